Source: an optimization exercise on an open RTL-to-GDS flow (aim: small area, a short achievable clock period and few clock cycles). Production flows keep margins and buffers that such runs may drop.
Where RTL was checked, it was by simulation tests only, not by an equivalence proof against the original.
Order is by start time. A run may have started before the one above it ended, and the first run may already hold edits.
The series may have gaps, and a smaller design here may also do less where the tests do not look.
For runs 2 to 4, only the layout was checked, not whether the RTL still works.
Power is estimated from default activity; no workload was simulated.

<file path="design/flow/config.mk">
export PLATFORM = sky130hd
export DESIGN_NAME = g2p_poly
export DESIGN_NICKNAME = g2p_poly
export VERILOG_FILES = /design/flow/design.v
export SDC_FILE = /design/flow/constraint.sdc
export NUM_CORES = 4
export LEC_CHECK = 0
export CAP_MARGIN = 20
export CORE_MARGIN = 2
export CORE_UTILIZATION = 40
export SLEW_MARGIN = 20
</file>
<file path="design/flow/constraint.sdc">
create_clock -name core_clock -period 8.0 [get_ports {clk}]
set_input_delay 1.6000 -clock core_clock [delete_from_list [all_inputs] [get_ports {clk}]]
set_output_delay 1.6000 -clock core_clock [all_outputs]
set_load 0.01 [all_outputs]
</file>
<file path="design/flow/design.v">
module g2p_poly (
    input  wire        clk,
    input  wire        rst,         
    input  wire        cmd_valid,
    input  wire [31:0] cmd,
    input  wire [63:0] opa,
    input  wire [63:0] opb,
    output wire        cmd_ready,
    output reg         done,
    output reg  [3:0]  code,
    output reg         none,
    output reg  [63:0] res_lo,
    output reg  [63:0] res_hi
);
    localparam [31:0] OP_PDEG = 32'h1;
    localparam [31:0] OP_PADD = 32'h2;
    localparam [31:0] OP_PMUL = 32'h3;
    localparam [31:0] OP_PREM = 32'h4;
    localparam [31:0] OP_PIRR = 32'h5;
    localparam [3:0] C_OK       = 4'd0;
    localparam [3:0] C_ILLEGAL  = 4'd1;
    localparam [3:0] C_CONTRACT = 4'd9;
    localparam [5:0] IRR_MAX_DEG = 6'd16;
    localparam [1:0] S_IDLE = 2'd0;
    localparam [1:0] S_MUL  = 2'd1;
    localparam [1:0] S_REM  = 2'd2;
    localparam [1:0] S_IRR  = 2'd3;
    function [5:0] deg64;
        input [63:0] v;
        integer i;
        begin
            deg64 = 6'd0;
            for (i = 0; i < 64; i = i + 1)
                if (v[i]) deg64 = i[5:0];
        end
    endfunction
    reg [1:0]   state;
    assign cmd_ready = (state == S_IDLE);
    reg [127:0] mul_acc;
    reg [127:0] mul_a;
    reg [63:0]  mul_b;
    reg [63:0]  rem_a;
    reg [63:0]  rem_m;
    reg [5:0]   rem_dm;
    wire [5:0]  rem_da   = deg64(rem_a);
    wire        rem_fin  = (rem_a == 64'd0) || (rem_da < rem_dm);
    wire [63:0] rem_next = rem_a ^ (rem_m << (rem_da - rem_dm));
    reg [63:0]  irr_m;
    reg [17:0]  irr_f;
    reg [17:0]  irr_lim;
    wire [17:0] irr_f_nx = irr_f + 18'd1;
    wire [5:0]  opa_deg = deg64(opa);
    wire [5:0]  opb_deg = deg64(opb);
    always @(posedge clk) begin
        if (rst) begin
            state   <= S_IDLE;
            done    <= 1'b0;
            code    <= C_OK;
            none    <= 1'b0;
            res_lo  <= 64'd0;
            res_hi  <= 64'd0;
            mul_acc <= 128'd0;
            mul_a   <= 128'd0;
            mul_b   <= 64'd0;
            rem_a   <= 64'd0;
            rem_m   <= 64'd0;
            rem_dm  <= 6'd0;
            irr_m   <= 64'd0;
            irr_f   <= 18'd0;
            irr_lim <= 18'd0;
        end else begin
            done <= 1'b0;
            case (state)
                S_IDLE: begin
                    if (cmd_valid) begin
                        case (cmd)
                            OP_PDEG: begin
                                done   <= 1'b1;
                                code   <= C_OK;
                                none   <= (opa == 64'd0);
                                res_lo <= {58'd0, opa_deg};
                                res_hi <= 64'd0;
                            end
                            OP_PADD: begin
                                done   <= 1'b1;
                                code   <= C_OK;
                                none   <= 1'b0;
                                res_lo <= opa ^ opb;
                                res_hi <= 64'd0;
                            end
                            OP_PMUL: begin
                                mul_acc <= 128'd0;
                                mul_a   <= {64'd0, opa};
                                mul_b   <= opb;
                                state   <= S_MUL;
                            end
                            OP_PREM: begin
                                if (opb == 64'd0) begin
                                    done <= 1'b1;
                                    code <= C_CONTRACT;
                                end else begin
                                    rem_a  <= opa;
                                    rem_m  <= opb;
                                    rem_dm <= opb_deg;
                                    state  <= S_REM;
                                end
                            end
                            OP_PIRR: begin
                                if (opa_deg > IRR_MAX_DEG) begin
                                    done <= 1'b1;
                                    code <= C_CONTRACT;
                                end else if (opa_deg <= 6'd1) begin
                                    done   <= 1'b1;
                                    code   <= C_OK;
                                    none   <= 1'b0;
                                    res_lo <= {63'd0, opa_deg[0]};
                                    res_hi <= 64'd0;
                                end else begin
                                    irr_m   <= opa;
                                    irr_f   <= 18'd2;
                                    irr_lim <= 18'd1 << (opa_deg[5:1] + 5'd1);
                                    rem_a   <= opa;
                                    rem_m   <= 64'd2;
                                    rem_dm  <= 6'd1;
                                    state   <= S_IRR;
                                end
                            end
                            default: begin
                                done <= 1'b1;
                                code <= C_ILLEGAL;
                            end
                        endcase
                    end
                end
                S_MUL: begin
                    if (mul_b == 64'd0) begin
                        done   <= 1'b1;
                        code   <= C_OK;
                        none   <= 1'b0;
                        res_lo <= mul_acc[63:0];
                        res_hi <= mul_acc[127:64];
                        state  <= S_IDLE;
                    end else begin
                        if (mul_b[0]) mul_acc <= mul_acc ^ mul_a;
                        mul_a <= mul_a << 1;
                        mul_b <= mul_b >> 1;
                    end
                end
                S_REM: begin
                    if (rem_fin) begin
                        done   <= 1'b1;
                        code   <= C_OK;
                        none   <= 1'b0;
                        res_lo <= rem_a;
                        res_hi <= 64'd0;
                        state  <= S_IDLE;
                    end else begin
                        rem_a <= rem_next;
                    end
                end
                S_IRR: begin
                    if (!rem_fin) begin
                        rem_a <= rem_next;
                    end else if (rem_a == 64'd0) begin
                        done   <= 1'b1;
                        code   <= C_OK;
                        none   <= 1'b0;
                        res_lo <= 64'd0;
                        res_hi <= 64'd0;
                        state  <= S_IDLE;
                    end else if (irr_f_nx == irr_lim) begin
                        done   <= 1'b1;
                        code   <= C_OK;
                        none   <= 1'b0;
                        res_lo <= 64'd1;
                        res_hi <= 64'd0;
                        state  <= S_IDLE;
                    end else begin
                        irr_f  <= irr_f_nx;
                        rem_a  <= irr_m;
                        rem_m  <= {46'd0, irr_f_nx};
                        rem_dm <= deg64({46'd0, irr_f_nx});
                    end
                end
            endcase
        end
    end
endmodule
</file>
<file path="design/flow/run.sh">
#!/bin/bash
# synth_recipe.tcl (not shown) runs the flow's synth.tcl, then flattens the netlist and writes it again
# the make line also repeats each setting of config.mk as NAME=value (left out here)
make -C /OpenROAD-flow-scripts/flow DESIGN_CONFIG=/design/flow/config.mk WORK_HOME=/design/flow/orfs CLKGATE_MAP_FILE= SYNTH_SCRIPT=/design/flow/synth_recipe.tcl finish
</file>
==> key figures, run 1 <==
Logic synthesis
  • Synth top area share: 36.5%
  • Yosys reg bits: 688
  • Post-synth EDFFs: 0
  • Synth Warn #: 1
  • Synth area leaders: dfxtp_1 (37%), nor2_1 (5.5%), mux2i_1 (5.4%)
  • Yosys cell types: between 80 and 90
  • Leading area contributor after synthesis: dfxtp_1
  • Ys flop type: dfxtp_1
  • Mapped Area: 37700 µm²
  • Seq/Total Area, Yosys: a little over a third
  • Post-Syn Instances: 4655
  • Ys async rst share: 0%
  • Synthesized area per cell: 8.10 µm²

STA
  • Setup Skew: 0.0297 ns
  • Final WS setup: 1.66 ns
  • Period utilisation layout: roughly four fifths
  • Min Tclk post-route: 6.34 ns
  • Final TNS setup: 0 ns
  • Slew Limit Fails: 0
  • RSZ-0062 raised after global routing: false
  • Final Setup Violations: 0
  • Fmax: 0.158 GHz
  • Normalized max-slew margin: 27.3%
  • Worst-Margin Slew: 1.08 ns
  • Fin. Hold Viols: 0

Global route
  • Met1 Use GR: between 40% and 50%
  • Antenna violations before repair: 8
  • GRT Max-Usage Layer: met2
  • Global-route wire length before repair: 218000 µm
  • GRT met3 Usage: 6.38%
  • Vias in the first global route: 33200
  • Overflow after GRT: 0
  • Met2 Usage GRT: 44.0%
  • GRT Total Usage: around 29%
  • Largest net degree at the start of global routing: about 190

Placement
  • Final RePlAce weighted congestion: 1.01
  • Count of input and output buffers: 295
  • Dpl hpwl: between 100000 and 150000 µm
  • Post-place setup slack: 1.52 ns

Drt
  • 1st-pass router iterations: 8
  • Final antenna-violating net count: 0
  • Vias per cell: 6.05
  • DRC Markers: 0
  • DR iter-0 viols: 4013
  • WL/cell: 24.6 µm
  • Vias: 36000
  • Routed WL: about 150000 µm

Clock network
  • Sink Count: roughly 700
  • Post-CTS Setup Bufs: 0
  • Number of CTS-inserted buffers: 79
  • Worst skew pair latency: approximately 0.66 ns
  • Cts hold-fix bufs: 0
  • Clock transition at path regs: 0.06 ns
  • CTS resizes: 0
  • CTS tree: done
  • Longest Clk Path Bufs: 3
  • Root Buffer: clkbuf_16
  • CTS HTree Levels: 3

Setup path
  • Crit path DAT: between 6 and 7 ns
  • Max FO, Critical Path: 32
  • Critical Path End Type: register
  • Startpoint types: register
  • CP peak stage delay: 0.62 ns
  • Worst path cell trace: nor2_1 -> o21ai_0 -> a211oi_1 -> o31ai_1 -> a211oi_1 -> o31a_1 -> nor3_1 -> o31ai_1 -> a31oi_1 -> o21ai_0 -> ha_1 -> and3b_1 -> o21ai_0 -> nand2_2 -> buf_4 -> mux4_2 -> mux2i_1 -> xor2_1 -> mux2_2 -> a222oi_1 -> a211oi_1
  • Kind of critical path: register to register
  • Slowest-stage cell, CP: o21ai_0
  • Worst Path Required: 8.51 ns

Layout
  • Area delta synth->final: 16.1%
  • Final #Nets: 4819
  • Fraction of layout cells with a size suffix above 1: 7.40%
  • Final core occ: 46.9%

Power and ir drop
  • Flop pwr share: 45.6%
  • Power Density: between 150 and 200 nW/µm²
  • Sw Pwr: 0.00183 W
  • Int Pwr: 0.00569 W
  • Total power: between 0.007 and 0.008 W
  • Logic gate share of total power: 5.4%
  • Sw Ratio: 24.3%
  • Peak VDD IR: ~130 µV
  • Lkg Pwr: 14.8 nW
  • Clock power frac: 49.0%

Outcome
  • Status: timing/DRC/antenna clean

Worst hold path
  • Worst min-delay path class: register to register

Floorplanning
  • Std-Cell Core Area: 93300 µm²
  • IO Count: about 300
  • Die ar.: between 90000 and 100000 µm²
  • Starting Density: 40.4%
  • Die X: about 310 µm
  • Chip height: 311 µm
  • Site row count: between 100 and 150

Run
  • Max Cap Violations: 0
final timing paths:
path	start	to	slack (ns)	depth (start not counted)
min reg2reg	irr_m[10]	irr_m[10]	0.45	2
max reg2reg	rem_a[4]	rem_a[63]	1.66	21
min	irr_m[10]	irr_m[10]	0.45	2
max	rem_a[4]	rem_a[63]	1.66	21
layout by cell type (no fill, tap or decap), types with 31 or more instances in the layout:
cell / n
mux2i_1: 204
a21oi_1: 322
a22oi_1: 90
clkbuf_16: 80
a211oi_1: 184
nand2b_1: 32
clkdlybuf4s50_1: 294
mux4_2: 70
nand3_1: 233
xor2_1: 154
o21ai_0: 173
nand2_1: 532
nor2_1: 553
xnor2_1: 118
a221o_1: 67
dfxtp_1: 688
o211ai_1: 31
buf_4: 56
nor4_1: 91
inv_1: 72
nor3_1: 105
and3_1: 75
worst max-delay path: cells and delay by family, from the launching register on:
family / cells / cell delay [ns]
muxes: 3 / 0.97
and+or+nand+nor: 4 / 0.86
DFF: 1 / 0.37
AOI/OAI and AO/OA: 11 / 3.05
buffers and inverters: 1 / 0.42
adders and majority gates: 1 / 0.37
xor gates and xnor gates: 1 / 0.14
layer usage:
layer | share of wire [%] | vias up
met1 | 44 | 17400
met4 | 3.3 | 4
met5 | 0.021 | -
li1 | - | 16700
met3 | 9.4 | 319
met2 | 44 | 1586
area by class of cell:
cell class                 instances  area (µm²)
fill                            9192       49600
inverter                          74         279
multi-input combinational       3444       22100
antenna                            1        2.50
tap                             1254        1570
timing repair buffer             357        3500
sequential                       688       13800
clock inverter                    27         309
clock buffer                     111        2280
power by group through the flow:
stage | registers, W | clock network (W) | logic, W
after global routing | 0.00343 | 0.00387 | 0.000424
after CTS | 0.00343 | 0.00375 | 0.000398
after floorplan | 0.00350 | 0 | 0.000170
final | 0.00343 | 0.00368 | 0.000408
after global placement | 0.00350 | 0 | 0.000397
after detailed placement | 0.00350 | 0 | 0.000396
kinds of logic after synthesis:
| group | count (synthesis) | synth area share (%) |
|---|---|---|
| XOR/XNOR | 274 | 6.37 |
| AND/OR/NAND/NOR | 1754 | 21.1 |
| adder cells (fa/ha/maj) | 12 | 0.418 |
| multiplexers | 284 | 9.90 |
| buffers and inverters | 524 | 5.54 |
| flip-flops | 688 | 36.5 |
| other | 1 | 0.00995 |
| AO/OA/AOI/OAI | 1118 | 20.2 |
synth_stat cells (28+ instances only):
library cell and instances:
nor2_1 557, o21ai_0 173, nor4_1 92, inv_1 73
a21oi_1 326, nor3_1 107, buf_2 35, o211ai_1 31
a22oi_1 90, xnor2_1 119, nand3_1 234, a221o_1 67
nand2b_1 32, mux2i_1 204, clkbuf_1 374, nand2_1 534
xor2_1 155, mux4_2 70, buf_1 28, a211oi_1 186
and3_1 75, dfxtp_1 688
flip-flops by register name (all words and copies together) (netlist names):
register,cells
mul_a,128
mul_acc,128
irr_m,64
mul_b,64
rem_a,64
rem_m,64
res_hi,64
res_lo,64
irr_f,18
irr_lim,18
rem_dm,6
code,2
state,2
done,1
none,1
through the flow:
stage / instance area [µm²] / hold slack, ns / instances
floorplan: 37700 / 0.429 / 4656
global placement: 41200 / 0.435 / 5817
detailed placement: 41200 / 0.442 / 5817
CTS: 43800 / 0.450 / 5955
global route: 43800 / 0.460 / 5956
finish: 43800 / 0.448 / 5956
Testbench counts, summed over its fixed seeds: cycles 131,678.
==> inputs of run 2 (changes only) <==
==> design/flow/design.v (replaced) <==
module g2p_poly (
    input  wire        clk,
    input  wire        rst,         
    input  wire        cmd_valid,
    input  wire [31:0] cmd,
    input  wire [63:0] opa,
    input  wire [63:0] opb,
    output wire        cmd_ready,
    output reg         done,
    output reg  [3:0]  code,
    output reg         none,
    output reg  [63:0] res_lo,
    output reg  [63:0] res_hi
);
    localparam [3:0] C_OK       = 4'd0;
    localparam [3:0] C_ILLEGAL  = 4'd1;
    localparam [3:0] C_CONTRACT = 4'd9;
    localparam [2:0] S_IDLE = 3'd0;
    localparam [2:0] S_MUL  = 3'd1;
    localparam [2:0] S_RSET = 3'd2;
    localparam [2:0] S_REM  = 3'd3;
    localparam [2:0] S_IRR  = 3'd4;
    localparam [2:0] S_RDN  = 3'd5;
    function [6:0] mu_tab;
        input [6:0] t;
        begin
            case (t)
                7'd0: mu_tab = 7'h00;
                7'd1: mu_tab = 7'h01;
                7'd2: mu_tab = 7'h02;
                7'd3: mu_tab = 7'h03;
                7'd4: mu_tab = 7'h04;
                7'd5: mu_tab = 7'h05;
                7'd6: mu_tab = 7'h06;
                7'd7: mu_tab = 7'h07;
                7'd8: mu_tab = 7'h08;
                7'd9: mu_tab = 7'h09;
                7'd10: mu_tab = 7'h0a;
                7'd11: mu_tab = 7'h0b;
                7'd12: mu_tab = 7'h0c;
                7'd13: mu_tab = 7'h0d;
                7'd14: mu_tab = 7'h0e;
                7'd15: mu_tab = 7'h0f;
                7'd16: mu_tab = 7'h12;
                7'd17: mu_tab = 7'h13;
                7'd18: mu_tab = 7'h10;
                7'd19: mu_tab = 7'h11;
                7'd20: mu_tab = 7'h16;
                7'd21: mu_tab = 7'h17;
                7'd22: mu_tab = 7'h14;
                7'd23: mu_tab = 7'h15;
                7'd24: mu_tab = 7'h1a;
                7'd25: mu_tab = 7'h1b;
                7'd26: mu_tab = 7'h18;
                7'd27: mu_tab = 7'h19;
                7'd28: mu_tab = 7'h1e;
                7'd29: mu_tab = 7'h1f;
                7'd30: mu_tab = 7'h1c;
                7'd31: mu_tab = 7'h1d;
                7'd32: mu_tab = 7'h2a;
                7'd33: mu_tab = 7'h2b;
                7'd34: mu_tab = 7'h28;
                7'd35: mu_tab = 7'h29;
                7'd36: mu_tab = 7'h2e;
                7'd37: mu_tab = 7'h2f;
                7'd38: mu_tab = 7'h2c;
                7'd39: mu_tab = 7'h2d;
                7'd40: mu_tab = 7'h22;
                7'd41: mu_tab = 7'h23;
                7'd42: mu_tab = 7'h20;
                7'd43: mu_tab = 7'h21;
                7'd44: mu_tab = 7'h26;
                7'd45: mu_tab = 7'h27;
                7'd46: mu_tab = 7'h24;
                7'd47: mu_tab = 7'h25;
                7'd48: mu_tab = 7'h39;
                7'd49: mu_tab = 7'h38;
                7'd50: mu_tab = 7'h3b;
                7'd51: mu_tab = 7'h3a;
                7'd52: mu_tab = 7'h3d;
                7'd53: mu_tab = 7'h3c;
                7'd54: mu_tab = 7'h3f;
                7'd55: mu_tab = 7'h3e;
                7'd56: mu_tab = 7'h31;
                7'd57: mu_tab = 7'h30;
                7'd58: mu_tab = 7'h33;
                7'd59: mu_tab = 7'h32;
                7'd60: mu_tab = 7'h35;
                7'd61: mu_tab = 7'h34;
                7'd62: mu_tab = 7'h37;
                7'd63: mu_tab = 7'h36;
                7'd64: mu_tab = 7'h7f;
                7'd65: mu_tab = 7'h7e;
                7'd66: mu_tab = 7'h7d;
                7'd67: mu_tab = 7'h7c;
                7'd68: mu_tab = 7'h7a;
                7'd69: mu_tab = 7'h7b;
                7'd70: mu_tab = 7'h78;
                7'd71: mu_tab = 7'h79;
                7'd72: mu_tab = 7'h75;
                7'd73: mu_tab = 7'h74;
                7'd74: mu_tab = 7'h77;
                7'd75: mu_tab = 7'h76;
                7'd76: mu_tab = 7'h70;
                7'd77: mu_tab = 7'h71;
                7'd78: mu_tab = 7'h72;
                7'd79: mu_tab = 7'h73;
                7'd80: mu_tab = 7'h69;
                7'd81: mu_tab = 7'h68;
                7'd82: mu_tab = 7'h6b;
                7'd83: mu_tab = 7'h6a;
                7'd84: mu_tab = 7'h6c;
                7'd85: mu_tab = 7'h6d;
                7'd86: mu_tab = 7'h6e;
                7'd87: mu_tab = 7'h6f;
                7'd88: mu_tab = 7'h63;
                7'd89: mu_tab = 7'h62;
                7'd90: mu_tab = 7'h61;
                7'd91: mu_tab = 7'h60;
                7'd92: mu_tab = 7'h66;
                7'd93: mu_tab = 7'h67;
                7'd94: mu_tab = 7'h64;
                7'd95: mu_tab = 7'h65;
                7'd96: mu_tab = 7'h5b;
                7'd97: mu_tab = 7'h5a;
                7'd98: mu_tab = 7'h59;
                7'd99: mu_tab = 7'h58;
                7'd100: mu_tab = 7'h5e;
                7'd101: mu_tab = 7'h5f;
                7'd102: mu_tab = 7'h5c;
                7'd103: mu_tab = 7'h5d;
                7'd104: mu_tab = 7'h51;
                7'd105: mu_tab = 7'h50;
                7'd106: mu_tab = 7'h53;
                7'd107: mu_tab = 7'h52;
                7'd108: mu_tab = 7'h54;
                7'd109: mu_tab = 7'h55;
                7'd110: mu_tab = 7'h56;
                7'd111: mu_tab = 7'h57;
                7'd112: mu_tab = 7'h4c;
                7'd113: mu_tab = 7'h4d;
                7'd114: mu_tab = 7'h4e;
                7'd115: mu_tab = 7'h4f;
                7'd116: mu_tab = 7'h49;
                7'd117: mu_tab = 7'h48;
                7'd118: mu_tab = 7'h4b;
                7'd119: mu_tab = 7'h4a;
                7'd120: mu_tab = 7'h46;
                7'd121: mu_tab = 7'h47;
                7'd122: mu_tab = 7'h44;
                7'd123: mu_tab = 7'h45;
                7'd124: mu_tab = 7'h43;
                7'd125: mu_tab = 7'h42;
                7'd126: mu_tab = 7'h41;
                7'd127: mu_tab = 7'h40;
                default: mu_tab = 7'h00;
            endcase
        end
    endfunction
    function [7:0] irr_rom;
        input [6:0] i;
        begin
            case (i)
                7'd0: irr_rom = 8'hc0;
                7'd1: irr_rom = 8'h60;
                7'd2: irr_rom = 8'ha0;
                7'd3: irr_rom = 8'h30;
                7'd4: irr_rom = 8'h90;
                7'd5: irr_rom = 8'hf0;
                7'd6: irr_rom = 8'h28;
                7'd7: irr_rom = 8'h48;
                7'd8: irr_rom = 8'h78;
                7'd9: irr_rom = 8'hb8;
                7'd10: irr_rom = 8'hd8;
                7'd11: irr_rom = 8'he8;
                7'd12: irr_rom = 8'h0c;
                7'd13: irr_rom = 8'h24;
                7'd14: irr_rom = 8'h5c;
                7'd15: irr_rom = 8'h6c;
                7'd16: irr_rom = 8'h84;
                7'd17: irr_rom = 8'h9c;
                7'd18: irr_rom = 8'hb4;
                7'd19: irr_rom = 8'hcc;
                7'd20: irr_rom = 8'hd4;
                7'd21: irr_rom = 8'h06;
                7'd22: irr_rom = 8'h12;
                7'd23: irr_rom = 8'h1e;
                7'd24: irr_rom = 8'h22;
                7'd25: irr_rom = 8'h3a;
                7'd26: irr_rom = 8'h4e;
                7'd27: irr_rom = 8'h56;
                7'd28: irr_rom = 8'h72;
                7'd29: irr_rom = 8'h7e;
                7'd30: irr_rom = 8'h82;
                7'd31: irr_rom = 8'h96;
                7'd32: irr_rom = 8'ha6;
                7'd33: irr_rom = 8'haa;
                7'd34: irr_rom = 8'hca;
                7'd35: irr_rom = 8'hde;
                7'd36: irr_rom = 8'he2;
                7'd37: irr_rom = 8'hee;
                7'd38: irr_rom = 8'hfa;
                7'd39: irr_rom = 8'h1b;
                7'd40: irr_rom = 8'h1d;
                7'd41: irr_rom = 8'h2b;
                7'd42: irr_rom = 8'h2d;
                7'd43: irr_rom = 8'h39;
                7'd44: irr_rom = 8'h3f;
                7'd45: irr_rom = 8'h4d;
                7'd46: irr_rom = 8'h5f;
                7'd47: irr_rom = 8'h63;
                7'd48: irr_rom = 8'h65;
                7'd49: irr_rom = 8'h69;
                7'd50: irr_rom = 8'h71;
                7'd51: irr_rom = 8'h77;
                7'd52: irr_rom = 8'h7b;
                7'd53: irr_rom = 8'h87;
                7'd54: irr_rom = 8'h8b;
                7'd55: irr_rom = 8'h8d;
                7'd56: irr_rom = 8'h9f;
                7'd57: irr_rom = 8'ha3;
                7'd58: irr_rom = 8'ha9;
                7'd59: irr_rom = 8'hb1;
                7'd60: irr_rom = 8'hbd;
                7'd61: irr_rom = 8'hc3;
                7'd62: irr_rom = 8'hcf;
                7'd63: irr_rom = 8'hd7;
                7'd64: irr_rom = 8'hdd;
                7'd65: irr_rom = 8'he7;
                7'd66: irr_rom = 8'hf3;
                7'd67: irr_rom = 8'hf5;
                7'd68: irr_rom = 8'hf9;
                default: irr_rom = 8'h00;
            endcase
        end
    endfunction
    function [6:0] irr_last;
        input [3:0] h;
        begin
            case (h)
                4'd2: irr_last = 7'd0;
                4'd3: irr_last = 7'd2;
                4'd4: irr_last = 7'd5;
                4'd5: irr_last = 7'd11;
                4'd6: irr_last = 7'd20;
                4'd7: irr_last = 7'd38;
                4'd8: irr_last = 7'd68;
                default: irr_last = 7'd0;
            endcase
        end
    endfunction
    function [5:0] deg64;
        input [63:0] v;
        integer i;
        begin
            deg64 = 6'd0;
            for (i = 0; i < 64; i = i + 1)
                if (v[i]) deg64 = i[5:0];
        end
    endfunction
    function [3:0] lzb64;
        input [63:0] v;
        integer i;
        begin
            lzb64 = 4'd8;
            for (i = 0; i < 8; i = i + 1)
                if (v[8*i +: 8] != 8'd0) lzb64 = 4'd7 - i[3:0];
        end
    endfunction
    function [70:0] clmul8;
        input [63:0] a;
        input [7:0]  c;
        integer i;
        begin
            clmul8 = 71'd0;
            for (i = 0; i < 8; i = i + 1)
                if (c[i]) clmul8 = clmul8 ^ ({7'd0, a} << i);
        end
    endfunction
    function [63:0] rolb;
        input [63:0] v;
        input [2:0]  k;
        reg [127:0] t;
        begin
            t = {v, v} >> (7'd64 - {1'b0, k, 3'b000});
            rolb = t[63:0];
        end
    endfunction
    reg [2:0]   state;
    assign cmd_ready = (state == S_IDLE);
    reg [63:0]  A;         
    reg [63:0]  B;         
    reg [3:0]   cnt;       
    reg [3:0]   bi;        
    reg [2:0]   tq;        
    reg [2:0]   jb;        
    reg [3:0]   cm;        
    reg [6:0]   mu;        
    reg [14:0]  aw;        
    reg [7:0]   win;       
    reg [6:0]   pidx;
    reg [6:0]   plast;
    reg [7:0]   p1_f;
    reg         p1_v, p1_l;
    reg [7:0]   p2_d;
    reg [7:0]   p2_f;
    reg         p2_v, p2_l;
    wire        is_deg = (cmd == 32'h1);
    wire        is_add = (cmd == 32'h2);
    wire        is_mul = (cmd == 32'h3);
    wire        is_rem = (cmd == 32'h4);
    wire        is_irr = (cmd == 32'h5);
    wire [5:0]  da_in  = deg64(opa);
    wire        a_zero = (opa == 64'd0);
    wire        b_zero = (opb == 64'd0);
    wire [3:0]  za     = lzb64(opa);
    wire [3:0]  zb     = lzb64(opb);
    wire        swap   = (za > zb);
    wire [3:0]  zm     = swap ? za : zb;
    reg  [63:0] sa;
    integer     si;
    always @(*) begin
        sa[63] = opa[63];
        for (si = 62; si >= 0; si = si - 1)
            sa[si] = sa[si+1] | opa[si];
    end
    wire        rem_small = |(opb & ~sa);
    wire        irr_big   = (opa[63:17] != 47'd0);
    wire        irr_le1   = (opa[63:2] == 62'd0);
    wire        irr_le3   = (opa[63:4] == 60'd0);
    wire        irr_odd   = ^opa[16:0];
    wire [6:0]  irr_lst   = irr_last(da_in[4:1]);
    wire [5:0]  dm_in = deg64(opb);
    wire [6:0]  xc    = {1'b0, da_in} - {1'b0, dm_in} + 7'd8;
    wire [3:0]  cb    = xc[6:3];
    wire [63:0] lmask = cm[3] ? {64{1'b1}} : ({64{1'b1}} >> {cm[2:0], 3'b000});
    wire        in_idle = (state == S_IDLE);
    wire        rdn     = (state == S_RDN);
    wire [63:0] rot = rolb(in_idle ? opb : (rdn ? res_lo : B),
                           in_idle ? zb[2:0] : (rdn ? (3'd0 - jb) : (3'd0 - cm[2:0])));
    wire [63:0] lo0   = rot & lmask;
    wire [21:0] awv   = A[62:41] >> tq;
    wire        remst = (state == S_REM);
    wire [14:0] qprod = clmul8({8'd0, 1'b1, mu[6:0]} , win);
    wire [7:0]  q     = qprod[14:7];
    wire [71:0] bx    = {8'd0, B};
    wire [15:0] b16   = bx[{bi[2:0], 3'b000} +: 16];
    wire [7:0]  bbyte = bi[3] ? 8'd0 : b16[7:0];
    wire [15:0] w0v   = b16 >> tq;
    wire [7:0]  chunk = remst ? q : bbyte;
    wire [7:0]  sin   = remst ? bbyte : 8'd0;
    wire [70:0] prod  = clmul8(A, chunk);
    wire [127:0] acc_n = {res_hi[55:0], res_lo, sin} ^ {57'd0, prod};
    wire [14:0] f1v   = res_lo[54:40] >> tq;
    reg  [7:0]  pw;
    integer     ii, jj;
    always @(*) begin
        for (jj = 0; jj < 8; jj = jj + 1) begin
            pw[7-jj] = 1'b0;
            for (ii = 0; ii < 8; ii = ii + 1)
                pw[7-jj] = pw[7-jj] ^ (q[ii] & aw[14-jj-ii]);
        end
    end
    wire [7:0]  win_n = f1v[7:0] ^ pw;
    reg [24:0]  s1;
    reg [15:0]  s2;
    integer     pp;
    always @(*) begin
        s1 = {A[16:0], 8'd0};
        for (pp = 24; pp >= 16; pp = pp - 1)
            if (s1[pp]) s1 = s1 ^ ({16'd0, 1'b1, p1_f} << (pp - 8));
        s2 = {p2_d, 8'd0};
        for (pp = 15; pp >= 8; pp = pp - 1)
            if (s2[pp]) s2 = s2 ^ ({7'd0, 1'b1, p2_f} << (pp - 8));
    end
    wire        p_hit = p2_v & (s2[7:0] == 8'd0);
    always @(posedge clk) begin
        if (rst) begin
            state  <= S_IDLE;
            done   <= 1'b0;
            code   <= C_OK;
            none   <= 1'b0;
            res_lo <= 64'd0;
            res_hi <= 64'd0;
        end else begin
            done <= 1'b0;
            case (state)
                S_IDLE: begin
                    if (cmd_valid) begin
                        if (is_deg) begin
                            done   <= 1'b1;
                            code   <= C_OK;
                            none   <= a_zero;
                            res_lo <= {58'd0, da_in};
                            res_hi <= 64'd0;
                        end else if (is_add) begin
                            done   <= 1'b1;
                            code   <= C_OK;
                            none   <= 1'b0;
                            res_lo <= opa ^ opb;
                            res_hi <= 64'd0;
                        end else if (is_mul) begin
                            res_lo <= 64'd0;
                            res_hi <= 64'd0;
                            A      <= swap ? opb : opa;
                            B      <= swap ? opa : opb;
                            cnt    <= 4'd8 - zm;
                            bi     <= 4'd7 - zm;
                            if (zm == 4'd8) begin
                                done <= 1'b1;
                                code <= C_OK;
                                none <= 1'b0;
                            end else begin
                                state <= S_MUL;
                            end
                        end else if (is_rem) begin
                            if (b_zero) begin
                                done <= 1'b1;
                                code <= C_CONTRACT;
                            end else if (rem_small) begin
                                done   <= 1'b1;
                                code   <= C_OK;
                                none   <= 1'b0;
                                res_lo <= opa;
                                res_hi <= 64'd0;
                            end else begin
                                A      <= rot;
                                B      <= opa;
                                jb     <= zb[2:0];
                                tq     <= dm_in[2:0];
                                cnt    <= cb;
                                cm     <= cb - zb;
                                bi     <= cb + 4'd6 - zb;
                                res_hi <= 64'd0;
                                state  <= S_RSET;
                            end
                        end else if (is_irr) begin
                            if (irr_big) begin
                                done <= 1'b1;
                                code <= C_CONTRACT;
                            end else if (irr_le1 | ~opa[0] | ~irr_odd | irr_le3) begin
                                done   <= 1'b1;
                                code   <= C_OK;
                                none   <= 1'b0;
                                res_lo <= {63'd0, irr_le1 ? opa[1] : (opa[0] & irr_odd)};
                                res_hi <= 64'd0;
                            end else begin
                                A     <= opa;
                                pidx  <= 7'd1;
                                plast <= irr_lst;
                                p1_f  <= irr_rom(7'd0);
                                p1_v  <= 1'b1;
                                p1_l  <= (irr_lst == 7'd0);
                                p2_v  <= 1'b0;
                                state <= S_IRR;
                            end
                        end else begin
                            done <= 1'b1;
                            code <= C_ILLEGAL;
                        end
                    end
                end
                S_MUL: begin
                    {res_hi, res_lo} <= acc_n;
                    cnt <= cnt - 4'd1;
                    bi  <= bi - 4'd1;
                    if (cnt == 4'd1) begin
                        done  <= 1'b1;
                        code  <= C_OK;
                        none  <= 1'b0;
                        state <= S_IDLE;
                    end
                end
                S_RSET: begin
                    res_lo <= lo0;
                    bi     <= cm - 4'd1;
                    aw     <= awv[14:0];
                    mu     <= mu_tab(awv[14:8]);
                    win    <= w0v[7:0];
                    state  <= S_REM;
                end
                S_REM: begin
                    {res_hi, res_lo} <= acc_n;
                    win <= win_n;
                    cnt <= cnt - 4'd1;
                    bi  <= bi - 4'd1;
                    if (cnt == 4'd1) begin
                        if (jb == 3'd0) begin
                            done  <= 1'b1;
                            code  <= C_OK;
                            none  <= 1'b0;
                            state <= S_IDLE;
                        end else begin
                            state <= S_RDN;
                        end
                    end
                end
                S_RDN: begin
                    res_lo <= rot;
                    done   <= 1'b1;
                    code   <= C_OK;
                    none   <= 1'b0;
                    state  <= S_IDLE;
                end
                S_IRR: begin
                    pidx <= pidx + 7'd1;
                    p1_f <= irr_rom(pidx);
                    p1_v <= p1_v & ~p1_l;
                    p1_l <= (pidx == plast);
                    p2_d <= s1[15:8];
                    p2_f <= p1_f;
                    p2_v <= p1_v;
                    p2_l <= p1_l;
                    res_lo <= {63'd0, ~p_hit};
                    res_hi <= 64'd0;
                    if (p_hit | (p2_v & p2_l)) begin
                        done   <= 1'b1;
                        code   <= C_OK;
                        none   <= 1'b0;
                        state  <= S_IDLE;
                    end
                end
                default: state <= S_IDLE;
            endcase
        end
    end
endmodule
==> key figures, run 2 <==
STA
  • Period utilisation layout: 96.3% (+17 points)
  • Normalized max-slew margin: 20.2% (-7.2 points)
  • Setup Skew: 0.0189 ns (-0.0108 ns)
  • Slew Limit Fails: 0 (unchanged)
  • Worst-Margin Slew: 1.18 ns (+0.104 ns)
  • Min Tclk post-route: 7.70 ns (+1.37 ns)
  • Fmax: 0.130 GHz (-18%)
  • Final WS setup: 0.297 ns (-1.37 ns)
  • Fin. Hold Viols: 0 (unchanged)
  • Final Setup Violations: 0 (unchanged)

Setup path
  • Max FO, Critical Path: 4 (-88%)
  • Kind of critical path: input port to register
  • Crit path DAT: 8.06 ns (+1.21 ns)
  • Critical Path Most Common Cell: o31ai_1
  • Worst Path Required: 8.36 ns (-0.15 ns)
  • Crit Reg-Reg Startpoint: p2_d[6]
  • Flop-to-flop setup slack: 1.52 ns (-0.14 ns)
  • RR Endpoint: res_lo[0]
  • Worst R2R Path Depth: 15 (-29%)
  • Critical Path End Type: register
  • CP peak stage delay: 0.48 ns (-0.14 ns)
  • Slowest-stage cell, CP: clkdlybuf4s50_1
  • Startpoint types: input port

Global route
  • Antenna violations before repair: 12 (+4)
  • Vias in the first global route: 34900 (+5.0%)
  • Overflow after GRT: 0 (unchanged)
  • Largest net degree at the start of global routing: 135 (-28%)
  • Global-route wire length before repair: 238000 µm (+9.3%)
  • GRT Total Usage: 33.2% (+4.1 points)

Clock network
  • Worst skew pair latency: 0.60 ns (-0.06 ns)
  • CTS HTree Levels: 2 (-1)
  • Longest Clk Path Bufs: 3 (unchanged)
  • Root Buffer: clkbuf_16
  • Number of CTS-inserted buffers: 45 (-43%)
  • Clock transition at path regs: 0.06 ns (about the same)
  • CTS tree: done
  • Sink Count: 360 (-48%)

Worst hold path
  • Hold Crit Depth: 0 (-2)
  • Worst min-delay path class: register to register
  • Min-Delay Endpoint: p2_l
  • Min-delay src: p1_l

Logic synthesis
  • Leading area contributor after synthesis: edfxtp_1
  • Seq/Total Area, Yosys: 25.1% (-11 points)
  • Synth top area share: 17.5% (-19 points)
  • Post-Syn Instances: 4997 (+7.3%)
  • Yosys reg bits: 360 (-48%)
  • Mapped Area: 37300 µm² (-1.0%)
  • Synth Warn #: 1 (unchanged)
  • Ys flop type: edfxtp_1
  • Synth area leaders: edfxtp_1 (17%), xnor2_1 (15%), nand2_1 (11%)
  • Ys async rst share: 0% (unchanged)
  • Yosys cell types: 99 (+13%)
  • Post-synth EDFFs: 217 (+217)
  • Synthesized area per cell: 7.47 µm² (-7.8%)
  • Most common cell in the synthesized netlist: nand2_1
  • List of most frequent post-synthesis cells: nand2_1 (1057), xnor2_1 (636), nor2_1 (465)

Placement
  • Count of input and output buffers: 295 (unchanged)
  • Final RePlAce weighted congestion: 1.08 (+7.3%)
  • Placed inst area: 41700 µm² (+1.3%)
  • Dpl hpwl: 124000 µm (+22%)
  • Post-place setup slack: -0.940 ns (-2.46 ns)

Layout
  • Final #Nets: 5282 (+9.6%)
  • Area delta synth->final: 16.1% (about the same)
  • Fraction of layout cells with a size suffix above 1: 8.54% (+1.1 points)
  • Most common cell after layout, fill and taps aside: nand2_1
  • FILL cells: 9246 (+0.59%)
  • Storage cell area: 9380 µm² (-32%)
  • Multi-input gate area: 26000 µm² (+18%)
  • Commonest cells after routing, fill and taps aside: nand2_1 (1055), xnor2_1 (634), nor2_1 (461), clkdlybuf4s50_1 (292), a21oi_1 (290)
  • Final core occ: 46.6% (-0.26 points)
  • Cell area after layout: 43300 µm² (-1.0%)

Power and ir drop
  • Lkg Pwr: 15.9 nW (+7.5%)
  • Power Density: 107 nW/µm² (-38%)
  • Int Pwr: 0.00335 W (-41%)
  • Clock power frac: 44.8% (-4.2 points)
  • Flop pwr share: 42.3% (-3.3 points)
  • Sw Pwr: 0.00128 W (-30%)
  • Logic gate share of total power: 12.9% (+7.5 points)
  • Peak VDD IR: 113 µV (-13%)
  • Sw Ratio: 27.6% (+3.3 points)

Floorplanning
  • IO Count: 298 (unchanged)
  • Std-Cell Core Area: 92900 µm² (-0.45%)
  • Site row count: 112 (unchanged)
  • Chip height: 309 µm (-0.50%)
  • Die X: 309 µm (-0.50%)
  • Starting Density: 40.2% (-0.23 points)
  • Die ar.: 95800 µm² (-0.99%)

Drt
  • Vias per cell: 6.03 (-0.29%)
  • DR iter-0 viols: 5560 (+39%)
  • Vias: 38400 (+6.6%)
  • DRC Markers: 0 (unchanged)
  • 1st-pass router iterations: 9 (+1)
  • Final antenna-violating net count: 0 (unchanged)
  • WL/cell: 25.9 µm (+5.5%)
  • Routed WL: 165000 µm (+13%)

Run
  • Max Cap Violations: 0 (unchanged)

Outcome
  • Status: timing/DRC/antenna clean
==> run 2: cell count changes in the layout (fill, tap and decap cells not counted), sizes merged, moves of 59 or more <==
cell    previous run  this run
a211oi           189        90
buf               63       186
dfxtp            688       143
edfxtp             0       217
mux2              10        69
nand2            534      1058
nand3            235        48
nor2             557       466
o21ai            181       272
xnor2            119       636
==> run 2: per-layer routing <==
layer / global-route usage (%) / vias up / part of all wire [%]
met5: 0 / - / 0.013
met4: 13.3 / 4 / 4.8
met3: 6.22 / 389 / 10
met2: 50.4 / 2191 / 43
met1: 46.3 / 18400 / 42
li1: - / 17400 / -
==> run 2: power groups by stage <==
stage / Clock (W) / Combinational, W / Sequential, W
global route: 0.00214 / 0.000620 / 0.00196
floorplan: 0 / 0.000262 / 0.00200
CTS: 0.00208 / 0.000563 / 0.00196
global placement: 0 / 0.000559 / 0.00200
detailed placement: 0 / 0.000559 / 0.00200
finish: 0.00207 / 0.000597 / 0.00196
==> run 2: how the worst max path moves through the flow <==
stage                 from    end  slack (ns)  cells after the start
floorplan           opa[2]  bi[3]        0.86                     32
global placement    opb[3]  bi[3]       -0.96                     32
detailed placement  opb[3]  bi[3]       -0.94                     32
CTS                 opa[2]  bi[3]        0.01                     35
global route        opb[5]  bi[3]       -0.01                     34
finish              opa[2]  bi[3]        0.30                     35
==> run 2: logic make-up (layout without fill, tap and decap cells) <==
logic type / Yosys count / count (layout) / synth area share (%)
multiplexers: 281 / 281 / 8.45
flip-flops: 360 / 360 / 25.1
buffers and inverters: 568 / 677 / 5.91
adder cells (fa/ha/maj): 49 / 49 / 1.68
other: 1 / 9 / 0.0100
AND/OR/NAND/NOR: 1820 / 1820 / 20.1
XOR/XNOR: 810 / 810 / 19.5
AO/OA/AOI/OAI: 1108 / 1108 / 19.2
==> run 2: stage by stage <==
step	power, W	TNS [ns]	cells	hold slack, ns
floorplan	0.00226	0	4998	0.421
global placement	0.00256	-2.00	6271	0.432
detailed placement	0.00256	-2.08	6273	0.443
CTS	0.00460	0	6358	0.458
global route	0.00472	-0.0111	6366	0.466
finish	0.00463	0	6368	0.456
==> run 2: area by class of cell <==
cell class              instances  share of cell area, %
multi-input cells            4070                   60.1
clock buffers                  56                   2.82
inverters                     113                  0.985
diodes                          7                 0.0404
well taps                    1254                   3.62
repair buffers                480                   10.3
clock inverters                28                  0.546
flip-flops and latches        360                   21.6
==> run 2: repair_timing <==
| item | in CTS | in global routing |
|---|---|---|
| endpoints found under the hold margin | 0 | 0 |
| setup buffers | 1 | 3 |
| resized for setup | 4 | 26 |
| hold buffers | 0 | 0 |
| pin swaps | 1 | 22 |
| setup endpoints to repair | 1 | 1 |
==> run 2: critical path: cells and delay by family <==
family,cells,cell delay [ns]
compound gates,15,2.69
xor+xnor,4,0.59
fa+ha+maj,5,1.17
buf+inv,5,1.02
simple gates,6,0.97
==> inputs of run 3 (changes only) <==
--- a/design/flow/design.v
+++ b/design/flow/design.v
@@ -250,4 +250,142 @@
         end
     endfunction
+    function [11:0] prem_tab;
+        input       ge;
+        input [2:0] za;
+        input [2:0] zb;
+        begin
+            case ({ge, za, zb})
+                7'd0: prem_tab = {4'd15, 4'd0, 4'd6};
+                7'd1: prem_tab = {4'd0, 4'd0, 4'd6};
+                7'd2: prem_tab = {4'd1, 4'd0, 4'd6};
+                7'd3: prem_tab = {4'd2, 4'd0, 4'd6};
+                7'd4: prem_tab = {4'd3, 4'd0, 4'd6};
+                7'd5: prem_tab = {4'd4, 4'd0, 4'd6};
+                7'd6: prem_tab = {4'd5, 4'd0, 4'd6};
+                7'd7: prem_tab = {4'd6, 4'd0, 4'd6};
+                7'd8: prem_tab = {4'd14, 4'd15, 4'd5};
+                7'd9: prem_tab = {4'd15, 4'd15, 4'd5};
+                7'd10: prem_tab = {4'd0, 4'd15, 4'd5};
+                7'd11: prem_tab = {4'd1, 4'd15, 4'd5};
+                7'd12: prem_tab = {4'd2, 4'd15, 4'd5};
+                7'd13: prem_tab = {4'd3, 4'd15, 4'd5};
+                7'd14: prem_tab = {4'd4, 4'd15, 4'd5};
+                7'd15: prem_tab = {4'd5, 4'd15, 4'd5};
+                7'd16: prem_tab = {4'd13, 4'd14, 4'd4};
+                7'd17: prem_tab = {4'd14, 4'd14, 4'd4};
+                7'd18: prem_tab = {4'd15, 4'd14, 4'd4};
+                7'd19: prem_tab = {4'd0, 4'd14, 4'd4};
+                7'd20: prem_tab = {4'd1, 4'd14, 4'd4};
+                7'd21: prem_tab = {4'd2, 4'd14, 4'd4};
+                7'd22: prem_tab = {4'd3, 4'd14, 4'd4};
+                7'd23: prem_tab = {4'd4, 4'd14, 4'd4};
+                7'd24: prem_tab = {4'd12, 4'd13, 4'd3};
+                7'd25: prem_tab = {4'd13, 4'd13, 4'd3};
+                7'd26: prem_tab = {4'd14, 4'd13, 4'd3};
+                7'd27: prem_tab = {4'd15, 4'd13, 4'd3};
+                7'd28: prem_tab = {4'd0, 4'd13, 4'd3};
+                7'd29: prem_tab = {4'd1, 4'd13, 4'd3};
+                7'd30: prem_tab = {4'd2, 4'd13, 4'd3};
+                7'd31: prem_tab = {4'd3, 4'd13, 4'd3};
+                7'd32: prem_tab = {4'd11, 4'd12, 4'd2};
+                7'd33: prem_tab = {4'd12, 4'd12, 4'd2};
+                7'd34: prem_tab = {4'd13, 4'd12, 4'd2};
+                7'd35: prem_tab = {4'd14, 4'd12, 4'd2};
+                7'd36: prem_tab = {4'd15, 4'd12, 4'd2};
+                7'd37: prem_tab = {4'd0, 4'd12, 4'd2};
+                7'd38: prem_tab = {4'd1, 4'd12, 4'd2};
+                7'd39: prem_tab = {4'd2, 4'd12, 4'd2};
+                7'd40: prem_tab = {4'd10, 4'd11, 4'd1};
+                7'd41: prem_tab = {4'd11, 4'd11, 4'd1};
+                7'd42: prem_tab = {4'd12, 4'd11, 4'd1};
+                7'd43: prem_tab = {4'd13, 4'd11, 4'd1};
+                7'd44: prem_tab = {4'd14, 4'd11, 4'd1};
+                7'd45: prem_tab = {4'd15, 4'd11, 4'd1};
+                7'd46: prem_tab = {4'd0, 4'd11, 4'd1};
+                7'd47: prem_tab = {4'd1, 4'd11, 4'd1};
+                7'd48: prem_tab = {4'd9, 4'd10, 4'd0};
+                7'd49: prem_tab = {4'd10, 4'd10, 4'd0};
+                7'd50: prem_tab = {4'd11, 4'd10, 4'd0};
+                7'd51: prem_tab = {4'd12, 4'd10, 4'd0};
+                7'd52: prem_tab = {4'd13, 4'd10, 4'd0};
+                7'd53: prem_tab = {4'd14, 4'd10, 4'd0};
+                7'd54: prem_tab = {4'd15, 4'd10, 4'd0};
+                7'd55: prem_tab = {4'd0, 4'd10, 4'd0};
+                7'd56: prem_tab = {4'd8, 4'd9, 4'd15};
+                7'd57: prem_tab = {4'd9, 4'd9, 4'd15};
+                7'd58: prem_tab = {4'd10, 4'd9, 4'd15};
+                7'd59: prem_tab = {4'd11, 4'd9, 4'd15};
+                7'd60: prem_tab = {4'd12, 4'd9, 4'd15};
+                7'd61: prem_tab = {4'd13, 4'd9, 4'd15};
+                7'd62: prem_tab = {4'd14, 4'd9, 4'd15};
+                7'd63: prem_tab = {4'd15, 4'd9, 4'd15};
+                7'd64: prem_tab = {4'd0, 4'd1, 4'd7};
+                7'd65: prem_tab = {4'd1, 4'd1, 4'd7};
+                7'd66: prem_tab = {4'd2, 4'd1, 4'd7};
+                7'd67: prem_tab = {4'd3, 4'd1, 4'd7};
+                7'd68: prem_tab = {4'd4, 4'd1, 4'd7};
+                7'd69: prem_tab = {4'd5, 4'd1, 4'd7};
+                7'd70: prem_tab = {4'd6, 4'd1, 4'd7};
+                7'd71: prem_tab = {4'd7, 4'd1, 4'd7};
+                7'd72: prem_tab = {4'd15, 4'd0, 4'd6};
+                7'd73: prem_tab = {4'd0, 4'd0, 4'd6};
+                7'd74: prem_tab = {4'd1, 4'd0, 4'd6};
+                7'd75: prem_tab = {4'd2, 4'd0, 4'd6};
+                7'd76: prem_tab = {4'd3, 4'd0, 4'd6};
+                7'd77: prem_tab = {4'd4, 4'd0, 4'd6};
+                7'd78: prem_tab = {4'd5, 4'd0, 4'd6};
+                7'd79: prem_tab = {4'd6, 4'd0, 4'd6};
+                7'd80: prem_tab = {4'd14, 4'd15, 4'd5};
+                7'd81: prem_tab = {4'd15, 4'd15, 4'd5};
+                7'd82: prem_tab = {4'd0, 4'd15, 4'd5};
+                7'd83: prem_tab = {4'd1, 4'd15, 4'd5};
+                7'd84: prem_tab = {4'd2, 4'd15, 4'd5};
+                7'd85: prem_tab = {4'd3, 4'd15, 4'd5};
+                7'd86: prem_tab = {4'd4, 4'd15, 4'd5};
+                7'd87: prem_tab = {4'd5, 4'd15, 4'd5};
+                7'd88: prem_tab = {4'd13, 4'd14, 4'd4};
+                7'd89: prem_tab = {4'd14, 4'd14, 4'd4};
+                7'd90: prem_tab = {4'd15, 4'd14, 4'd4};
+                7'd91: prem_tab = {4'd0, 4'd14, 4'd4};
+                7'd92: prem_tab = {4'd1, 4'd14, 4'd4};
+                7'd93: prem_tab = {4'd2, 4'd14, 4'd4};
+                7'd94: prem_tab = {4'd3, 4'd14, 4'd4};
+                7'd95: prem_tab = {4'd4, 4'd14, 4'd4};
+                7'd96: prem_tab = {4'd12, 4'd13, 4'd3};
+                7'd97: prem_tab = {4'd13, 4'd13, 4'd3};
+                7'd98: prem_tab = {4'd14, 4'd13, 4'd3};
+                7'd99: prem_tab = {4'd15, 4'd13, 4'd3};
+                7'd100: prem_tab = {4'd0, 4'd13, 4'd3};
+                7'd101: prem_tab = {4'd1, 4'd13, 4'd3};
+                7'd102: prem_tab = {4'd2, 4'd13, 4'd3};
+                7'd103: prem_tab = {4'd3, 4'd13, 4'd3};
+                7'd104: prem_tab = {4'd11, 4'd12, 4'd2};
+                7'd105: prem_tab = {4'd12, 4'd12, 4'd2};
+                7'd106: prem_tab = {4'd13, 4'd12, 4'd2};
+                7'd107: prem_tab = {4'd14, 4'd12, 4'd2};
+                7'd108: prem_tab = {4'd15, 4'd12, 4'd2};
+                7'd109: prem_tab = {4'd0, 4'd12, 4'd2};
+                7'd110: prem_tab = {4'd1, 4'd12, 4'd2};
+                7'd111: prem_tab = {4'd2, 4'd12, 4'd2};
+                7'd112: prem_tab = {4'd10, 4'd11, 4'd1};
+                7'd113: prem_tab = {4'd11, 4'd11, 4'd1};
+                7'd114: prem_tab = {4'd12, 4'd11, 4'd1};
+                7'd115: prem_tab = {4'd13, 4'd11, 4'd1};
+                7'd116: prem_tab = {4'd14, 4'd11, 4'd1};
+                7'd117: prem_tab = {4'd15, 4'd11, 4'd1};
+                7'd118: prem_tab = {4'd0, 4'd11, 4'd1};
+                7'd119: prem_tab = {4'd1, 4'd11, 4'd1};
+                7'd120: prem_tab = {4'd9, 4'd10, 4'd0};
+                7'd121: prem_tab = {4'd10, 4'd10, 4'd0};
+                7'd122: prem_tab = {4'd11, 4'd10, 4'd0};
+                7'd123: prem_tab = {4'd12, 4'd10, 4'd0};
+                7'd124: prem_tab = {4'd13, 4'd10, 4'd0};
+                7'd125: prem_tab = {4'd14, 4'd10, 4'd0};
+                7'd126: prem_tab = {4'd15, 4'd10, 4'd0};
+                7'd127: prem_tab = {4'd0, 4'd10, 4'd0};
+                default: prem_tab = 12'd0;
+            endcase
+        end
+    endfunction
     function [5:0] deg64;
         input [63:0] v;
@@ -268,4 +406,26 @@
         end
     endfunction
+    function [7:0] lead8;
+        input [63:0] v;
+        integer i;
+        reg seen;
+        begin
+            seen  = 1'b0;
+            lead8 = 8'd0;
+            for (i = 7; i >= 0; i = i - 1) begin
+                if (!seen) lead8 = v[8*i +: 8];
+                seen = seen | (v[8*i +: 8] != 8'd0);
+            end
+        end
+    endfunction
+    function [2:0] deg8;
+        input [7:0] b;
+        integer i;
+        begin
+            deg8 = 3'd0;
+            for (i = 0; i < 8; i = i + 1)
+                if (b[i]) deg8 = i[2:0];
+        end
+    endfunction
     function [70:0] clmul8;
         input [63:0] a;
@@ -311,19 +471,14 @@
     wire        is_rem = (cmd == 32'h4);
     wire        is_irr = (cmd == 32'h5);
-    wire [5:0]  da_in  = deg64(opa);
-    wire        a_zero = (opa == 64'd0);
-    wire        b_zero = (opb == 64'd0);
     wire [3:0]  za     = lzb64(opa);
     wire [3:0]  zb     = lzb64(opb);
+    wire        a_zero = za[3];
+    wire        b_zero = zb[3];
+    wire [2:0]  ta     = deg8(lead8(opa));
+    wire [2:0]  tb     = deg8(lead8(opb));
+    wire [5:0]  da_in  = {~za[2:0], ta};      
     wire        swap   = (za > zb);
     wire [3:0]  zm     = swap ? za : zb;
-    reg  [63:0] sa;
-    integer     si;
-    always @(*) begin
-        sa[63] = opa[63];
-        for (si = 62; si >= 0; si = si - 1)
-            sa[si] = sa[si+1] | opa[si];
-    end
-    wire        rem_small = |(opb & ~sa);
+    wire        rem_small = a_zero | (za > zb) | ((za == zb) & (ta < tb));
     wire        irr_big   = (opa[63:17] != 47'd0);
     wire        irr_le1   = (opa[63:2] == 62'd0);
@@ -331,7 +486,5 @@
     wire        irr_odd   = ^opa[16:0];
     wire [6:0]  irr_lst   = irr_last(da_in[4:1]);
-    wire [5:0]  dm_in = deg64(opb);
-    wire [6:0]  xc    = {1'b0, da_in} - {1'b0, dm_in} + 7'd8;
-    wire [3:0]  cb    = xc[6:3];
+    wire [11:0] ptab  = prem_tab(ta >= tb, za[2:0], zb[2:0]);
     wire [63:0] lmask = cm[3] ? {64{1'b1}} : ({64{1'b1}} >> {cm[2:0], 3'b000});
     wire        in_idle = (state == S_IDLE);
@@ -392,5 +545,5 @@
                             code   <= C_OK;
                             none   <= a_zero;
-                            res_lo <= {58'd0, da_in};
+                            res_lo <= {58'd0, a_zero ? 6'd0 : da_in};
                             res_hi <= 64'd0;
                         end else if (is_add) begin
@@ -405,6 +558,6 @@
                             A      <= swap ? opb : opa;
                             B      <= swap ? opa : opb;
-                            cnt    <= 4'd8 - zm;
-                            bi     <= 4'd7 - zm;
+                            cnt    <= {1'b0, ~zm[2:0]};
+                            bi     <= {1'b0, ~zm[2:0]};
                             if (zm == 4'd8) begin
                                 done <= 1'b1;
@@ -428,8 +581,8 @@
                                 B      <= opa;
                                 jb     <= zb[2:0];
-                                tq     <= dm_in[2:0];
-                                cnt    <= cb;
-                                cm     <= cb - zb;
-                                bi     <= cb + 4'd6 - zb;
+                                tq     <= tb;
+                                cnt    <= ptab[11:8];
+                                cm     <= ptab[7:4];
+                                bi     <= ptab[3:0];
                                 res_hi <= 64'd0;
                                 state  <= S_RSET;
@@ -465,5 +618,5 @@
                     cnt <= cnt - 4'd1;
                     bi  <= bi - 4'd1;
-                    if (cnt == 4'd1) begin
+                    if (cnt == 4'd0) begin
                         done  <= 1'b1;
                         code  <= C_OK;
@@ -485,5 +638,5 @@
                     cnt <= cnt - 4'd1;
                     bi  <= bi - 4'd1;
-                    if (cnt == 4'd1) begin
+                    if (cnt == 4'd0) begin
                         if (jb == 3'd0) begin
                             done  <= 1'b1;
==> key figures, run 3 <==
Run
  • Max Cap Violations: 0 (unchanged)

Clock network
  • Post-CTS Setup Bufs: 0 (-1)
  • Worst skew pair latency: 0.61 ns (about the same)
  • Sink Count: 360 (unchanged)
  • Number of CTS-inserted buffers: 44 (-2.2%)
  • Longest Clk Path Bufs: 3 (unchanged)
  • CTS HTree Levels: 2 (unchanged)
  • Root Buffer: clkbuf_16
  • Clock transition at path regs: 0.07 ns (about the same)
  • CTS tree: done
  • Cts hold-fix bufs: 0 (unchanged)
  • CTS resizes: 0 (-4)

Layout
  • Storage cell area: 9380 µm² (unchanged)
  • Cell area after layout: 42500 µm² (-2.0%)
  • Fraction of layout cells with a size suffix above 1: 8.38% (-0.16 points)
  • Multi-input gate area: 25600 µm² (-1.8%)
  • Area delta synth->final: 16.4%
  • FILL cells: 8879 (-4.0%)
  • Commonest cells after routing, fill and taps aside: nand2_1 (1100), xnor2_1 (564), nor2_1 (354), o21ai_0 (311), clkdlybuf4s50_1 (294)
  • Final core occ: 47.1% (+0.45 points)
  • Most common cell after layout, fill and taps aside: nand2_1
  • Final #Nets: 5101 (-3.4%)

Worst hold path
  • Min-delay src: p1_l
  • Hold Crit Depth: 0 (unchanged)
  • Min-Delay Endpoint: p2_l
  • Worst min-delay path class: register to register

Placement
  • Dpl hpwl: 125000 µm (+0.63%)
  • Placed inst area: 40900 µm² (-1.8%)
  • Final RePlAce weighted congestion: 1.04 (-4.1%)
  • Count of input and output buffers: 295 (unchanged)

Logic synthesis
  • Post-synth EDFFs: 217 (unchanged)
  • Seq/Total Area, Yosys: 25.7% (+0.58 points)
  • Yosys reg bits: 360 (unchanged)
  • Ys async rst share: 0% (unchanged)
  • List of most frequent post-synthesis cells: nand2_1 (1104), xnor2_1 (565), nor2_1 (360)
  • Most common cell in the synthesized netlist: nand2_1
  • Post-Syn Instances: 4775 (-4.4%)
  • Ys flop type: edfxtp_1
  • Synth area leaders: edfxtp_1 (18%), xnor2_1 (14%), nand2_1 (11%)
  • Synth Warn #: 1 (unchanged)
  • Yosys cell types: 100 (+1.0%)
  • Synth top area share: 17.9% (+0.40 points)
  • Synthesized area per cell: 7.64 µm² (+2.3%)
  • Mapped Area: 36500 µm² (-2.2%)
  • Leading area contributor after synthesis: edfxtp_1

Outcome
  • Status: timing/DRC/antenna clean

STA
  • Period utilisation layout: 89.3% (-7.0 points)
  • Setup Skew: 0.0380 ns (+0.0191 ns)
  • Min Tclk post-route: 7.14 ns (-0.561 ns)
  • Final TNS setup: 0 ns (unchanged)
  • Fmax: 0.140 GHz (+7.9%)
  • Slew Limit Fails: 0 (unchanged)
  • Worst-Margin Slew: 1.12 ns (-0.0643 ns)
  • RSZ-0062 raised after global routing: false
  • Final Setup Violations: 0 (unchanged)
  • Normalized max-slew margin: 24.5% (+4.3 points)
  • Fin. Hold Viols: 0 (unchanged)

Setup path
  • Slowest-stage cell, CP: or4_1
  • Kind of critical path: input port to register
  • Startpoint types: input port
  • Worst Path Required: 8.48 ns (+0.12 ns)
  • Max FO, Critical Path: 23 (+19)
  • CP peak stage delay: 0.71 ns (+0.23 ns)
  • RR Endpoint: state[1]
  • Critical Path End Type: register
  • Flop-to-flop setup slack: 1.85 ns (+0.33 ns)
  • Critical Path Most Common Cell: o21ai_0
  • Crit Reg-Reg Startpoint: p2_f[6]
  • Worst path cell trace: clkdlybuf4s50_1 -> or4_1 -> nor2_1 -> nand2_1 -> nor2_1 -> a221oi_1 -> o211ai_1 -> o21ai_0 -> nand2_1 -> o21a_1 -> ha_1 -> nor2b_1 -> o21ai_0 -> nand2b_1 -> o21ai_0 -> nor3_1 -> a211oi_4 -> buf_12 -> buf_4 -> o21ai_0 -> a221oi_1 -> nor2_1
  • Worst R2R Path Depth: 15 (unchanged)
  • Crit path DAT: 7.62 ns (-0.44 ns)

Drt
  • Routed WL: 166000 µm (+0.46%)
  • 1st-pass router iterations: 6 (-3)
  • DR iter-0 viols: 6026 (+8.4%)
  • Vias per cell: 6.12 (+1.5%)
  • Vias: 37400 (-2.7%)
  • Final antenna-violating net count: 0 (unchanged)
  • WL/cell: 27.1 µm (+4.8%)
  • DRC Markers: 0 (unchanged)

Global route
  • GRT Total Usage: 34.1% (+0.93 points)
  • Antenna violations before repair: 5 (-7)
  • Overflow after GRT: 0 (unchanged)
  • Global-route wire length before repair: 239000 µm (+0.19%)
  • Vias in the first global route: 33900 (-2.7%)
  • Largest net degree at the start of global routing: 68 (-50%)

Floorplanning
  • Chip height: 306 µm (-1.1%)
  • Site row count: 110 (-1.8%)
  • Die X: 306 µm (-1.1%)
  • Std-Cell Core Area: 90100 µm² (-3.0%)
  • Starting Density: 40.5% (+0.30 points)
  • IO Count: 298 (unchanged)
  • Die ar.: 93600 µm² (-2.2%)

Power and ir drop
  • Lkg Pwr: 15.6 nW (-2.2%)
  • Peak VDD IR: 133 µV (+17%)
  • Power Density: 110 nW/µm² (+2.7%)
  • Total power: 0.00465 W (+0.58%)
[run 3: critical path, delay by kind of cell]
family / cells / cell delay (ns)
fa+ha+maj: 1 / 0.35
compound gates: 9 / 2.10
buf+inv: 3 / 1.09
simple gates: 9 / 2.47
[run 3: cell families after synthesis]
group           after synthesis  synth area share (%)
compound gates             1041                  18.3
xor+xnor                    808                  19.8
fa+ha+maj                    46                  1.58
buf+inv                     444                  4.79
flops                       360                  25.7
mux                         332                  10.0
other cells                   1                0.0103
simple gates               1743                  19.8
[run 3: where the power goes]
| part | switching (W) | total, W | internal (W) |
|---|---|---|---|
| Sequential | 0.00000143 | 0.00196 | 0.00196 |
| Clock | 0.000910 | 0.00214 | 0.00123 |
| Combinational | 0.000349 | 0.000553 | 0.000204 |
[run 3: layout make-up]
class / count / area share [%]
antenna: 2 / 0.0118
clock buffer: 60 / 3.10
clock inverter: 22 / 0.480
inverter: 67 / 0.592
multi-input combinational: 3972 / 60.2
sequential: 360 / 22.1
tap: 1176 / 3.47
timing repair buffer: 447 / 10.0
[run 3: worst max path at each step]
stage	start	to	slack [ns]	cells past startpoint
after floorplan	opa[59]	A[0]	0.68	16
after global placement	opb[63]	cnt[2]	0.58	25
after detailed placement	opb[63]	res_lo[59]	0.60	24
after CTS	opb[63]	res_lo[59]	1.21	24
after global routing	opb[41]	res_lo[45]	0.63	24
final	opb[48]	res_lo[20]	0.86	22
[run 3: per-stage QoR]
stage | worst slack, ns | std cells | hold slack [ns]
2_1_floorplan | 0.680 | 4776 | 0.421
3_3_place_gp | 0.577 | 6022 | 0.450
3_5_place_dp | 0.595 | 6022 | 0.438
4_1_cts | 1.21 | 6104 | 0.448
5_1_grt | 0.633 | 6105 | 0.458
6_report | 0.858 | 6106 | 0.446
[run 3: metal layers]
layer	vias up	track usage, %	wire length (µm)
met5	-	0	24
met4	4	16.6	9490
met3	371	8.43	20100
met2	2341	48.2	67500
met1	17900	48.2	68700
li1	16700	-	-
==> inputs of run 4 (changes only) <==
--- a/design/flow/config.mk
+++ b/design/flow/config.mk
@@ -6,6 +6,8 @@
 export NUM_CORES = 4
 export LEC_CHECK = 0
+export ABC_CLOCK_PERIOD_IN_PS = 3500
 export CAP_MARGIN = 20
 export CORE_MARGIN = 2
 export CORE_UTILIZATION = 40
+export SETUP_SLACK_MARGIN = 3.5
 export SLEW_MARGIN = 20
==> key figures, run 4 <==
Outcome
  • Status: timing/DRC/antenna clean

STA
  • Min Tclk post-route: 5.71 ns (-1.44 ns)
  • Final TNS setup: 0 ns (unchanged)
  • Fmax: 0.175 GHz (+25%)
  • Normalized max-slew margin: 19.7% (-4.8 points)
  • Final WS setup: 2.29 ns (+1.44 ns)
  • RSZ-0062 raised after global routing: true
  • Worst-Margin Slew: 1.19 ns (+0.0709 ns)
  • Setup Skew: 0.0415 ns (+0.00350 ns)
  • Slew Limit Fails: 0 (unchanged)
  • Period utilisation layout: 71.3% (-18 points)
  • Final Setup Violations: 0 (unchanged)
  • Fin. Hold Viols: 0 (unchanged)

Drt
  • Routed WL: 187000 µm (+13%)
  • Vias per cell: 6.23 (+1.9%)
  • DR iter-0 viols: 6367 (+5.7%)
  • 1st-pass router iterations: 7 (+1)
  • WL/cell: 29.1 µm (+7.1%)
  • Final antenna-violating net count: 0 (unchanged)
  • Vias: 40200 (+7.6%)
  • DRC Markers: 0 (unchanged)

Layout
  • Area delta synth->final: 34.8%
  • Fraction of layout cells with a size suffix above 1: 21.9% (+14 points)
  • Commonest cells after routing, fill and taps aside: nand2_1 (1065), xnor2_1 (551), nor2_1 (328), buf_4 (300), xor2_1 (228)
  • Cell area after layout: 49200 µm² (+16%)
  • Final #Nets: 5441 (+6.7%)
  • Most common cell after layout, fill and taps aside: nand2_1

Logic synthesis
  • Post-synth EDFFs: 217 (unchanged)
  • Simple-gate area share of the yosys netlist: 19.8% (unchanged)
  • List of most frequent post-synthesis cells: nand2_1 (1104), xnor2_1 (565), nor2_1 (360)
  • Synthesized area per cell: 7.64 µm² (unchanged)
  • Adder-Cell Fraction of Synth Area: 1.58% (unchanged)
  • Synth area leaders: edfxtp_1 (18%), xnor2_1 (14%), nand2_1 (11%)
  • Post-Syn Instances: 4775 (unchanged)
  • Synth top area share: 17.9% (unchanged)
  • Post-synthesis xor/xnor area fraction: 19.8% (unchanged)
  • Yosys cell types: 100 (unchanged)
  • Yosys reg bits: 360 (unchanged)
  • Post-synthesis mux area share: 10.0% (unchanged)
  • Compound-Gate Fraction of Synth Area: 18.3% (unchanged)
  • Seq/Total Area, Yosys: 25.7% (unchanged)
  • Leading area contributor after synthesis: edfxtp_1
  • Ys async rst share: 0% (unchanged)
  • Largest family of logic cells by synthesized area: XOR/XNOR gates
  • Ys flop type: edfxtp_1
  • Mapped Area: 36500 µm² (unchanged)
  • Most common cell in the synthesized netlist: nand2_1
  • Synth Warn #: 1 (unchanged)

Clock network
  • Number of CTS-inserted buffers: 44 (unchanged)
  • Longest Clk Path Bufs: 3 (unchanged)
  • Sink Count: 360 (unchanged)
  • Cts hold-fix bufs: 0 (unchanged)
  • Root Buffer: clkbuf_16
  • Clock transition at path regs: 0.06 ns (about the same)
  • CTS tree: done
  • Worst skew pair latency: 0.63 ns (+0.02 ns)
  • CTS HTree Levels: 2 (unchanged)

Global route
  • Antenna violations before repair: 7 (+2)
  • GRT Total Usage: 38.0% (+3.9 points)
  • Vias in the first global route: 36400 (+7.3%)
  • Largest net degree at the start of global routing: 79 (+16%)
  • Overflow after GRT: 0 (unchanged)
  • Global-route wire length before repair: 263000 µm (+10%)

Power and ir drop
  • Power Density: 94.2 nW/µm² (-14%)
  • Lkg Pwr: 18.9 nW (+21%)
  • Peak VDD IR: 144 µV (+8.0%)
  • Total power: 0.00463 W (-0.52%)

Floorplanning
  • Std-Cell Core Area: 90100 µm² (unchanged)
  • Starting Density: 40.5% (unchanged)
  • Site row count: 110 (unchanged)
  • Chip height: 306 µm (unchanged)
  • Die X: 306 µm (unchanged)
  • IO Count: 298 (unchanged)
  • Die ar.: 93600 µm² (unchanged)

Placement
  • Dpl hpwl: 128000 µm (+2.0%)
  • Placed inst area: 41300 µm² (+0.85%)
  • Final RePlAce weighted congestion: 1.05 (+1.6%)
  • Post-place setup slack: 0.730 ns (+0.135 ns)
  • Count of input and output buffers: 295 (unchanged)

Run
  • Max Cap Violations: 0 (unchanged)

Setup path
  • Max FO, Critical Path: 6 (-74%)
  • Critical Path End Type: register
  • Kind of critical path: input port to register
  • Worst Path Required: 8.49 ns (about the same)
  • Startpoint types: input port
  • Crit path DAT: 6.19 ns (-1.43 ns)

Worst hold path
  • Worst min-delay path class: register to register
## run 4: cell counts after synthesis
Identical to the previous run, type by type.
## run 4: worst max-delay path, stage by stage
cell	delay [ns]
buf_8	0.09
or4_1	0.52
or4_4	0.48
nor2_4	0.14
nand2_2	0.15
nor2_4	0.23
a221oi_1	0.16
a21oi_1	0.16
a31o_2	0.16
a21o_1	0.11
a21boi_2	0.05
o21ai_1	0.14
buf_4	0.20
ha_4	0.14
nor2b_1	0.03
o21ai_1	0.12
nand2b_1	0.11
o21ai_2	0.22
nor3_4	0.08
a211oi_4	0.27
buf_12	0.17
buf_12	0.14
buf_12	0.13
buf_16	0.13
buf_6	0.10
o21ai_4	0.05
a221oi_2	0.20
nor2_1	0.08
## run 4: routing by layer
| layer | track usage, % | wire [µm] | vias to the layer above |
|---|---|---|---|
| met5 | 0 | 24 | - |
| met2 | 54.3 | 75600 | 3013 |
| met1 | 51.1 | 72000 | 19100 |
| li1 | - | - | 17500 |
| met3 | 11.6 | 25800 | 634 |
| met4 | 20.6 | 13900 | 4 |
## run 4: area by class of cell
class / count / area (µm²)
timing repair inverter: 2 / 32.5
timing repair buffer: 778 / 8570
clock buffer: 54 / 1170
fill: 8195 / 41000
tap: 1176 / 1470
clock inverter: 27 / 208
antenna: 3 / 7.51
inverter: 67 / 323
multi-input combinational: 3979 / 28000
sequential: 360 / 9380
## run 4: metrics by stage
stage	util (%)	hold WS, ns	cells
4_1_cts	52.3	0.453	6323
3_5_place_dp	45.8	0.432	6024
3_3_place_gp	45.8	0.425	6024
6_report	54.5	0.455	6446
5_1_grt	54.5	0.472	6443
2_1_floorplan	-	0.421	4776
## run 4: cells by family after synthesis
group           Yosys count
other cells               1
flops                   360
compound gates         1041
fa+ha+maj                46
buf+inv                 444
mux                     332
xor+xnor                808
simple gates           1743
## run 4: worst paths after layout
path | to | from | slack, ns | depth (start not counted)
setup / recovery | res_lo[46] | opb[61] | 2.29 | 28
setup reg to reg | state[1] | p2_f[7] | 2.74 | 16
hold / removal | p2_l | p1_l | 0.45 | 0
hold reg to reg | p2_l | p1_l | 0.45 | 0
## run 4: power breakdown
part,internal (W),switching [W],total (W)
clock network,0.00109,0.000919,0.00201
logic,0.000255,0.000409,0.000665
registers,0.00196,0.00000173,0.00196
total,0.00330,0.00133,0.00463
## run 4: repair_timing
action	4_1_cts	5_1_grt
setup buffers	171	107
pin swaps	130	145
cloned	47	13
setup endpoints to repair	473	439
hold endpoints to repair	0	0
resized for setup	570	311
==> inputs of run 5 (changes only) <==
--- a/design/flow/design.v
+++ b/design/flow/design.v
@@ -428,4 +428,30 @@
         end
     endfunction
+    function ult4;
+        input [3:0] x;
+        input [3:0] y;
+        integer i;
+        reg eq;
+        begin
+            ult4 = 1'b0;
+            eq   = 1'b1;
+            for (i = 3; i >= 0; i = i - 1) begin
+                ult4 = ult4 | (eq & ~x[i] & y[i]);
+                eq   = eq & ~(x[i] ^ y[i]);
+            end
+        end
+    endfunction
+    function [63:0] smear;
+        input [63:0] v;
+        integer i, k;
+        reg [63:0] t;
+        begin
+            t = v;
+            for (k = 1; k < 64; k = k * 2)
+                for (i = 0; i < 64; i = i + 1)
+                    if (i + k < 64) t[i] = t[i] | t[i+k];
+            smear = t;
+        end
+    endfunction
     function [70:0] clmul8;
         input [63:0] a;
@@ -456,4 +482,6 @@
     reg [2:0]   jb;        
     reg [3:0]   cm;        
+    reg [2:0]   ta_r;      
+    reg [2:0]   za_r;      
     reg [6:0]   mu;        
     reg [14:0]  aw;        
@@ -478,7 +506,7 @@
     wire [2:0]  tb     = deg8(lead8(opb));
     wire [5:0]  da_in  = {~za[2:0], ta};      
-    wire        swap   = (za > zb);
+    wire        swap   = ult4(zb, za);
     wire [3:0]  zm     = swap ? za : zb;
-    wire        rem_small = a_zero | (za > zb) | ((za == zb) & (ta < tb));
+    wire        rem_small = |(opb & ~smear(opa));
     wire        irr_big   = (opa[63:17] != 47'd0);
     wire        irr_le1   = (opa[63:2] == 62'd0);
@@ -486,10 +514,14 @@
     wire        irr_odd   = ^opa[16:0];
     wire [6:0]  irr_lst   = irr_last(da_in[4:1]);
-    wire [11:0] ptab  = prem_tab(ta >= tb, za[2:0], zb[2:0]);
-    wire [63:0] lmask = cm[3] ? {64{1'b1}} : ({64{1'b1}} >> {cm[2:0], 3'b000});
+    wire        irr_imm   = irr_le1 | ~opa[0] | ~irr_odd | irr_le3;
+    wire        res_we    = is_deg | is_add | is_mul | (is_rem & ~b_zero) |
+                            (is_irr & ~irr_big);
+    wire [11:0] ptab  = prem_tab(~ult4({1'b0, ta_r}, {1'b0, tq}), za_r, jb);
+    wire [3:0]  cmc   = ptab[7:4];
+    wire [63:0] lmask = cmc[3] ? {64{1'b1}} : ({64{1'b1}} >> {cmc[2:0], 3'b000});
     wire        in_idle = (state == S_IDLE);
     wire        rdn     = (state == S_RDN);
     wire [63:0] rot = rolb(in_idle ? opb : (rdn ? res_lo : B),
-                           in_idle ? zb[2:0] : (rdn ? (3'd0 - jb) : (3'd0 - cm[2:0])));
+                           in_idle ? zb[2:0] : (rdn ? (3'd0 - jb) : (3'd0 - cmc[2:0])));
     wire [63:0] lo0   = rot & lmask;
     wire [21:0] awv   = A[62:41] >> tq;
@@ -498,5 +530,6 @@
     wire [7:0]  q     = qprod[14:7];
     wire [71:0] bx    = {8'd0, B};
-    wire [15:0] b16   = bx[{bi[2:0], 3'b000} +: 16];
+    wire [3:0]  bsel  = (state == S_RSET) ? ptab[3:0] : bi;
+    wire [15:0] b16   = bx[{bsel[2:0], 3'b000} +: 16];
     wire [7:0]  bbyte = bi[3] ? 8'd0 : b16[7:0];
     wire [15:0] w0v   = b16 >> tq;
@@ -541,23 +574,31 @@
                 S_IDLE: begin
                     if (cmd_valid) begin
-                        if (is_deg) begin
-                            done   <= 1'b1;
-                            code   <= C_OK;
-                            none   <= a_zero;
-                            res_lo <= {58'd0, a_zero ? 6'd0 : da_in};
-                            res_hi <= 64'd0;
-                        end else if (is_add) begin
-                            done   <= 1'b1;
-                            code   <= C_OK;
-                            none   <= 1'b0;
-                            res_lo <= opa ^ opb;
+                        A     <= is_rem ? rot : ((is_mul & swap) ? opb : opa);
+                        B     <= (is_mul & ~swap) ? opb : opa;
+                        jb    <= zb[2:0];
+                        tq    <= tb;
+                        ta_r  <= ta;
+                        za_r  <= za[2:0];
+                        cnt   <= {1'b0, ~zm[2:0]};
+                        bi    <= {1'b0, ~zm[2:0]};
+                        pidx  <= 7'd1;
+                        plast <= irr_lst;
+                        p1_f  <= irr_rom(7'd0);
+                        p1_v  <= 1'b1;
+                        p1_l  <= (irr_lst == 7'd0);
+                        p2_v  <= 1'b0;
+                        if (res_we) begin
+                            res_lo <= is_mul ? 64'd0 :
+                                      is_deg ? {58'd0, a_zero ? 6'd0 : da_in} :
+                                      is_add ? (opa ^ opb) :
+                                      is_irr ? {63'd0, irr_le1 ? opa[1] : (opa[0] & irr_odd)} :
+                                      opa;
                             res_hi <= 64'd0;
+                        end
+                        if (is_deg | is_add) begin
+                            done <= 1'b1;
+                            code <= C_OK;
+                            none <= is_deg & a_zero;
                         end else if (is_mul) begin
-                            res_lo <= 64'd0;
-                            res_hi <= 64'd0;
-                            A      <= swap ? opb : opa;
-                            B      <= swap ? opa : opb;
-                            cnt    <= {1'b0, ~zm[2:0]};
-                            bi     <= {1'b0, ~zm[2:0]};
                             if (zm == 4'd8) begin
                                 done <= 1'b1;
@@ -572,19 +613,9 @@
                                 code <= C_CONTRACT;
                             end else if (rem_small) begin
-                                done   <= 1'b1;
-                                code   <= C_OK;
-                                none   <= 1'b0;
-                                res_lo <= opa;
-                                res_hi <= 64'd0;
+                                done <= 1'b1;
+                                code <= C_OK;
+                                none <= 1'b0;
                             end else begin
-                                A      <= rot;
-                                B      <= opa;
-                                jb     <= zb[2:0];
-                                tq     <= tb;
-                                cnt    <= ptab[11:8];
-                                cm     <= ptab[7:4];
-                                bi     <= ptab[3:0];
-                                res_hi <= 64'd0;
-                                state  <= S_RSET;
+                                state <= S_RSET;
                             end
                         end else if (is_irr) begin
@@ -592,18 +623,9 @@
                                 done <= 1'b1;
                                 code <= C_CONTRACT;
-                            end else if (irr_le1 | ~opa[0] | ~irr_odd | irr_le3) begin
-                                done   <= 1'b1;
-                                code   <= C_OK;
-                                none   <= 1'b0;
-                                res_lo <= {63'd0, irr_le1 ? opa[1] : (opa[0] & irr_odd)};
-                                res_hi <= 64'd0;
+                            end else if (irr_imm) begin
+                                done <= 1'b1;
+                                code <= C_OK;
+                                none <= 1'b0;
                             end else begin
-                                A     <= opa;
-                                pidx  <= 7'd1;
-                                plast <= irr_lst;
-                                p1_f  <= irr_rom(7'd0);
-                                p1_v  <= 1'b1;
-                                p1_l  <= (irr_lst == 7'd0);
-                                p2_v  <= 1'b0;
                                 state <= S_IRR;
                             end
@@ -627,5 +649,7 @@
                 S_RSET: begin
                     res_lo <= lo0;
-                    bi     <= cm - 4'd1;
+                    cm     <= cmc;
+                    cnt    <= ptab[11:8];
+                    bi     <= cmc - 4'd1;
                     aw     <= awv[14:0];
                     mu     <= mu_tab(awv[14:8]);
--- a/design/flow/config.mk
+++ b/design/flow/config.mk
@@ -6,8 +6,7 @@
 export NUM_CORES = 4
 export LEC_CHECK = 0
-export ABC_CLOCK_PERIOD_IN_PS = 3500
 export CAP_MARGIN = 20
 export CORE_MARGIN = 2
 export CORE_UTILIZATION = 40
-export SETUP_SLACK_MARGIN = 3.5
+export SETUP_SLACK_MARGIN = 3.0
 export SLEW_MARGIN = 20
==> key figures, run 5 <==
Setup path
  • Worst path cell trace: clkdlybuf4s50_1 -> nor4_1 -> buf_4 -> and3b_1 -> and2_2 -> nand2_1 -> nand2_1 -> clkinv_1 -> nor2_1 -> o221ai_2 -> nand2_2 -> nor2_4 -> buf_12 -> buf_16 -> mux2i_1 -> o21ai_0
  • Buffers plus inverters on the worst setup path: 5 (-2)
  • Critical Path End Type: register
  • Kind of critical path: input port to register
  • Max FO, Critical Path: 9 (+3)
  • Worst R2R Path Depth: 14 (-2)
  • CP peak stage delay: 0.66 ns (+0.14 ns)
  • Crit path DAT: 5.41 ns (-0.78 ns)
  • Worst Path Required: 8.33 ns (-0.16 ns)
  • Flop-to-flop setup slack: 3.03 ns (+0.29 ns)
  • CP Launch Point: opa[30]
  • Startpoint types: input port
  • Slowest-stage cell, CP: clkdlybuf4s50_1
  • RR Endpoint: res_lo[17]
  • Crit path depth: 16 (-43%)
  • Critical Path Most Common Cell: nand2_1
  • Crit Reg-Reg Startpoint: tq[2]
  • Largest delay share family, worst path: simple AND/OR/NAND/NOR gates

Logic synthesis
  • List of most frequent post-synthesis cells: nand2_1 (1060), xnor2_1 (594), a21oi_1 (339)
  • Largest family of logic cells by synthesized area: compound AO/OA/AOI/OAI gates
  • Yosys cell types: 126 (+26%)
  • Ys async rst share: 0% (unchanged)
  • Synth top area share: 17.4% (-0.51 points)
  • Adder-Cell Fraction of Synth Area: 1.32% (-0.26 points)
  • Ys flop type: edfxtp_1
  • Seq/Total Area, Yosys: 24.9% (-0.80 points)
  • Synthesized area per cell: 7.67 µm² (+0.43%)
  • Simple-gate area share of the yosys netlist: 20.0% (+0.18 points)
  • Post-synth EDFFs: 219 (+0.92%)
  • Synth Warn #: 1 (unchanged)
  • Synth area leaders: edfxtp_1 (17%), xnor2_1 (14%), nand2_1 (10%)
  • Mapped Area: 37900 µm² (+3.9%)
  • Leading area contributor after synthesis: edfxtp_1
  • Yosys reg bits: 362 (+0.56%)
  • Post-synthesis mux area share: 10.0% (about the same)
  • Compound-Gate Fraction of Synth Area: 21.0% (+2.8 points)
  • Most common cell in the synthesized netlist: nand2_1
  • Post-Syn Instances: 4939 (+3.4%)
  • Post-synthesis xor/xnor area fraction: 17.6% (-2.2 points)

Drt
  • Vias: 41100 (+2.2%)
  • Final antenna-violating net count: 0 (unchanged)
  • WL/cell: 29.9 µm (+2.9%)
  • DRC Markers: 0 (unchanged)
  • Routed WL: 194000 µm (+3.3%)
  • DR iter-0 viols: 6263 (-1.6%)
  • Vias per cell: 6.34 (+1.7%)
  • 1st-pass router iterations: 8 (+1)

Clock network
  • Longest Clk Path Bufs: 3 (unchanged)
  • Clock transition at path regs: 0.06 ns (about the same)
  • Worst skew pair latency: 0.64 ns (about the same)
  • Sink Count: 362 (+0.56%)
  • Root Buffer: clkbuf_16
  • CTS tree: done
  • Number of CTS-inserted buffers: 47 (+6.8%)
  • CTS HTree Levels: 2 (unchanged)

Placement
  • Final RePlAce weighted congestion: 1.06 (+1.1%)
  • Count of input and output buffers: 295 (unchanged)
  • Dpl hpwl: 139000 µm (+8.8%)

Worst hold path
  • Hold Crit Depth: 0 (unchanged)
  • Worst min-delay path class: register to register
  • Min-delay src: p1_l
  • Min-Delay Endpoint: p2_l

STA
  • Fmax: 0.197 GHz (+12%)
  • Period utilisation layout: 63.5% (-7.8 points)
  • Normalized max-slew margin: 24.2% (+4.5 points)
  • Min Tclk post-route: 5.08 ns (-0.626 ns)
  • Slew Limit Fails: 0 (unchanged)
  • Worst-Margin Slew: 1.14 ns (-0.0551 ns)
  • RSZ-0062 raised after global routing: true
  • Fin. Hold Viols: 0 (unchanged)
  • Final TNS setup: 0 ns (unchanged)
  • Final Setup Violations: 0 (unchanged)
  • Setup Skew: 0.0611 ns (+0.0197 ns)

Power and ir drop
  • Total power: 0.00603 W (+30%)
  • Lkg Pwr: 17.0 nW (-9.7%)
  • Power Density: 129 nW/µm² (+37%)
  • Peak VDD IR: 179 µV (+24%)

Layout
  • Final #Nets: 5375 (-1.2%)
  • Most common cell after layout, fill and taps aside: nand2_1
  • Commonest cells after routing, fill and taps aside: nand2_1 (1046), xnor2_1 (585), nor2_1 (315), a21oi_1 (311), o21ai_0 (236)
  • Area delta synth->final: 23.2%
  • Final core occ: 49.9% (-4.7 points)
  • Fraction of layout cells with a size suffix above 1: 14.5% (-7.4 points)

Floorplanning
  • Die X: 312 µm (+1.9%)
  • Chip height: 312 µm (+1.9%)
  • Die ar.: 97200 µm² (+3.8%)
  • IO Count: 298 (unchanged)
  • Site row count: 112 (+1.8%)
  • Std-Cell Core Area: 93600 µm² (+3.8%)
  • Starting Density: 40.5% (about the same)

Global route
  • Antenna violations before repair: 16 (+9)
  • Overflow after GRT: 0 (unchanged)
  • Met2 Usage GRT: 53.5% (-0.78 points)
  • GRT Max-Usage Layer: met2
  • Largest net degree at the start of global routing: 120 (+52%)
  • Global-route wire length before repair: 270000 µm (+2.7%)
  • GRT Total Usage: 37.5% (-0.56 points)
  • Met1 Use GR: 48.1% (-2.9 points)
  • GRT met3 Usage: 12.5% (+0.98 points)
  • Vias in the first global route: 37200 (+2.3%)

Run
  • Max Cap Violations: 0 (unchanged)

Outcome
  • Status: timing/DRC/antenna clean
[run 5: changes by cell type in the layout (fill, tap and decap cells not counted), moves of 49 or more]
cell	delta
o21ai_0	+56
buf_4	-100
buf_6	-49
a21oi_1	+91
xor2_1	-93
a22oi_2	-60
clkdlybuf4s50_1	+50
[run 5: how the worst max path moves through the flow]
| stage | endpoint |
|---|---|
| final | A[39] |
| after global routing | res_lo[29] |
| after CTS | res_lo[46] |
| after detailed placement | res_lo[44] |
| after global placement | res_lo[44] |
| after floorplan | res_lo[62] |
[run 5: repair_timing]
item / CTS / global route
pin swaps: 26 / 52
setup buffers: 59 / 79
hold buffers: 0 / 0
gates cloned: 15 / 8
setup endpoints to repair: 283 / 252
resized for setup: 195 / 183
[run 5: stage by stage]
stage | worst slack (ns) | area, µm² | hold WS [ns] | std cells
3_3_place_gp | 1.06 | 42100 | 0.430 | 6217
5_1_grt | 2.88 | 46600 | 0.470 | 6465
3_5_place_dp | 0.945 | 42100 | 0.435 | 6217
6_report | 2.92 | 46700 | 0.468 | 6477
2_1_floorplan | 2.74 | 38400 | 0.421 | 4940
4_1_cts | 2.92 | 45100 | 0.464 | 6378
[run 5: metal layers]
metal	vias to the layer above	part of all wire (%)
met2	2830	41
met5	-	0.048
met3	686	13
met4	14	8.1
met1	19700	38
li1	17900	-
[run 5: kinds of logic after synthesis]
kind of cell,after synthesis
AO/OA/AOI/OAI,1239
XOR/XNOR,744
adder cells (fa/ha/maj),40
buffers and inverters,467
flip-flops,362
multiplexers,326
other,1
AND/OR/NAND/NOR,1760
[run 5: cell type report]
cell class | instances | area [µm²]
Fill cell | 9289 | 46900
Multi-Input combinational cell | 4119 | 28200
Sequential cell | 362 | 9440
Timing Repair Buffer | 555 | 5550
Tap cell | 1254 | 1570
Clock buffer | 66 | 1320
Inverter | 84 | 350
Clock inverter | 21 | 205
Timing Repair inverter | 4 | 43.8
Antenna cell | 12 | 30.0
[run 5: report_power, final]
group / switching, W / leakage [nW] / internal (W) / total, W
combinational: 0.00103 / 13.1 / 0.000692 / 0.00172
clock: 0.000930 / 0.750 / 0.00125 / 0.00218
sequential: 0.0000917 / 3.16 / 0.00205 / 0.00214
Testbench counts for the RTL of run 5, summed over its fixed seeds: cycles 16,292.
==> inputs of run 6 (changes only) <==
--- a/design/flow/design.v
+++ b/design/flow/design.v
@@ -256,28 +256,28 @@
         begin
             case ({ge, za, zb})
-                7'd0: prem_tab = {4'd15, 4'd0, 4'd6};
-                7'd1: prem_tab = {4'd0, 4'd0, 4'd6};
-                7'd2: prem_tab = {4'd1, 4'd0, 4'd6};
-                7'd3: prem_tab = {4'd2, 4'd0, 4'd6};
-                7'd4: prem_tab = {4'd3, 4'd0, 4'd6};
-                7'd5: prem_tab = {4'd4, 4'd0, 4'd6};
-                7'd6: prem_tab = {4'd5, 4'd0, 4'd6};
-                7'd7: prem_tab = {4'd6, 4'd0, 4'd6};
-                7'd8: prem_tab = {4'd14, 4'd15, 4'd5};
-                7'd9: prem_tab = {4'd15, 4'd15, 4'd5};
-                7'd10: prem_tab = {4'd0, 4'd15, 4'd5};
-                7'd11: prem_tab = {4'd1, 4'd15, 4'd5};
-                7'd12: prem_tab = {4'd2, 4'd15, 4'd5};
-                7'd13: prem_tab = {4'd3, 4'd15, 4'd5};
-                7'd14: prem_tab = {4'd4, 4'd15, 4'd5};
-                7'd15: prem_tab = {4'd5, 4'd15, 4'd5};
-                7'd16: prem_tab = {4'd13, 4'd14, 4'd4};
-                7'd17: prem_tab = {4'd14, 4'd14, 4'd4};
-                7'd18: prem_tab = {4'd15, 4'd14, 4'd4};
-                7'd19: prem_tab = {4'd0, 4'd14, 4'd4};
-                7'd20: prem_tab = {4'd1, 4'd14, 4'd4};
-                7'd21: prem_tab = {4'd2, 4'd14, 4'd4};
-                7'd22: prem_tab = {4'd3, 4'd14, 4'd4};
-                7'd23: prem_tab = {4'd4, 4'd14, 4'd4};
+                7'd0: prem_tab = {4'd15, 4'd0, 4'd0};
+                7'd1: prem_tab = {4'd0, 4'd0, 4'd0};
+                7'd2: prem_tab = {4'd1, 4'd0, 4'd0};
+                7'd3: prem_tab = {4'd2, 4'd0, 4'd0};
+                7'd4: prem_tab = {4'd3, 4'd0, 4'd0};
+                7'd5: prem_tab = {4'd4, 4'd0, 4'd0};
+                7'd6: prem_tab = {4'd5, 4'd0, 4'd0};
+                7'd7: prem_tab = {4'd6, 4'd0, 4'd0};
+                7'd8: prem_tab = {4'd14, 4'd15, 4'd1};
+                7'd9: prem_tab = {4'd15, 4'd15, 4'd1};
+                7'd10: prem_tab = {4'd0, 4'd15, 4'd1};
+                7'd11: prem_tab = {4'd1, 4'd15, 4'd1};
+                7'd12: prem_tab = {4'd2, 4'd15, 4'd1};
+                7'd13: prem_tab = {4'd3, 4'd15, 4'd1};
+                7'd14: prem_tab = {4'd4, 4'd15, 4'd1};
+                7'd15: prem_tab = {4'd5, 4'd15, 4'd1};
+                7'd16: prem_tab = {4'd13, 4'd14, 4'd2};
+                7'd17: prem_tab = {4'd14, 4'd14, 4'd2};
+                7'd18: prem_tab = {4'd15, 4'd14, 4'd2};
+                7'd19: prem_tab = {4'd0, 4'd14, 4'd2};
+                7'd20: prem_tab = {4'd1, 4'd14, 4'd2};
+                7'd21: prem_tab = {4'd2, 4'd14, 4'd2};
+                7'd22: prem_tab = {4'd3, 4'd14, 4'd2};
+                7'd23: prem_tab = {4'd4, 4'd14, 4'd2};
                 7'd24: prem_tab = {4'd12, 4'd13, 4'd3};
                 7'd25: prem_tab = {4'd13, 4'd13, 4'd3};
@@ -288,36 +288,36 @@
                 7'd30: prem_tab = {4'd2, 4'd13, 4'd3};
                 7'd31: prem_tab = {4'd3, 4'd13, 4'd3};
-                7'd32: prem_tab = {4'd11, 4'd12, 4'd2};
-                7'd33: prem_tab = {4'd12, 4'd12, 4'd2};
-                7'd34: prem_tab = {4'd13, 4'd12, 4'd2};
-                7'd35: prem_tab = {4'd14, 4'd12, 4'd2};
-                7'd36: prem_tab = {4'd15, 4'd12, 4'd2};
-                7'd37: prem_tab = {4'd0, 4'd12, 4'd2};
-                7'd38: prem_tab = {4'd1, 4'd12, 4'd2};
-                7'd39: prem_tab = {4'd2, 4'd12, 4'd2};
-                7'd40: prem_tab = {4'd10, 4'd11, 4'd1};
-                7'd41: prem_tab = {4'd11, 4'd11, 4'd1};
-                7'd42: prem_tab = {4'd12, 4'd11, 4'd1};
-                7'd43: prem_tab = {4'd13, 4'd11, 4'd1};
-                7'd44: prem_tab = {4'd14, 4'd11, 4'd1};
-                7'd45: prem_tab = {4'd15, 4'd11, 4'd1};
-                7'd46: prem_tab = {4'd0, 4'd11, 4'd1};
-                7'd47: prem_tab = {4'd1, 4'd11, 4'd1};
-                7'd48: prem_tab = {4'd9, 4'd10, 4'd0};
-                7'd49: prem_tab = {4'd10, 4'd10, 4'd0};
-                7'd50: prem_tab = {4'd11, 4'd10, 4'd0};
-                7'd51: prem_tab = {4'd12, 4'd10, 4'd0};
-                7'd52: prem_tab = {4'd13, 4'd10, 4'd0};
-                7'd53: prem_tab = {4'd14, 4'd10, 4'd0};
-                7'd54: prem_tab = {4'd15, 4'd10, 4'd0};
-                7'd55: prem_tab = {4'd0, 4'd10, 4'd0};
-                7'd56: prem_tab = {4'd8, 4'd9, 4'd15};
-                7'd57: prem_tab = {4'd9, 4'd9, 4'd15};
-                7'd58: prem_tab = {4'd10, 4'd9, 4'd15};
-                7'd59: prem_tab = {4'd11, 4'd9, 4'd15};
-                7'd60: prem_tab = {4'd12, 4'd9, 4'd15};
-                7'd61: prem_tab = {4'd13, 4'd9, 4'd15};
-                7'd62: prem_tab = {4'd14, 4'd9, 4'd15};
-                7'd63: prem_tab = {4'd15, 4'd9, 4'd15};
+                7'd32: prem_tab = {4'd11, 4'd12, 4'd4};
+                7'd33: prem_tab = {4'd12, 4'd12, 4'd4};
+                7'd34: prem_tab = {4'd13, 4'd12, 4'd4};
+                7'd35: prem_tab = {4'd14, 4'd12, 4'd4};
+                7'd36: prem_tab = {4'd15, 4'd12, 4'd4};
+                7'd37: prem_tab = {4'd0, 4'd12, 4'd4};
+                7'd38: prem_tab = {4'd1, 4'd12, 4'd4};
+                7'd39: prem_tab = {4'd2, 4'd12, 4'd4};
+                7'd40: prem_tab = {4'd10, 4'd11, 4'd5};
+                7'd41: prem_tab = {4'd11, 4'd11, 4'd5};
+                7'd42: prem_tab = {4'd12, 4'd11, 4'd5};
+                7'd43: prem_tab = {4'd13, 4'd11, 4'd5};
+                7'd44: prem_tab = {4'd14, 4'd11, 4'd5};
+                7'd45: prem_tab = {4'd15, 4'd11, 4'd5};
+                7'd46: prem_tab = {4'd0, 4'd11, 4'd5};
+                7'd47: prem_tab = {4'd1, 4'd11, 4'd5};
+                7'd48: prem_tab = {4'd9, 4'd10, 4'd6};
+                7'd49: prem_tab = {4'd10, 4'd10, 4'd6};
+                7'd50: prem_tab = {4'd11, 4'd10, 4'd6};
+                7'd51: prem_tab = {4'd12, 4'd10, 4'd6};
+                7'd52: prem_tab = {4'd13, 4'd10, 4'd6};
+                7'd53: prem_tab = {4'd14, 4'd10, 4'd6};
+                7'd54: prem_tab = {4'd15, 4'd10, 4'd6};
+                7'd55: prem_tab = {4'd0, 4'd10, 4'd6};
+                7'd56: prem_tab = {4'd8, 4'd9, 4'd7};
+                7'd57: prem_tab = {4'd9, 4'd9, 4'd7};
+                7'd58: prem_tab = {4'd10, 4'd9, 4'd7};
+                7'd59: prem_tab = {4'd11, 4'd9, 4'd7};
+                7'd60: prem_tab = {4'd12, 4'd9, 4'd7};
+                7'd61: prem_tab = {4'd13, 4'd9, 4'd7};
+                7'd62: prem_tab = {4'd14, 4'd9, 4'd7};
+                7'd63: prem_tab = {4'd15, 4'd9, 4'd7};
                 7'd64: prem_tab = {4'd0, 4'd1, 4'd7};
                 7'd65: prem_tab = {4'd1, 4'd1, 4'd7};
@@ -328,28 +328,28 @@
                 7'd70: prem_tab = {4'd6, 4'd1, 4'd7};
                 7'd71: prem_tab = {4'd7, 4'd1, 4'd7};
-                7'd72: prem_tab = {4'd15, 4'd0, 4'd6};
-                7'd73: prem_tab = {4'd0, 4'd0, 4'd6};
-                7'd74: prem_tab = {4'd1, 4'd0, 4'd6};
-                7'd75: prem_tab = {4'd2, 4'd0, 4'd6};
-                7'd76: prem_tab = {4'd3, 4'd0, 4'd6};
-                7'd77: prem_tab = {4'd4, 4'd0, 4'd6};
-                7'd78: prem_tab = {4'd5, 4'd0, 4'd6};
-                7'd79: prem_tab = {4'd6, 4'd0, 4'd6};
-                7'd80: prem_tab = {4'd14, 4'd15, 4'd5};
-                7'd81: prem_tab = {4'd15, 4'd15, 4'd5};
-                7'd82: prem_tab = {4'd0, 4'd15, 4'd5};
-                7'd83: prem_tab = {4'd1, 4'd15, 4'd5};
-                7'd84: prem_tab = {4'd2, 4'd15, 4'd5};
-                7'd85: prem_tab = {4'd3, 4'd15, 4'd5};
-                7'd86: prem_tab = {4'd4, 4'd15, 4'd5};
-                7'd87: prem_tab = {4'd5, 4'd15, 4'd5};
-                7'd88: prem_tab = {4'd13, 4'd14, 4'd4};
-                7'd89: prem_tab = {4'd14, 4'd14, 4'd4};
-                7'd90: prem_tab = {4'd15, 4'd14, 4'd4};
-                7'd91: prem_tab = {4'd0, 4'd14, 4'd4};
-                7'd92: prem_tab = {4'd1, 4'd14, 4'd4};
-                7'd93: prem_tab = {4'd2, 4'd14, 4'd4};
-                7'd94: prem_tab = {4'd3, 4'd14, 4'd4};
-                7'd95: prem_tab = {4'd4, 4'd14, 4'd4};
+                7'd72: prem_tab = {4'd15, 4'd0, 4'd0};
+                7'd73: prem_tab = {4'd0, 4'd0, 4'd0};
+                7'd74: prem_tab = {4'd1, 4'd0, 4'd0};
+                7'd75: prem_tab = {4'd2, 4'd0, 4'd0};
+                7'd76: prem_tab = {4'd3, 4'd0, 4'd0};
+                7'd77: prem_tab = {4'd4, 4'd0, 4'd0};
+                7'd78: prem_tab = {4'd5, 4'd0, 4'd0};
+                7'd79: prem_tab = {4'd6, 4'd0, 4'd0};
+                7'd80: prem_tab = {4'd14, 4'd15, 4'd1};
+                7'd81: prem_tab = {4'd15, 4'd15, 4'd1};
+                7'd82: prem_tab = {4'd0, 4'd15, 4'd1};
+                7'd83: prem_tab = {4'd1, 4'd15, 4'd1};
+                7'd84: prem_tab = {4'd2, 4'd15, 4'd1};
+                7'd85: prem_tab = {4'd3, 4'd15, 4'd1};
+                7'd86: prem_tab = {4'd4, 4'd15, 4'd1};
+                7'd87: prem_tab = {4'd5, 4'd15, 4'd1};
+                7'd88: prem_tab = {4'd13, 4'd14, 4'd2};
+                7'd89: prem_tab = {4'd14, 4'd14, 4'd2};
+                7'd90: prem_tab = {4'd15, 4'd14, 4'd2};
+                7'd91: prem_tab = {4'd0, 4'd14, 4'd2};
+                7'd92: prem_tab = {4'd1, 4'd14, 4'd2};
+                7'd93: prem_tab = {4'd2, 4'd14, 4'd2};
+                7'd94: prem_tab = {4'd3, 4'd14, 4'd2};
+                7'd95: prem_tab = {4'd4, 4'd14, 4'd2};
                 7'd96: prem_tab = {4'd12, 4'd13, 4'd3};
                 7'd97: prem_tab = {4'd13, 4'd13, 4'd3};
@@ -360,28 +360,28 @@
                 7'd102: prem_tab = {4'd2, 4'd13, 4'd3};
                 7'd103: prem_tab = {4'd3, 4'd13, 4'd3};
-                7'd104: prem_tab = {4'd11, 4'd12, 4'd2};
-                7'd105: prem_tab = {4'd12, 4'd12, 4'd2};
-                7'd106: prem_tab = {4'd13, 4'd12, 4'd2};
-                7'd107: prem_tab = {4'd14, 4'd12, 4'd2};
-                7'd108: prem_tab = {4'd15, 4'd12, 4'd2};
-                7'd109: prem_tab = {4'd0, 4'd12, 4'd2};
-                7'd110: prem_tab = {4'd1, 4'd12, 4'd2};
-                7'd111: prem_tab = {4'd2, 4'd12, 4'd2};
-                7'd112: prem_tab = {4'd10, 4'd11, 4'd1};
-                7'd113: prem_tab = {4'd11, 4'd11, 4'd1};
-                7'd114: prem_tab = {4'd12, 4'd11, 4'd1};
-                7'd115: prem_tab = {4'd13, 4'd11, 4'd1};
-                7'd116: prem_tab = {4'd14, 4'd11, 4'd1};
-                7'd117: prem_tab = {4'd15, 4'd11, 4'd1};
-                7'd118: prem_tab = {4'd0, 4'd11, 4'd1};
-                7'd119: prem_tab = {4'd1, 4'd11, 4'd1};
-                7'd120: prem_tab = {4'd9, 4'd10, 4'd0};
-                7'd121: prem_tab = {4'd10, 4'd10, 4'd0};
-                7'd122: prem_tab = {4'd11, 4'd10, 4'd0};
-                7'd123: prem_tab = {4'd12, 4'd10, 4'd0};
-                7'd124: prem_tab = {4'd13, 4'd10, 4'd0};
-                7'd125: prem_tab = {4'd14, 4'd10, 4'd0};
-                7'd126: prem_tab = {4'd15, 4'd10, 4'd0};
-                7'd127: prem_tab = {4'd0, 4'd10, 4'd0};
+                7'd104: prem_tab = {4'd11, 4'd12, 4'd4};
+                7'd105: prem_tab = {4'd12, 4'd12, 4'd4};
+                7'd106: prem_tab = {4'd13, 4'd12, 4'd4};
+                7'd107: prem_tab = {4'd14, 4'd12, 4'd4};
+                7'd108: prem_tab = {4'd15, 4'd12, 4'd4};
+                7'd109: prem_tab = {4'd0, 4'd12, 4'd4};
+                7'd110: prem_tab = {4'd1, 4'd12, 4'd4};
+                7'd111: prem_tab = {4'd2, 4'd12, 4'd4};
+                7'd112: prem_tab = {4'd10, 4'd11, 4'd5};
+                7'd113: prem_tab = {4'd11, 4'd11, 4'd5};
+                7'd114: prem_tab = {4'd12, 4'd11, 4'd5};
+                7'd115: prem_tab = {4'd13, 4'd11, 4'd5};
+                7'd116: prem_tab = {4'd14, 4'd11, 4'd5};
+                7'd117: prem_tab = {4'd15, 4'd11, 4'd5};
+                7'd118: prem_tab = {4'd0, 4'd11, 4'd5};
+                7'd119: prem_tab = {4'd1, 4'd11, 4'd5};
+                7'd120: prem_tab = {4'd9, 4'd10, 4'd6};
+                7'd121: prem_tab = {4'd10, 4'd10, 4'd6};
+                7'd122: prem_tab = {4'd11, 4'd10, 4'd6};
+                7'd123: prem_tab = {4'd12, 4'd10, 4'd6};
+                7'd124: prem_tab = {4'd13, 4'd10, 4'd6};
+                7'd125: prem_tab = {4'd14, 4'd10, 4'd6};
+                7'd126: prem_tab = {4'd15, 4'd10, 4'd6};
+                7'd127: prem_tab = {4'd0, 4'd10, 4'd6};
                 default: prem_tab = 12'd0;
             endcase
@@ -399,9 +399,20 @@
     function [3:0] lzb64;
         input [63:0] v;
+        reg [7:0] nz;
         integer i;
         begin
-            lzb64 = 4'd8;
             for (i = 0; i < 8; i = i + 1)
-                if (v[8*i +: 8] != 8'd0) lzb64 = 4'd7 - i[3:0];
+                nz[i] = |v[8*i +: 8];
+            casez (nz)
+                8'b1???????: lzb64 = 4'd0;
+                8'b01??????: lzb64 = 4'd1;
+                8'b001?????: lzb64 = 4'd2;
+                8'b0001????: lzb64 = 4'd3;
+                8'b00001???: lzb64 = 4'd4;
+                8'b000001??: lzb64 = 4'd5;
+                8'b0000001?: lzb64 = 4'd6;
+                8'b00000001: lzb64 = 4'd7;
+                default:     lzb64 = 4'd8;
+            endcase
         end
     endfunction
@@ -428,4 +439,19 @@
         end
     endfunction
+    function [2:0] neg3;
+        input [2:0] x;
+        begin
+            case (x)
+                3'd0: neg3 = 3'd0;
+                3'd1: neg3 = 3'd7;
+                3'd2: neg3 = 3'd6;
+                3'd3: neg3 = 3'd5;
+                3'd4: neg3 = 3'd4;
+                3'd5: neg3 = 3'd3;
+                3'd6: neg3 = 3'd2;
+                default: neg3 = 3'd1;
+            endcase
+        end
+    endfunction
     function ult4;
         input [3:0] x;
@@ -467,8 +493,9 @@
         input [63:0] v;
         input [2:0]  k;
-        reg [127:0] t;
+        reg [63:0] t;
         begin
-            t = {v, v} >> (7'd64 - {1'b0, k, 3'b000});
-            rolb = t[63:0];
+            t    = k[0] ? {v[55:0], v[63:56]} : v;
+            t    = k[1] ? {t[47:0], t[63:48]} : t;
+            rolb = k[2] ? {t[31:0], t[63:32]} : t;
         end
     endfunction
@@ -481,4 +508,5 @@
     reg [2:0]   tq;        
     reg [2:0]   jb;        
+    reg [2:0]   jneg;      
     reg [3:0]   cm;        
     reg [2:0]   ta_r;      
@@ -494,4 +522,5 @@
     reg [7:0]   p2_f;
     reg         p2_v, p2_l;
+    reg         p3_h, p3_e;    
     wire        is_deg = (cmd == 32'h1);
     wire        is_add = (cmd == 32'h2);
@@ -523,15 +552,13 @@
     wire        rdn     = (state == S_RDN);
     wire [63:0] rot = rolb(in_idle ? opb : (rdn ? res_lo : B),
-                           in_idle ? zb[2:0] : (rdn ? (3'd0 - jb) : (3'd0 - cmc[2:0])));
+                           in_idle ? zb[2:0] : (rdn ? jneg : ptab[2:0]));
     wire [63:0] lo0   = rot & lmask;
+    wire [14:0] w0v   = lo0[62:48] >> tq;
     wire [21:0] awv   = A[62:41] >> tq;
     wire        remst = (state == S_REM);
     wire [14:0] qprod = clmul8({8'd0, 1'b1, mu[6:0]} , win);
     wire [7:0]  q     = qprod[14:7];
-    wire [71:0] bx    = {8'd0, B};
-    wire [3:0]  bsel  = (state == S_RSET) ? ptab[3:0] : bi;
-    wire [15:0] b16   = bx[{bsel[2:0], 3'b000} +: 16];
-    wire [7:0]  bbyte = bi[3] ? 8'd0 : b16[7:0];
-    wire [15:0] w0v   = b16 >> tq;
+    wire [7:0]  bsl   = B[{bi[2:0], 3'b000} +: 8];
+    wire [7:0]  bbyte = bi[3] ? 8'd0 : bsl;
     wire [7:0]  chunk = remst ? q : bbyte;
     wire [7:0]  sin   = remst ? bbyte : 8'd0;
@@ -560,5 +587,5 @@
             if (s2[pp]) s2 = s2 ^ ({7'd0, 1'b1, p2_f} << (pp - 8));
     end
-    wire        p_hit = p2_v & (s2[7:0] == 8'd0);
+    wire        p_zero = (s2[7:0] == 8'd0);
     always @(posedge clk) begin
         if (rst) begin
@@ -577,4 +604,5 @@
                         B     <= (is_mul & ~swap) ? opb : opa;
                         jb    <= zb[2:0];
+                        jneg  <= neg3(zb[2:0]);
                         tq    <= tb;
                         ta_r  <= ta;
@@ -588,4 +616,5 @@
                         p1_l  <= (irr_lst == 7'd0);
                         p2_v  <= 1'b0;
+                        p3_e  <= 1'b0;
                         if (res_we) begin
                             res_lo <= is_mul ? 64'd0 :
@@ -689,7 +718,9 @@
                     p2_v <= p1_v;
                     p2_l <= p1_l;
-                    res_lo <= {63'd0, ~p_hit};
+                    p3_h   <= p2_v & p_zero;
+                    p3_e   <= p2_v & (p_zero | p2_l);
+                    res_lo <= {63'd0, ~p3_h};
                     res_hi <= 64'd0;
-                    if (p_hit | (p2_v & p2_l)) begin
+                    if (p3_e) begin
                         done   <= 1'b1;
                         code   <= C_OK;
==> design/flow/flow/run.sh (new file) <==
#!/bin/bash
# Layout flow: the standard flow (standard.sh) with its synthesis
# unchanged; the only difference is that the port buffers the placer inserts
# are buf_2 cells rather than the resizer's default pick (clkdlybuf4s50_1,
# which is larger and slower). Each step's full output goes to a log here.
set -euo pipefail
bash standard.sh synth > synth.log 2>&1
BUFFER_PORTS_ARGS="-buffer_cell sky130_fd_sc_hd__buf_2" bash standard.sh finish > layout.log 2>&1
==> design/flow/standard.sh (new file) <==
#!/bin/bash
# synth_recipe.tcl (not shown) runs the flow's synth.tcl, then flattens the netlist and writes it again
# the make line also repeats each setting of config.mk as NAME=value (left out here)
make -C /OpenROAD-flow-scripts/flow DESIGN_CONFIG=/design/flow/config.mk WORK_HOME=/design/flow/orfs CLKGATE_MAP_FILE= SYNTH_SCRIPT=/design/flow/synth_recipe.tcl "${@:-finish}"
--- a/design/flow/config.mk
+++ b/design/flow/config.mk
@@ -9,4 +9,4 @@
 export CORE_MARGIN = 2
 export CORE_UTILIZATION = 40
-export SETUP_SLACK_MARGIN = 3.0
+export SETUP_SLACK_MARGIN = 3.25
 export SLEW_MARGIN = 20
removed: design/flow/run.sh
==> key figures, run 6 <==
Clock network
  • CTS HTree Levels: 2 (unchanged)
  • Clock transition at path regs: 0.06 ns (about the same)
  • Longest Clk Path Bufs: 3 (unchanged)
  • Worst skew pair latency: 0.62 ns (-0.02 ns)
  • Number of CTS-inserted buffers: 44 (-6.4%)
  • CTS tree: done
  • Sink Count: 367 (+1.4%)
  • Root Buffer: clkbuf_16

Setup path
  • Critical Path End Type: register
  • Slowest-stage cell, CP: or4_4
  • Crit path DAT: 5.16 ns (-0.25 ns)
  • Worst R2R Path Depth: 14 (unchanged)
  • CP peak stage delay: 0.53 ns (-0.13 ns)
  • Worst Path Required: 8.36 ns (+0.03 ns)
  • Max FO, Critical Path: 19 (+10)
  • Worst path cell trace: buf_8 -> or4_4 -> nand4bb_4 -> nor4_4 -> buf_6 -> buf_4 -> nand2_1 -> ha_1 -> a21oi_4 -> and3_4 -> buf_4 -> nand2_1 -> o21ai_1
  • Crit path depth: 13 (-3)
  • Buffers plus inverters on the worst setup path: 4 (-1)
  • Largest delay share family, worst path: simple AND/OR/NAND/NOR gates
  • Startpoint types: input port
  • Kind of critical path: input port to register

Power and ir drop
  • Flop pwr share: 36.5% (+1.1 points)
  • Total power: 0.00587 W (-2.6%)
  • Clock power frac: 36.0% (about the same)
  • Lkg Pwr: 16.0 nW (-5.9%)
  • Sw Pwr: 0.00198 W (-3.1%)
  • Peak VDD IR: 140 µV (-21%)
  • Power Density: 138 nW/µm² (+7.1%)
  • Sw Ratio: 33.8% (-0.16 points)
  • Int Pwr: 0.00389 W (-2.4%)
  • Logic gate share of total power: 27.5% (-1.0 points)

Drt
  • DR iter-0 viols: 6142 (-1.9%)
  • Vias per cell: 6.24 (-1.6%)
  • WL/cell: 29.2 µm (-2.5%)
  • DRC Markers: 0 (unchanged)
  • Vias: 39100 (-4.9%)
  • Final antenna-violating net count: 0 (unchanged)
  • Routed WL: 183000 µm (-5.7%)
  • 1st-pass router iterations: 9 (+1)

Layout
  • Cell area after layout: 42400 µm² (-9.1%)
  • Area delta synth->final: 15.9%
  • Final #Nets: 5250 (-2.3%)
  • Most common cell after layout, fill and taps aside: nand2_1
  • Final Non-Filler Cells: 6263 (-3.3%)
  • Fraction of layout cells with a size suffix above 1: 16.1% (+1.6 points)
  • Commonest cells after routing, fill and taps aside: nand2_1 (1257), xnor2_1 (565), nor2_1 (407), buf_2 (281), a21oi_1 (248)
  • Final core occ: 46.9% (-2.9 points)

Floorplanning
  • IO Count: 298 (unchanged)
  • Site row count: 110 (-1.8%)
  • Starting Density: 40.5% (about the same)
  • Die X: 307 µm (-1.7%)
  • Die ar.: 94000 µm² (-3.3%)
  • Chip height: 307 µm (-1.7%)
  • Std-Cell Core Area: 90400 µm² (-3.4%)

STA
  • Setup Skew: 0.0212 ns (-0.0399 ns)
  • Period utilisation layout: 60.0% (-3.5 points)
  • Fin. Hold Viols: 0 (unchanged)
  • RSZ-0062 raised after global routing: true
  • Normalized max-slew margin: 12.4% (-12 points)
  • Fmax: 0.208 GHz (+5.9%)
  • Worst-Margin Slew: 1.31 ns (+0.178 ns)
  • Final TNS setup: 0 ns (unchanged)
  • Final Setup Violations: 0 (unchanged)
  • Min Tclk post-route: 4.80 ns (-0.282 ns)
  • Slew Limit Fails: 0 (unchanged)

Global route
  • Vias in the first global route: 35100 (-5.6%)
  • Largest net degree at the start of global routing: 81 (-33%)
  • GRT Total Usage: 37.1% (-0.33 points)
  • Global-route wire length before repair: 256000 µm (-5.1%)
  • Antenna violations before repair: 2 (-14)
  • Overflow after GRT: 0 (unchanged)

Logic synthesis
  • Synth Warn #: 1 (unchanged)
  • Mapped Area: 36600 µm² (-3.3%)
  • Synth top area share: 18.4% (+1.0 points)
  • Synth area leaders: edfxtp_1 (18%), xnor2_1 (14%), nand2_1 (13%)
  • List of most frequent post-synthesis cells: nand2_1 (1263), xnor2_1 (570), nor2_1 (415)
  • Leading area contributor after synthesis: edfxtp_1
  • Post-synth EDFFs: 224 (+2.3%)
  • Seq/Total Area, Yosys: 26.2% (+1.3 points)
  • Yosys cell types: 103 (-18%)
  • Post-Syn Instances: 4903 (-0.73%)
  • Ys async rst share: 0% (unchanged)
  • Ys flop type: edfxtp_1
  • Most common cell in the synthesized netlist: nand2_1
  • Yosys reg bits: 367 (+1.4%)
  • Synthesized area per cell: 7.47 µm² (-2.6%)

Placement
  • Placed inst area: 38900 µm² (-7.7%)
  • Dpl hpwl: 134000 µm (-3.8%)
  • Placed insts: 6056 (-2.6%)
  • Final RePlAce weighted congestion: 1.05 (-1.2%)
  • Count of input and output buffers: 295 (unchanged)

Worst hold path
  • Hold Crit Depth: 0 (unchanged)
  • Worst min-delay path class: register to register

Run
  • Max Cap Violations: 0 (unchanged)

Outcome
  • Status: timing/DRC/antenna clean
-- run 6: changes by cell type after synthesis, sizes merged, moves of 31 or more --
cell    before   now
xor2       139   206
nand3       85    46
nand2     1063  1264
mux2i      233   142
a31oi       18   119
nor2       334   417
a22o        47     8
o21ai      338   241
buf        134   103
clkbuf     249   291
a21oi      343   254
-- run 6: worst paths after layout --
path | start | to | slack [ns]
worst max-delay path | opb[34] | B[7] | 3.20
worst min register to register | p1_l | p2_l | 0.45
worst min-delay path | p1_l | p2_l | 0.45
worst max register to register | bi[0] | res_lo[4] | 3.21
-- run 6: metal layers --
metal / part of all wire [%] / wire length, µm / track usage (%)
met5: 0.0055 / 10 / 0
met4: 5.4 / 9780 / 16.1
met3: 14 / 26400 / 12.3
met2: 40 / 73000 / 51.9
met1: 40 / 73500 / 51.7
-- run 6: cell type report --
type | count | area [µm²]
clock buffer | 61 | 1290
multi-input combinational | 4078 | 26300
inverter | 73 | 280
fill | 9148 | 48000
timing repair inverter | 1 | 5.00
clock inverter | 20 | 181
timing repair buffer | 485 | 3340
sequential | 367 | 9590
antenna | 2 | 5.00
tap | 1176 | 1470
-- run 6: per-stage QoR --
stage | hold WS, ns | worst slack [ns]
after floorplan | 0.421 | 2.93
after global placement | 0.443 | 1.27
after detailed placement | 0.439 | 1.25
after CTS | 0.454 | 3.18
after global routing | 0.477 | 3.18
final | 0.449 | 3.20
-- run 6: timing repair --
item	in CTS	in global routing
gates cloned	12	2
pin swaps	31	29
hold buffers	0	0
setup endpoints to repair	289	199
gates resized for setup	101	107
setup buffers	57	53
-- run 6: cell families after synthesis --
family                     count (synthesis)  synth area share, %
buffers and inverters                    467                 5.19
muxes                                    245                 7.99
other                                      1               0.0102
xor gates and xnor gates                 790                 19.4
AOI/OAI and AO/OA                       1000                 17.2
and+or+nand+nor                         1994                 22.7
adders and majority gates                 39                 1.32
DFF                                      367                 26.2
-- run 6: power by group through the flow --
stage | logic, W | clock network [W] | registers, W
4_1_cts | 0.00149 | 0.00212 | 0.00214
3_5_place_dp | 0.00145 | 0 | 0.00219
6_report | 0.00161 | 0.00211 | 0.00215
5_1_grt | 0.00169 | 0.00218 | 0.00215
3_3_place_gp | 0.00145 | 0 | 0.00219
2_1_floorplan | 0.00101 | 0 | 0.00212
Testbench counts for the RTL of run 6, summed over its fixed seeds: cycles 16,465.
==> inputs of run 7 (changes only) <==
==> design/flow/flow/run.sh (replaced) <==
#!/bin/bash
# Layout flow: the standard flow (standard.sh) with its synthesis
# unchanged; the only difference is that the port buffers the placer inserts
# are buf_1 cells rather than the resizer's default pick (clkdlybuf4s50_1,
# which is larger and slower). Each step's full output goes to a log here.
set -euo pipefail
bash standard.sh synth > synth.log 2>&1
BUFFER_PORTS_ARGS="-buffer_cell sky130_fd_sc_hd__buf_1" bash standard.sh finish > layout.log 2>&1
--- a/design/flow/config.mk
+++ b/design/flow/config.mk
@@ -8,5 +8,5 @@
 export CAP_MARGIN = 20
 export CORE_MARGIN = 2
-export CORE_UTILIZATION = 40
-export SETUP_SLACK_MARGIN = 3.25
+export CORE_UTILIZATION = 55
+export SETUP_SLACK_MARGIN = 3.5
 export SLEW_MARGIN = 20
==> key figures, run 7 <==
Outcome
  • Status: timing/DRC/antenna clean

Drt
  • Vias per cell: 6.84 (+9.7%)
  • Routed WL: 183000 µm (+0.15%)
  • DR iter-0 viols: 8088 (+32%)
  • Final antenna-violating net count: 0 (unchanged)
  • 1st-pass router iterations: 14 (+5)
  • DRC Markers: 0 (unchanged)
  • WL/cell: 30.0 µm (+2.8%)
  • Vias: 41700 (+6.8%)

Clock network
  • CTS tree: done
  • Cts hold-fix bufs: 0 (unchanged)
  • Longest Clk Path Bufs: 3 (unchanged)
  • Root Buffer: clkbuf_16
  • Number of CTS-inserted buffers: 44 (unchanged)
  • Clock transition at path regs: 0.07 ns (about the same)
  • CTS HTree Levels: 2 (unchanged)
  • Sink Count: 367 (unchanged)
  • Worst skew pair latency: 0.64 ns (+0.02 ns)

STA
  • Final Setup Violations: 0 (unchanged)
  • Min Tclk post-route: 4.83 ns (+0.0336 ns)
  • Slew Limit Fails: 0 (unchanged)
  • Final TNS setup: 0 ns (unchanged)
  • Fin. Hold Viols: 0 (unchanged)
  • Period utilisation layout: 60.4% (+0.42 points)
  • Fmax: 0.207 GHz (-0.69%)
  • Setup Skew: 0.0403 ns (+0.0191 ns)
  • RSZ-0062 raised after global routing: true
  • Normalized max-slew margin: 14.2% (+1.8 points)
  • Min Hold Slack: 0.449 ns (-0.0000180 ns)
  • Worst-Margin Slew: 1.29 ns (-0.0268 ns)

Run
  • Max Cap Violations: 0 (unchanged)

Placement
  • Placed insts: 5756 (-5.0%)
  • Placed inst area: 38400 µm² (-1.3%)
  • Count of input and output buffers: 295 (unchanged)
  • Final RePlAce weighted congestion: 1.07 (+1.5%)
  • Dpl hpwl: 126000 µm (-6.0%)

Floorplanning
  • Die X: 262 µm (-15%)
  • Chip height: 262 µm (-15%)
  • IO Count: 298 (unchanged)
  • Site row count: 94 (-15%)
  • Starting Density: 55.6% (+15 points)
  • Std-Cell Core Area: 65900 µm² (-27%)
  • Die ar.: 68700 µm² (-27%)

Layout
  • Final #Nets: 5392 (+2.7%)
  • Area delta synth->final: 22.4%
  • Cell area after layout: 44800 µm² (+5.7%)
  • Final Non-Filler Cells: 6099 (-2.6%)
  • Most common cell after layout, fill and taps aside: nand2_1
  • Commonest cells after routing, fill and taps aside: nand2_1 (1177), xnor2_1 (559), nor2_1 (395), buf_1 (265), edfxtp_1 (224)
  • Fraction of layout cells with a size suffix above 1: 17.8% (+1.7 points)

Logic synthesis
  • Most common cell in the synthesized netlist: nand2_1
  • Seq/Total Area, Yosys: 26.2% (unchanged)
  • Compound-Gate Fraction of Synth Area: 17.2% (unchanged)
  • Largest family of logic cells by synthesized area: simple AND/OR/NAND/NOR gates
  • Ys flop type: edfxtp_1
  • Post-Syn Instances: 4903 (unchanged)
  • Post-synth EDFFs: 224 (unchanged)
  • Yosys reg bits: 367 (unchanged)
  • List of most frequent post-synthesis cells: nand2_1 (1263), xnor2_1 (570), nor2_1 (415)
  • Adder-Cell Fraction of Synth Area: 1.32% (unchanged)
  • Synth Warn #: 1 (unchanged)
  • Synth top area share: 18.4% (unchanged)
  • Yosys cell types: 103 (unchanged)
  • Leading area contributor after synthesis: edfxtp_1
  • Mapped Area: 36600 µm² (unchanged)
  • Post-synthesis xor/xnor area fraction: 19.4% (unchanged)
  • Ys async rst share: 0% (unchanged)
  • Synth area leaders: edfxtp_1 (18%), xnor2_1 (14%), nand2_1 (13%)
  • Post-synthesis mux area share: 7.99% (unchanged)
  • Simple-gate area share of the yosys netlist: 22.7% (unchanged)
  • Synthesized area per cell: 7.47 µm² (unchanged)

Global route
  • Overflow after GRT: 0 (unchanged)
  • GRT Total Usage: 49.6% (+12 points)
  • Vias in the first global route: 35900 (+2.0%)
  • Global-route wire length before repair: 249000 µm (-2.9%)
  • Antenna violations before repair: 9 (+7)
  • Largest net degree at the start of global routing: 151 (+86%)

Setup path
  • Slowest-stage cell, CP: or4_4
  • Buffers plus inverters on the worst setup path: 6 (+2)
  • Flop-to-flop setup slack: 3.23 ns (+0.02 ns)
  • Kind of critical path: input port to register
  • Largest delay share family, worst path: simple AND/OR/NAND/NOR gates
  • Worst path cell trace: buf_12 -> or4_4 -> or3_4 -> nor4_4 -> buf_6 -> nand2b_4 -> nor2_4 -> or2_4 -> buf_6 -> buf_6 -> buf_12 -> buf_4 -> nand2_1 -> o21ai_2 -> mux2_2 -> mux2i_2 -> a32oi_2 -> a2bb2oi_1 -> o21ai_1
  • Max FO, Critical Path: 6 (-13)
  • Critical Path End Type: register
  • CP peak stage delay: 0.53 ns (about the same)
  • Critical Path Most Common Cell: buf_6
  • Crit path DAT: 5.18 ns (+0.02 ns)
  • Startpoint types: input port
  • Worst Path Required: 8.35 ns (about the same)
  • Worst R2R Path Depth: 14 (unchanged)
  • RR Endpoint: win[6]
  • Crit Reg-Reg Startpoint: tq[0]

Power and ir drop
  • Power Density: 133 nW/µm² (-3.9%)
  • Total power: 0.00596 W (+1.5%)
  • Lkg Pwr: 16.4 nW (+2.2%)
  • Peak VDD IR: 129 µV (-8.4%)

Worst hold path
  • Worst min-delay path class: register to register
  • Min-Delay Endpoint: p2_l
  • Min-delay src: p1_l
  • Hold Crit Depth: 0 (unchanged)
[run 7: worst register-to-register path: stages (launching register included)]
cell      delay [ns]
edfxtp_1        0.52
nor2b_1         0.20
maj3_1          0.42
a21oi_2         0.47
mux2_2          0.53
mux2i_2         0.60
mux2i_4         0.16
buf_12          0.19
buf_4           0.17
nor2_1          0.11
nor2_1          0.09
mux2_4          0.34
mux4_2          0.50
nand2_2         0.10
o311ai_2        0.10
[run 7: worst max path at each step]
stage / startpoint / to / slack (ns) / cells after the start
after floorplan: opb[60] / win[4] / 2.93 / 14
after global placement: opb[48] / win[4] / 1.56 / 14
after detailed placement: opb[48] / win[4] / 1.63 / 14
after CTS: opb[63] / win[4] / 3.28 / 14
after global routing: opb[63] / win[4] / 3.13 / 17
final: opb[63] / win[2] / 3.17 / 19
[run 7: area by class of cell]
type                       instances  area [µm²]
timing repair inverter             1        5.00
timing repair buffer             617        4580
tap                              864        1080
sequential                       367        9590
fill                            5557       21000
clock inverter                    24         221
inverter                          73         282
multi-input combinational       4088       27800
antenna                            7        17.5
clock buffer                      58        1260
[run 7: what timing repair did]
item                                    CTS  global route
pin swaps                                60           111
cloned                                   22            14
resized for setup                       243           333
setup buffers                           117           100
endpoints found under the setup margin  297           289
[run 7: report_power, final]
group | total (W) | switching, W | internal, W
Sequential | 0.00215 | 0.0000764 | 0.00207
Combinational | 0.00170 | 0.00105 | 0.000647
Clock | 0.00212 | 0.000937 | 0.00118
Total | 0.00596 | 0.00206 | 0.00390
[run 7: logic make-up (layout without fill, tap and decap cells)]
logic type                 Yosys count  count (layout)
DFF                                367             367
adders and majority gates           39              39
other                                1               9
AOI/OAI and AO/OA                 1000            1000
buffers and inverters              467             773
and+or+nand+nor                   1994            2009
xor gates and xnor gates           790             790
muxes                              245             248
[run 7: per-layer routing]
layer	part of all wire, %	up-vias	GRT usage [%]
met5	0.16	-	3.13
met4	7.8	14	27.1
met3	17	881	22.4
met2	38	3798	66.2
met1	36	19600	65.7
li1	-	17400	-
[run 7: per-stage QoR]
step           utilization, %  worst slack [ns]
6_report                 68.1              3.17
5_1_grt                  68.1              3.13
3_3_place_gp             58.3              1.56
3_5_place_dp             58.3              1.63
4_1_cts                  64.0              3.28
2_1_floorplan               -              2.93
==> inputs of run 8 (changes only) <==
--- a/design/flow/design.v
+++ b/design/flow/design.v
@@ -480,4 +480,23 @@
         end
     endfunction
+    function [7:0] smear8;
+        input [7:0] b;
+        integer i;
+        begin
+            smear8[7] = b[7];
+            for (i = 6; i >= 0; i = i - 1)
+                smear8[i] = smear8[i+1] | b[i];
+        end
+    endfunction
+    function [7:0] nzsm;
+        input [63:0] v;
+        reg [7:0] nz;
+        integer i;
+        begin
+            for (i = 0; i < 8; i = i + 1)
+                nz[i] = |v[8*i +: 8];
+            nzsm = smear8(nz);
+        end
+    endfunction
     function [70:0] clmul8;
         input [63:0] a;
@@ -510,5 +529,5 @@
     reg [2:0]   jneg;      
     reg [3:0]   cm;        
-    reg [2:0]   ta_r;      
+    reg         ge_r;      
     reg [2:0]   za_r;      
     reg [6:0]   mu;        
@@ -535,5 +554,8 @@
     wire [2:0]  tb     = deg8(lead8(opb));
     wire [5:0]  da_in  = {~za[2:0], ta};      
-    wire        swap   = ult4(zb, za);
+    wire [7:0]  ga     = nzsm(opa);
+    wire [7:0]  gb     = nzsm(opb);
+    wire        swap   = |(gb & ~ga);
+    wire        ge_in  = ~|(smear8(lead8(opb)) & ~smear8(lead8(opa)));
     wire [3:0]  zm     = swap ? za : zb;
     wire        rem_small = |(opb & ~smear(opa));
@@ -546,6 +568,6 @@
     wire        res_we    = is_deg | is_add | is_mul | (is_rem & ~b_zero) |
                             (is_irr & ~irr_big);
-    wire [11:0] ptab  = prem_tab(~ult4({1'b0, ta_r}, {1'b0, tq}), za_r, jb);
-    wire [3:0]  cmc   = ptab[7:4];
+    wire [3:0]  cmc   = {3'd0, ge_r} - {1'b0, za_r};
+    wire [11:0] ptab  = {{1'b0, jb} + cmc - 4'd1, cmc, 1'b0, 3'd0 - cmc[2:0]};
     wire [63:0] lmask = cmc[3] ? {64{1'b1}} : ({64{1'b1}} >> {cmc[2:0], 3'b000});
     wire        in_idle = (state == S_IDLE);
@@ -606,5 +628,5 @@
                         jneg  <= neg3(zb[2:0]);
                         tq    <= tb;
-                        ta_r  <= ta;
+                        ge_r  <= ge_in;
                         za_r  <= za[2:0];
                         cnt   <= {1'b0, ~zm[2:0]};
==> key figures, run 8 <==
STA
  • RSZ-0062 raised after global routing: true
  • Min Tclk post-route: 4.82 ns (-0.0140 ns)
  • Normalized max-slew margin: 15.5% (+1.3 points)
  • Fin. Hold Viols: 0 (unchanged)
  • Period utilisation layout: 60.2% (-0.18 points)
  • Final Setup Violations: 0 (unchanged)
  • Worst-Margin Slew: 1.26 ns (-0.0224 ns)
  • Min Hold Slack: 0.457 ns (+0.00797 ns)
  • Fmax: 0.208 GHz (+0.29%)
  • Setup Skew: 0.0364 ns (-0.00391 ns)
  • Slew Limit Fails: 0 (unchanged)
  • Final TNS setup: 0 ns (unchanged)

Layout
  • Final core occ: 66.6% (-1.4 points)
  • Area delta synth->final: 19.5%
  • Final #Nets: 5154 (-4.4%)
  • Fraction of layout cells with a size suffix above 1: 17.5% (-0.31 points)
  • Most common cell after layout, fill and taps aside: nand2_1
  • Commonest cells after routing, fill and taps aside: nand2_1 (1022), xnor2_1 (546), nor2_1 (341), a21oi_1 (264), buf_1 (250)
  • FILL cells: 5594 (+0.67%)

Setup path
  • Worst Path Required: 8.51 ns (+0.16 ns)
  • Largest delay share family, worst path: simple AND/OR/NAND/NOR gates
  • Kind of critical path: input port to register
  • Critical Path End Type: register
  • CP Launch Point: opb[40]
  • Startpoint types: input port
  • Worst R2R Path Depth: 22 (+8)
  • Max FO, Critical Path: 7 (+1)
  • Buffers plus inverters on the worst setup path: 6 (unchanged)
  • Crit Reg-Reg Startpoint: ge_r
  • Crit path depth: 17 (-2)
  • Critical Path Most Common Cell: buf_6
  • CP peak stage delay: 0.58 ns (+0.05 ns)
  • Crit path DAT: 5.32 ns (+0.14 ns)
  • Worst path cell trace: buf_2 -> or4_4 -> nor2_4 -> and4b_2 -> nand2_2 -> and3b_2 -> o21ai_4 -> buf_6 -> buf_12 -> mux2_4 -> mux4_2 -> buf_4 -> buf_6 -> buf_6 -> o22ai_4 -> a21oi_2 -> a211oi_2
  • Slowest-stage cell, CP: mux4_2

Worst hold path
  • Hold Crit Depth: 2 (+2)
  • Worst min-delay path class: register to register
  • Min-delay src: code[0]

Power and ir drop
  • Power Density: 133 nW/µm² (+0.28%)
  • Sw Pwr: 0.00195 W (-5.5%)
  • Clock power frac: 37.1% (+1.5 points)
  • Logic gate share of total power: 26.9% (-1.5 points)
  • Flop pwr share: 36.1% (about the same)
  • Lkg Pwr: 15.8 nW (-3.5%)
  • Total power: 0.00587 W (-1.5%)
  • Peak VDD IR: 141 µV (+9.4%)
  • Sw Ratio: 33.2% (-1.4 points)
  • Int Pwr: 0.00392 W (+0.61%)

Floorplanning
  • Chip height: 263 µm (+0.32%)
  • Die X: 263 µm (+0.32%)
  • Site row count: 94 (unchanged)
  • Starting Density: 55.8% (+0.16 points)
  • IO Count: 298 (unchanged)
  • Die ar.: 69100 µm² (+0.64%)
  • Std-Cell Core Area: 66100 µm² (+0.36%)

Clock network
  • Number of CTS-inserted buffers: 44 (unchanged)
  • Sink Count: 365 (-0.54%)
  • Worst skew pair latency: 0.62 ns (-0.02 ns)
  • Clock transition at path regs: 0.07 ns (about the same)
  • Longest Clk Path Bufs: 3 (unchanged)
  • CTS tree: done
  • Root Buffer: clkbuf_16
  • CTS HTree Levels: 2 (unchanged)
  • Cts hold-fix bufs: 0 (unchanged)

Global route
  • Vias in the first global route: 35100 (-2.0%)
  • Antenna violations before repair: 5 (-4)
  • Largest net degree at the start of global routing: 149 (-1.3%)
  • GRT Total Usage: 46.6% (-3.0 points)
  • Overflow after GRT: 0 (unchanged)
  • Global-route wire length before repair: 240000 µm (-3.3%)

Logic synthesis
  • Synth Warn #: 1 (unchanged)
  • Synth area leaders: edfxtp_1 (18%), xnor2_1 (13%), nand2_1 (11%)
  • Mapped Area: 36900 µm² (+0.65%)
  • Ys flop type: edfxtp_1
  • Most common cell in the synthesized netlist: nand2_1
  • Post-synth EDFFs: 222 (-0.89%)
  • Yosys reg bits: 365 (-0.54%)
  • Seq/Total Area, Yosys: 25.8% (-0.33 points)
  • Post-Syn Instances: 4713 (-3.9%)
  • Leading area contributor after synthesis: edfxtp_1
  • Synthesized area per cell: 7.82 µm² (+4.7%)
  • Synth top area share: 18.1% (-0.28 points)
  • Yosys cell types: 109 (+5.8%)
  • Ys async rst share: 0% (unchanged)
  • List of most frequent post-synthesis cells: nand2_1 (1044), xnor2_1 (561), nor2_1 (351)

Run
  • Max Cap Violations: 0 (unchanged)

Drt
  • Vias: 39700 (-4.9%)
  • DR iter-0 viols: 6377 (-21%)
  • Final antenna-violating net count: 0 (unchanged)
  • Routed WL: 171000 µm (-6.6%)
  • WL/cell: 29.2 µm (-2.8%)
  • Vias per cell: 6.77 (-1.1%)
  • 1st-pass router iterations: 7 (-7)
  • DRC Markers: 0 (unchanged)

Placement
  • Count of input and output buffers: 295 (unchanged)
  • Dpl hpwl: 123000 µm (-2.6%)
  • Final RePlAce weighted congestion: 1.06 (-0.82%)

Outcome
  • Status: timing/DRC/antenna clean
==> run 8: metrics by stage <==
stage | setup WS (ns) | instance area, µm² | instances
after global placement | 1.39 | 38500 | 5577
final | 3.18 | 44100 | 5861
after CTS | 3.25 | 42100 | 5763
after detailed placement | 1.36 | 38500 | 5577
after floorplan | 1.99 | 37300 | 4714
after global routing | 3.13 | 44000 | 5855
==> run 8: final timing paths <==
| path | end | slack, ns |
|---|---|---|
| max reg2reg | win[5] | 3.41 |
| min | code[0] | 0.46 |
| min reg2reg | code[0] | 0.46 |
| max | res_lo[50] | 3.18 |
==> run 8: power groups by stage <==
stage	combinational, W	clock [W]	sequential, W
final	0.00158	0.00218	0.00212
after global routing	0.00165	0.00224	0.00212
after CTS	0.00142	0.00217	0.00212
after detailed placement	0.00137	0	0.00216
after global placement	0.00136	0	0.00216
after floorplan	0.000993	0	0.00211
==> run 8: area by class of cell <==
class                           count  area, µm²  share of cell area, %
Clock buffer                       63       1370                   3.10
Tap cell                          864       1080                   2.45
Timing Repair Buffer              573       4000                   9.07
Clock inverter                     19        194                  0.440
Multi-Input combinational cell   3873      27500                   62.4
Sequential cell                   365       9530                   21.6
Inverter                           98        379                  0.861
Antenna cell                        6       15.0                 0.0341
==> run 8: what timing repair did <==
item | in CTS | in global routing
setup endpoints to repair | 292 | 287
setup buffers | 93 | 87
pin swaps | 35 | 82
gates cloned | 11 | 5
gates resized for setup | 241 | 269
==> run 8: cell families (layout without fill, tap and decap cells) <==
logic type / Yosys count / count (layout) / synth area share (%)
XOR/XNOR: 783 / 785 / 19.0
flip-flops: 365 / 365 / 25.8
other: 1 / 8 / 0.0102
AND/OR/NAND/NOR: 1700 / 1704 / 19.4
adder cells (fa/ha/maj): 36 / 36 / 1.24
AO/OA/AOI/OAI: 1050 / 1051 / 18.9
multiplexers: 295 / 295 / 10.3
buffers and inverters: 483 / 753 / 5.30
==> run 8: per-layer routing <==
layer  share of wire (%)  GRT usage, %  routed length (µm)
met1                  36          59.9               62000
met2                  41          66.1               69300
met3                  15          16.2               24900
met4                 8.6          30.5               14700
met5               0.037         0.693                  64
==> run 8: worst reg2reg max path, stage by stage (launching register included) <==
cell and delay, ns:
edfxtp_1 0.39, inv_1 0.10, ha_1 0.17, inv_1 0.05, ha_1 0.31, inv_1 0.18, ha_1 0.21, inv_1 0.05
ha_1 0.32, a22oi_2 0.36, o31ai_4 0.15, buf_6 0.16, buf_16 0.13, buf_4 0.17, nor2_1 0.11, a21oi_1 0.04
o21ai_0 0.32, mux2_4 0.27, o32ai_2 0.10, nand2_1 0.11, o311ai_2 0.16, a221oi_2 0.33, a21oi_1 0.09
Testbench counts for the RTL of run 8, summed over its fixed seeds: cycles 16,465.

==> separate check: timing with driven ports <==
In the flow no input, the clock included, has a driving cell. The finished layouts below were timed again as built, in two steps.
Step 1 assumes that a clkbuf_16 drives the clock port and a buf_2 every other input.
Step 2, shift: input delay + t, output delay - t, t = (earliest + latest rising clock arrival at the registers) / 2. This alone moves slack from input paths to output paths.
Three values: ideal, step 1, step 2; two values: the first two.
run	t (ns)	setup WS [ns]	hold WS [ns]
run 1	0.722	1.662 / 1.663 / 1.212	0.448 / 0.448 / 0.448
run 2	0.663	0.297 / 0.343 / -0.320	0.456 / 0.456 / 0.456
run 3	0.663	0.858 / 0.901 / 0.238	0.446 / 0.446 / 0.446
run 4	0.677	2.294 / 2.315 / 1.638	0.455 / 0.455 / 0.455
run 5	0.676	2.920 / 2.960 / 2.284	0.468 / 0.468 / 0.468
run 6	0.682	3.201 / 3.213 / 2.550	0.449 / 0.449 / 0.449
run 7	0.689	3.168 / 3.189 / 2.500	0.449 / 0.449 / 0.449
run 8	0.678	3.182 / 3.223 / 2.545	0.457 / 0.457 / 0.457
Met with ideal ports but missed after step 2: setup timing in run 2. The setup slack of run 7, which loses most, moves by +0.021 ns with the drivers and by -0.668 ns with both steps.
